From an optimization exercise on the open Yosys and OpenROAD flow, aimed at small area and few clock cycles; shortcuts taken in it are not production practice. Where RTL was checked, it was by simulation tests only, not by an equivalence proof against the original. Runs are listed by start time; runs that overlapped did not see each other's results, and the first one shown may already differ from the original design. Some runs may be left out. An edit can pass the tests and still lose a function that they never use. For run 3, only the layout was checked, not whether the RTL still works. No activity file was given, so power comes from the tool's default toggle rates.

==> flow/design.v <==
module klb_rx (
    input  wire        clk,
    input  wire        rst,              
    input  wire        in_valid,
    input  wire [7:0]  in_data,
    output wire        in_ready,
    output wire        out_valid,
    output wire [7:0]  out_data,
    input  wire        out_ready,
    output reg  [7:0]  length_errors,
    output reg  [7:0]  crc_errors,
    output reg  [7:0]  sequence_errors,
    output reg  [7:0]  overflow_errors
);
    localparam PACKET_LENGTH = 32;
    localparam MAXP          = 128;      
    localparam [7:0] FEND  = 8'hC0;
    localparam [7:0] FESC  = 8'hDB;
    localparam [7:0] TFEND = 8'hDC;
    localparam [7:0] TFESC = 8'hDD;
    localparam [1:0] F_LEN  = 2'd0,
                     F_BODY = 2'd1,
                     F_RSSI = 2'd2,
                     F_ST1  = 2'd3;
    localparam [2:0] O_IDLE  = 3'd0,
                     O_OPEN  = 3'd1,
                     O_CMD   = 3'd2,
                     O_DATA  = 3'd3,
                     O_ESC   = 3'd4,
                     O_CLOSE = 3'd5;
    reg [1:0]  fstate;
    reg [7:0]  blen;             
    reg [7:0]  bidx;             
    reg [7:0]  bcd;              
    reg        in_chain;
    reg [7:0]  prev_cd;
    reg [7:0]  rlen;             
    reg [7:0]  buffer [0:MAXP-1];
    reg [2:0]  ostate;
    reg [7:0]  olen;
    reg [7:0]  optr;
    wire accept = in_valid && in_ready;
    wire send   = out_valid && out_ready;
    assign in_ready = (ostate == O_IDLE);
    wire       len_ok  = (blen >= 8'd1) && (blen <= PACKET_LENGTH - 1);
    wire [7:0] plen    = blen - 8'd1;               
    wire [8:0] new_len = {1'b0, rlen} + {1'b0, plen};
    wire [7:0] wr_pos  = rlen + bidx - 8'd1;        
    reg [7:0] cur;
    reg [7:0] out_byte;
    always @(*) begin
        cur = buffer[optr[6:0]];
        case (ostate)
            O_CMD:   out_byte = 8'h00;
            O_DATA:  out_byte = (cur == FEND || cur == FESC) ? FESC : cur;
            O_ESC:   out_byte = (cur == FEND) ? TFEND : TFESC;
            default: out_byte = FEND;
        endcase
    end
    assign out_valid = (ostate != O_IDLE);
    assign out_data  = out_byte;
    always @(posedge clk) begin
        if (rst) begin
            fstate          <= F_LEN;
            blen            <= 8'd0;
            bidx            <= 8'd0;
            bcd             <= 8'd0;
            in_chain        <= 1'b0;
            prev_cd         <= 8'd0;
            rlen            <= 8'd0;
            ostate          <= O_IDLE;
            olen            <= 8'd0;
            optr            <= 8'd0;
            length_errors   <= 8'd0;
            crc_errors      <= 8'd0;
            sequence_errors <= 8'd0;
            overflow_errors <= 8'd0;
        end else begin
            if (accept) begin
                case (fstate)
                F_LEN: begin
                    blen   <= in_data;
                    bidx   <= 8'd0;
                    fstate <= (in_data == 8'd0) ? F_RSSI : F_BODY;
                end
                F_BODY: begin
                    if (bidx == 8'd0)
                        bcd <= in_data;
                    else if (len_ok && wr_pos < MAXP)
                        buffer[wr_pos[6:0]] <= in_data;
                    bidx <= bidx + 8'd1;
                    if (bidx == blen - 8'd1)
                        fstate <= F_RSSI;
                end
                F_RSSI: fstate <= F_ST1;
                default: begin       
                    fstate <= F_LEN;
                    if (!len_ok) begin
                        length_errors <= length_errors + 8'd1;
                        in_chain      <= 1'b0;
                        rlen          <= 8'd0;
                    end else if (!in_data[7]) begin
                        crc_errors <= crc_errors + 8'd1;
                        in_chain   <= 1'b0;
                        rlen       <= 8'd0;
                    end else if (in_chain && bcd != prev_cd - 8'd1) begin
                        sequence_errors <= sequence_errors + 8'd1;
                        in_chain        <= 1'b0;
                        rlen            <= 8'd0;
                    end else if (new_len > MAXP) begin
                        overflow_errors <= overflow_errors + 8'd1;
                        in_chain        <= 1'b0;
                        rlen            <= 8'd0;
                    end else begin
                        prev_cd <= bcd;
                        if (bcd == 8'd0) begin
                            in_chain <= 1'b0;
                            rlen     <= 8'd0;
                            olen     <= new_len[7:0];
                            optr     <= 8'd0;
                            ostate   <= O_OPEN;
                        end else begin
                            in_chain <= 1'b1;
                            rlen     <= new_len[7:0];
                        end
                    end
                end
                endcase
            end
            if (send) begin
                case (ostate)
                O_OPEN: ostate <= O_CMD;
                O_CMD:  ostate <= (olen == 8'd0) ? O_CLOSE : O_DATA;
                O_DATA: begin
                    if (cur == FEND || cur == FESC)
                        ostate <= O_ESC;
                    else begin
                        optr <= optr + 8'd1;
                        if (optr == olen - 8'd1)
                            ostate <= O_CLOSE;
                    end
                end
                O_ESC: begin
                    optr <= optr + 8'd1;
                    ostate <= (optr == olen - 8'd1) ? O_CLOSE : O_DATA;
                end
                default: ostate <= O_IDLE;    
                endcase
            end
        end
    end
endmodule
==> flow/run.sh <==
#!/bin/bash
# synth_recipe.tcl (not shown) runs the flow's synth.tcl, then flattens the netlist and writes it again
# the make line also repeats each setting of config.mk as NAME=value (left out here)
make -C /OpenROAD-flow-scripts/flow DESIGN_CONFIG=/design/flow/config.mk WORK_HOME=/design/flow/orfs CLKGATE_MAP_FILE= SYNTH_SCRIPT=/design/flow/synth_recipe.tcl finish
==> flow/config.mk <==
export PLATFORM = sky130hd
export DESIGN_NAME = klb_rx
export DESIGN_NICKNAME = klb_rx
export VERILOG_FILES = /design/flow/design.v
export SDC_FILE = /design/flow/constraint.sdc
export NUM_CORES = 4
export LEC_CHECK = 0
export CAP_MARGIN = 20
export CORE_MARGIN = 2
export CORE_UTILIZATION = 40
export SLEW_MARGIN = 20
==> flow/constraint.sdc <==
create_clock -name core_clock -period 8.0 [get_ports {clk}]
set_input_delay 1.6000 -clock core_clock [delete_from_list [all_inputs] [get_ports {clk}]]
set_output_delay 1.6000 -clock core_clock [all_outputs]
set_load 0.01 [all_outputs]
==> results.yml, run 1 <==
run_status:
  status: "timing/DRC/antenna clean"
logic_synthesis:
  postSynthAreaPerCell_sq_um: 18.05
  syn_nets: 2568
  ys_seq_elements: 1118
  yosysUniqueCellTypes: 70
  ys_seq_area_share_pct: 71.83
  synth_edf_count: 1024
  synthFlopType: "edfxtp_1"
  yosysWarnings: 1
  syn_inst: 2517
  synthesis.area_sq_um: 45430
  synth-async-reset-ratio_pct: 0
floorplan:
  die_area_sq_um: 116300
  initial_core_util_pct: 40.38
  fp.dieW_um: 341.0
  pin_count: 54
  row_count: 123
  coreArea_sq_um: 112500
  die_h_um: 341.0
cts:
  htreeDepth: 3
  clk_pin_slew_ps: 60
  cts_made_buffers: 113
  cts-root-buf: "clkbuf_16"
  clkSinkCount: 1118
  ctsHoldBuffers: 0
  cts_resized: 0
  cts_tree: "built"
  cts_setup_buffers: 0
  clockBufferDepth: 3
  clk_latency_ps: 700
pwr:
  irDropWorstVdd_mv: 0.1915
  swShare_pct: 20.50
  p_switching_uw: 2486
  combPwrFrac_pct: 2.4
  intPower_uw: 9638
  power.leakage_uw: 0.01596
  power.density_nw_per_um2: 236.4
  pwr-share-seq_pct: 52.7
  pwr-share-clk_pct: 44.9
worst_setup_path:
  path_cells: "buf_12 > mux4_2 > mux4_2 > o21ai_0 > and4_1 > and4b_1 > o21a_1 > nor2_1 > nor2_1 > clkdlybuf4s50_1"
  rr_endpoint: "buffer[79][5]"
  crit_path_end: "out_data[1]"
  cp-end-kind: "primary output"
  critPathMaxStageDelay_ps: 740
  cp_max_fo: 52
  critPathLaunchType: "flop"
  required_ps: 6400
  r2r_slack_ps: 2690
  crit_type: "flop to primary output"
  rr_worst_depth: 14
  arrival_ps: 5520
  cp-startpoint: "optr[0]"
  r2r-start: "bidx[1]"
  slowest_stage: "dfxtp_4"
placed_design:
  gp_congestion: 0.8766
  pre_cts_ws_ps: 1613
  numPortBuffers: 53
  dp_hpwl_mm: 70.56
detailed_routing:
  drt_iter0_drc: 2404
  drc_errors: 0
  first_pass_iters: 5
  wirelength_mm: 112.7
  via_count: 24017
  via_per_inst: 5.722
  antenna_left: 0
  drt-wirelength-per-cell_um: 26.84
cells_and_area:
  final_layout_size_suffix_gt1_share_pct: 18.84
  final_common_cell: "edfxtp_1"
  nNetsFinal: 2654
  n_fill_cell: 9463
  multi_input_area_sq_um: 11880
  seq_area_sq_um: 32640
  area_delta_synth_final_pct: 12.89
  layout_common_cells: "1024 x edfxtp_1, 256 x mux4_2, 247 x nor2_1"
grt:
  grt_max_degree: 85
  first_global_vias: 24406
  antenna_found_initial: 3
  gr-total-overflow: 0
  grt_pass1_wl_mm: 165.4
  grtUsageTotal_pct: 19.30
timing:
  rsz0062_at_grt: "false"
  setup_ws_ps: 883.7
  fin_crit_sh_pct: 88.95
  finClkSkew_ps: 31.70
  hold_viol_final: 0
  fin_setup_tns_ps: 0
  post-route-min-period_ps: 7116
  max_slew.worst_pin.slew_ps: 1090
  maxSlewHeadroom_pct: 27.04
  max_freq_mhz: 140.5
  setup_viol: 0
  drv_slew: 0
job:
  maxCapViolCount: 0
min_path:
  hold_class: "flop to flop"
## critical path, delay by kind of cell, from the launching register on
family | cells | cell delay (ps)
buffers and inverters | 2 | 1030
AND/OR/NAND/NOR | 4 | 1100
multiplexers | 2 | 1080
AO/OA/AOI/OAI | 2 | 810
flip-flops | 1 | 740
## per-stage QoR
stage	util (%)	cell area, sq um	instances	power (uW)	hold WS (ps)
finish	45.59	51280	4197	12120	489.5
global route	45.58	51280	4196	12450	505.8
CTS	45.58	51280	4196	12200	485.3
detailed placement	42.19	47460	3988	6802	472.5
global placement	42.19	47460	3988	6786	467.0
floorplan	-	45430	2517	6643	449.8
## worst min path at each step
stage	startpoint	endpoint	slack, ps	depth (start not counted)
2_1_floorplan	in_chain	in_chain	450	2
3_3_place_gp	in_chain	in_chain	470	2
3_5_place_dp	in_chain	in_chain	470	2
4_1_cts	in_chain	in_chain	490	2
5_1_grt	in_chain	in_chain	510	2
6_report	in_chain	in_chain	490	2
## sequential cells by signal (all words and copies together), names as in the netlist, 2 cells and up
signal           flops
bcd                  8
bidx                 8
blen                 8
buffer            1024
crc_errors           8
fstate               2
length_errors        8
olen                 8
optr                 8
ostate               3
overflow_errors      8
prev_cd              8
rlen                 8
sequence_errors      8
## cells by family after synthesis
family,Yosys count,synth area share (%)
buffers and inverters,172,2.049
DFF,1118,71.83
xor gates and xnor gates,80,1.542
adders and majority gates,39,1.107
AOI/OAI and AO/OA,220,3.537
muxes,338,14.52
and+or+nand+nor,550,5.410
## power groups by stage
| stage | Clock (uW) | Sequential, uW | Combinational [uW] |
|---|---|---|---|
| detailed placement | 0 | 6510 | 291 |
| floorplan | 0 | 6510 | 133 |
| global route | 5750 | 6380 | 317 |
| global placement | 0 | 6510 | 276 |
| CTS | 5530 | 6390 | 292 |
| finish | 5450 | 6390 | 288 |
## layout make-up
| type | instances | share of cell area (%) |
|---|---|---|
| sequential | 1118 | 63.65 |
| multi-input combinational | 1227 | 23.17 |
| tap | 1500 | 3.660 |
| timing repair buffer | 95 | 1.722 |
| clock buffer | 130 | 5.680 |
| clock inverter | 78 | 1.757 |
| inverter | 48 | 0.3513 |
| antenna | 1 | 0.004880 |
## cell usage after synthesis (5+ instances only)
master / number / share of area, %
a21oi_1: 32 / 0.35
a21o_1: 10 / 0.17
buf_2: 32 / 0.35
xor2_1: 41 / 0.79
o21bai_1: 7 / 0.12
a31oi_1: 17 / 0.23
nor4_1: 10 / 0.14
nand3b_1: 7 / 0.12
o221ai_1: 8 / 0.15
nor2_1: 247 / 2.0
dfxtp_1: 94 / 4.1
buf_4: 12 / 0.20
nand2b_1: 11 / 0.15
nor3_1: 20 / 0.22
a32oi_1: 12 / 0.23
o31ai_1: 6 / 0.099
buf_1: 11 / 0.091
o22ai_1: 5 / 0.069
a211o_1: 5 / 0.096
mux2_2: 8 / 0.20
o2111ai_1: 9 / 0.17
edfxtp_1: 1024 / 68
o21a_1: 15 / 0.25
o21ai_1: 16 / 0.18
and3_1: 14 / 0.19
o22a_1: 12 / 0.23
mux2i_1: 74 / 1.6
nand4_1: 24 / 0.33
ha_1: 37 / 1.0
nor2b_1: 6 / 0.083
o21ai_0: 11 / 0.12
inv_1: 47 / 0.39
xnor2_1: 39 / 0.75
a221oi_1: 20 / 0.39
buf_6: 12 / 0.30
clkbuf_1: 49 / 0.40
a2111oi_0: 6 / 0.12
nand3_1: 48 / 0.53
mux4_2: 256 / 13
nand2_1: 136 / 1.1
## metal layers
metal / global-route usage (%) / wire, um / vias to the layer above / share of wire (%)
met5: 0 / 0 / - / 0
met4: 7.048 / 3899 / 0 / 3.5
met3: 2.947 / 7577 / 212 / 6.7
met2: 31.13 / 54270 / 949 / 48
met1: 26.70 / 46920 / 12614 / 42
li1: - / - / 10242 / -
Testbench counts, summed over its fixed seeds: cycles 51,459.
==> run 2, diff against run 1 <==
==> flow/design.v (replaced) <==
module klb_rx (
    input  wire        clk,
    input  wire        rst,              
    input  wire        in_valid,
    input  wire [7:0]  in_data,
    output wire        in_ready,
    output wire        out_valid,
    output wire [7:0]  out_data,
    input  wire        out_ready,
    output reg  [7:0]  length_errors,
    output reg  [7:0]  crc_errors,
    output reg  [7:0]  sequence_errors,
    output reg  [7:0]  overflow_errors
);
    localparam MAXP = 128;               
    localparam QD   = 4;                 
    localparam QW   = 2;                 
    localparam [7:0] FEND  = 8'hC0;
    localparam [7:0] FESC  = 8'hDB;
    localparam [7:0] TFEND = 8'hDC;
    localparam [7:0] TFESC = 8'hDD;
    localparam [1:0] F_LEN  = 2'd0,
                     F_BODY = 2'd1,
                     F_RSSI = 2'd2,
                     F_ST1  = 2'd3;
    localparam [2:0] O_OPEN  = 3'd0,
                     O_CMD   = 3'd1,
                     O_DATA  = 3'd2,
                     O_ESC   = 3'd3,
                     O_CLOSE = 3'd4;
    reg [1:0]  fstate;
    reg [7:0]  brem;             
    reg        bfirst;           
    reg        blen_ok;          
    reg        bovf;             
    reg [7:0]  bcd;              
    reg        in_chain;
    reg [7:0]  prev_cd;
    reg [7:0]  buffer [0:MAXP-1];
    reg [7:0]  wp;               
    reg [7:0]  cs;               
    reg [7:0]  rd;               
    reg [7:0]    qend [0:QD-1];
    reg [QW-1:0] qhead, qtail;
    reg [QW:0]   qcount;
    reg [2:0]  ostate;
    wire [7:0] clen   = wp - cs;
    wire [7:0] used   = wp - rd;
    wire       cfull  = clen[7];         
    wire       full   = used[7];         
    wire       qfull  = qcount[QW];
    wire       qany   = (qcount != 0);
    wire       payload = (fstate == F_BODY) && !bfirst && blen_ok;
    wire       store   = payload && !cfull;
    wire seq_bad = in_chain && (bcd != prev_cd - 8'd1);
    wire blk_ok  = blen_ok && in_data[7] && !seq_bad && !bovf;
    wire done    = blk_ok && (bcd == 8'd0);
    assign in_ready = !((store && full) || (fstate == F_ST1 && qfull));
    wire accept = in_valid && in_ready;
    wire judge  = accept && (fstate == F_ST1);
    wire push   = judge && done;
    wire [7:0] oend = qend[qhead];
    wire [7:0] cur  = buffer[rd[6:0]];
    wire       spec = (cur == FEND) || (cur == FESC);
    wire [7:0] rdn  = rd + 8'd1;
    wire       last = (rdn == oend);
    reg [7:0] out_byte;
    always @(*) begin
        case (ostate)
            O_CMD:   out_byte = 8'h00;
            O_DATA:  out_byte = spec ? FESC : cur;
            O_ESC:   out_byte = (cur == FEND) ? TFEND : TFESC;
            default: out_byte = FEND;
        endcase
    end
    assign out_valid = qany || (in_valid && fstate == F_ST1 && done);
    assign out_data  = out_byte;
    wire send = out_valid && out_ready;
    wire pop  = send && (ostate == O_CLOSE);
    always @(posedge clk) begin
        if (accept && store)
            buffer[wp[6:0]] <= in_data;
        if (push)
            qend[qtail] <= wp;
    end
    always @(posedge clk) begin
        if (rst) begin
            fstate          <= F_LEN;
            brem            <= 8'd0;
            bfirst          <= 1'b0;
            blen_ok         <= 1'b0;
            bovf            <= 1'b0;
            bcd             <= 8'd0;
            in_chain        <= 1'b0;
            prev_cd         <= 8'd0;
            wp              <= 8'd0;
            cs              <= 8'd0;
            rd              <= 8'd0;
            qhead           <= {QW{1'b0}};
            qtail           <= {QW{1'b0}};
            qcount          <= {(QW+1){1'b0}};
            ostate          <= O_OPEN;
            length_errors   <= 8'd0;
            crc_errors      <= 8'd0;
            sequence_errors <= 8'd0;
            overflow_errors <= 8'd0;
        end else begin
            if (accept) begin
                case (fstate)
                F_LEN: begin
                    brem    <= in_data;
                    bfirst  <= 1'b1;
                    blen_ok <= (in_data != 8'd0) && (in_data[7:5] == 3'd0);
                    bovf    <= 1'b0;
                    fstate  <= (in_data == 8'd0) ? F_RSSI : F_BODY;
                end
                F_BODY: begin
                    bfirst <= 1'b0;
                    if (bfirst)
                        bcd <= in_data;
                    if (store)
                        wp <= wp + 8'd1;
                    if (payload && cfull)
                        bovf <= 1'b1;
                    brem <= brem - 8'd1;
                    if (brem == 8'd1)
                        fstate <= F_RSSI;
                end
                F_RSSI: fstate <= F_ST1;
                default: begin       
                    fstate <= F_LEN;
                    if (!blen_ok)
                        length_errors <= length_errors + 8'd1;
                    else if (!in_data[7])
                        crc_errors <= crc_errors + 8'd1;
                    else if (seq_bad)
                        sequence_errors <= sequence_errors + 8'd1;
                    else if (bovf)
                        overflow_errors <= overflow_errors + 8'd1;
                    if (blk_ok)
                        prev_cd <= bcd;
                    in_chain <= blk_ok && !done;
                    if (!blk_ok)
                        wp <= cs;            
                    if (done) begin
                        cs    <= wp;         
                        qtail <= qtail + 1'b1;
                    end
                end
                endcase
            end
            if (send) begin
                case (ostate)
                O_OPEN: ostate <= O_CMD;
                O_CMD:  ostate <= (rd == oend) ? O_CLOSE : O_DATA;
                O_DATA: begin
                    if (spec)
                        ostate <= O_ESC;
                    else begin
                        rd <= rdn;
                        if (last)
                            ostate <= O_CLOSE;
                    end
                end
                O_ESC: begin
                    rd <= rdn;
                    ostate <= last ? O_CLOSE : O_DATA;
                end
                default: begin       
                    ostate <= O_OPEN;
                    qhead  <= qhead + 1'b1;
                end
                endcase
            end
            qcount <= qcount + {{QW{1'b0}}, push} - {{QW{1'b0}}, pop};
        end
    end
endmodule
==> run 2 against run 1 <==
  * Fmax fell by 9.5%
  * Clock-buffer cell count rose by 23
  * Sequential cell count rose by 43
  * First-iteration DRC count rose by 21%
  * Via count rose by 5.8%
  * Power barely moved
==> results.yml, run 2 <==
worst_setup_path:
  cp_max_fo: 37
  path_buf_inv: 3
  required_ps: 6400
  crit_type: "flop to primary output"
  critPathMaxStageDelay_ps: 890
  path_cells: "buf_4 > inv_1 > mux2i_1 > o21ai_1 > nand3_1 > nor4_1 > nor4b_2 > and2_1 > or2_2 > o21a_1 > clkdlybuf4s50_1"
  r2r_slack_ps: 2290
  cp-end-kind: "primary output"
  critPathTopFamily: "simple AND/OR/NAND/NOR gates"
  slowest_stage: "nor4_1"
  r2r-start: "wp[1]"
  critPathLaunchType: "flop"
  rr_endpoint: "buffer[5][5]"
  arrival_ps: 6260
  rr_worst_depth: 11
grt:
  first_global_vias: 25691
  grt_max_degree: 134
  grt_pass1_wl_mm: 182.6
  gr-total-overflow: 0
  grtUsageTotal_pct: 20.77
  antenna_found_initial: 6
floorplan:
  die_area_sq_um: 120500
  die_h_um: 347.1
  fp.dieW_um: 347.1
  pin_count: 54
  initial_core_util_pct: 40.41
  row_count: 125
  coreArea_sq_um: 116500
cts:
  clk_pin_slew_ps: 60
  clockBufferDepth: 3
  clkSinkCount: 1161
  clk_latency_ps: 720
  htreeDepth: 3
  cts_tree: "built"
  cts_made_buffers: 114
  ctsHoldBuffers: 0
  cts_setup_buffers: 0
  cts-root-buf: "clkbuf_16"
detailed_routing:
  via_count: 25409
  drc_errors: 0
  drt-wirelength-per-cell_um: 28.62
  antenna_left: 0
  drt_iter0_drc: 2918
  first_pass_iters: 6
  via_per_inst: 5.779
  wirelength_mm: 125.8
placed_design:
  gp_congestion: 0.9385
  numPortBuffers: 53
  dp_hpwl_mm: 80.27
pwr:
  irDropWorstVdd_mv: 0.1920
  intPower_uw: 9658
  pwr-share-seq_pct: 54.7
  pwr-share-clk_pct: 43.6
  p_switching_uw: 2467
  power.density_nw_per_um2: 229.8
  combPwrFrac_pct: 1.7
  swShare_pct: 20.35
  p_total_uw: 12130
  power.leakage_uw: 0.01611
logic_synthesis:
  synth_edf_count: 1056
  postSynthAreaPerCell_sq_um: 17.44
  netlist.area_leader.share_pct: 67.35
  synth_area_leaders: "edfxtp_1 67%, mux4_2 9.9%, dfxtp_1 4.5%, mux2i_1 4.1%, nor2_1 2.0%"
  synthFlopType: "edfxtp_1"
  syn_inst: 2700
  synth_commonest_cells: "1056 x edfxtp_1, 249 x nor2_1, 206 x mux4_2"
  synthesis.area_sq_um: 47080
  yosysWarnings: 1
  syn_nets: 2744
  synth_top_cell_by_area: "edfxtp_1"
  synth.most_common_cell: "edfxtp_1"
  ys_seq_area_share_pct: 71.82
  yosysUniqueCellTypes: 71
  ys_seq_elements: 1161
  synth-async-reset-ratio_pct: 0
timing:
  hold_slack_ps: 455.5
  fin_setup_tns_ps: 0
  hold_viol_final: 0
  maxSlewHeadroom_pct: 14.57
  post-route-min-period_ps: 7862
  fin_crit_sh_pct: 98.28
  max_slew.worst_pin.slew_ps: 1281
  drv_slew: 0
  max_freq_mhz: 127.2
  setup_viol: 0
  rsz0062_at_grt: "false"
  finClkSkew_ps: 22.89
min_path:
  hold_class: "flop to flop"
  holdPathEnd: "cs[1]"
  min_delay_path_depth: 2
  hold_start: "cs[1]"
cells_and_area:
  antenna_cells: 0
  post-route-util_pct: 45.28
  final_common_cell: "edfxtp_1"
  area_delta_synth_final_pct: 12.05
  largest_reg_flops: 1024
  nNetsFinal: 2818
  final_layout_size_suffix_gt1_share_pct: 15.84
  layout_common_cells: "1056 x edfxtp_1, 247 x nor2_1, 206 x mux4_2"
job:
  maxCapViolCount: 0
run_status:
  status: "timing/DRC/antenna clean"
run 2: cell types whose count changed after synthesis, moves of 16 or more:
cell and delta:
mux4_2 -50, mux2i_1 +120, edfxtp_1 +32, a21oi_1 +23, o22ai_1 +16, o21ai_0 +49, nand2_1 -19, a22oi_1 +70
run 2: tightest hold or removal path, stage by stage (launching register included):
cell and delay (ps):
dfxtp_1 310, nand2_1 50, a21oi_1 50
run 2: final cells by class:
cell class / instances / area (sq um)
flip-flops and latches: 1161 / 33830
clock inverters: 62 / 578.1
inverters: 38 / 147.6
well taps: 1524 / 1907
multi-input cells: 1360 / 12220
clock buffers: 153 / 3093
repair buffers: 99 / 977.2
fillers: 9866 / 63760
run 2: power groups by stage:
stage          Sequential [uW]  Combinational [uW]  Clock (uW)
6_report                  6630                 206        5290
5_1_grt                   6630                 226        5600
4_1_cts                   6630                 206        5370
3_5_place_dp              6760                 207           0
3_3_place_gp              6750                 196           0
2_1_floorplan             6750                79.9           0
run 2: logic make-up (layout without fill, tap and decap cells):
family / after synthesis / count (layout) / synth area share, %
AO/OA/AOI/OAI: 302 / 302 / 4.228
multiplexers: 410 / 410 / 14.23
XOR/XNOR: 57 / 57 / 1.060
buffers and inverters: 179 / 352 / 2.320
flip-flops: 1161 / 1161 / 71.82
AND/OR/NAND/NOR: 559 / 559 / 5.483
adder cells (fa/ha/maj): 32 / 32 / 0.8664
run 2: worst max-delay path by stage:
stage / endpoint / cells after the start
after global placement: out_data[4] / 11
after CTS: out_data[4] / 11
final: out_data[4] / 11
after global routing: out_data[3] / 11
after detailed placement: out_data[4] / 11
after floorplan: out_data[3] / 12
run 2: per-layer routing:
| metal | GRT usage (%) | wire, um | share of wire (%) |
|---|---|---|---|
| met5 | 0 | 35 | 0.028 |
| met4 | 6.548 | 3567 | 2.8 |
| met3 | 4.431 | 9478 | 7.5 |
| met2 | 33.36 | 59820 | 48 |
| met1 | 28.34 | 52950 | 42 |
run 2: through the flow:
stage | cells | cell area, sq um | setup slack (ps)
floorplan | 2700 | 47080 | 3752
global placement | 4179 | 49020 | 881.3
detailed placement | 4179 | 49030 | 822.3
CTS | 4394 | 52710 | 21.63
global route | 4397 | 52750 | 121.5
finish | 4397 | 52750 | 137.6
run 2: what timing repair did:
item,in CTS,in global routing
hold endpoints to repair,0,0
resized for setup,0,1
endpoints found under the setup margin,0,4
Testbench counts for the RTL of run 2, summed over its fixed seeds: cycles 27,234.
==> run 3, diff against run 2 <==
--- a/flow/design.v
+++ b/flow/design.v
@@ -38,15 +38,16 @@
     reg [7:0]  prev_cd;
     reg [7:0]  buffer [0:MAXP-1];
+    reg        ph;
     reg [7:0]  wp;               
     reg [7:0]  cs;               
     reg [7:0]  rd;               
+    reg [7:0]  rd_lo;            
+    reg [15:0] rd_hi;            
     reg [7:0]    qend [0:QD-1];
     reg [QW-1:0] qhead, qtail;
     reg [QW:0]   qcount;
     reg [2:0]  ostate;
-    wire [7:0] clen   = wp - cs;
-    wire [7:0] used   = wp - rd;
-    wire       cfull  = clen[7];         
-    wire       full   = used[7];         
+    wire       cfull  = (wp[6:0] == cs[6:0]) && (wp[7] != cs[7]);   
+    wire       full   = (wp[6:0] == rd[6:0]) && (wp[7] != rd[7]);   
     wire       qfull  = qcount[QW];
     wire       qany   = (qcount != 0);
@@ -56,10 +57,22 @@
     wire blk_ok  = blen_ok && in_data[7] && !seq_bad && !bovf;
     wire done    = blk_ok && (bcd == 8'd0);
-    assign in_ready = !((store && full) || (fstate == F_ST1 && qfull));
+    assign in_ready = !((store && full) || (fstate == F_ST1 && qfull && done));
     wire accept = in_valid && in_ready;
     wire judge  = accept && (fstate == F_ST1);
     wire push   = judge && done;
+    reg [7:0] cur_q;
+    reg [7:0] grp;
+    integer j, k;
+    always @(*) begin
+        cur_q = 8'd0;
+        for (j = 0; j < 16; j = j + 1) begin
+            grp = 8'd0;
+            for (k = 0; k < 8; k = k + 1)
+                grp = grp | (buffer[8*j+k] & {8{rd_lo[k]}});
+            cur_q = cur_q | (grp & {8{rd_hi[j]}});
+        end
+    end
     wire [7:0] oend = qend[qhead];
-    wire [7:0] cur  = buffer[rd[6:0]];
+    wire [7:0] cur  = cur_q ^ {8{ph}};
     wire       spec = (cur == FEND) || (cur == FESC);
     wire [7:0] rdn  = rd + 8'd1;
@@ -78,7 +91,13 @@
     wire send = out_valid && out_ready;
     wire pop  = send && (ostate == O_CLOSE);
+    wire radv = send && ((ostate == O_DATA && !spec) || ostate == O_ESC);
+    wire       wr = accept && store;
+    wire [7:0] wd = in_data ^ {8{ph}};
+    integer i;
     always @(posedge clk) begin
-        if (accept && store)
-            buffer[wp[6:0]] <= in_data;
+        ph <= rst ? 1'b0 : ~ph;
+        for (i = 0; i < MAXP; i = i + 1)
+            buffer[i] <= ~((buffer[i] | {8{wr && wp[6:0] == i}}) &
+                           (wd | {8{full || wp[6:0] != i}}));
         if (push)
             qend[qtail] <= wp;
@@ -97,4 +116,6 @@
             cs              <= 8'd0;
             rd              <= 8'd0;
+            rd_lo           <= 8'd1;
+            rd_hi           <= 16'd1;
             qhead           <= {QW{1'b0}};
             qtail           <= {QW{1'b0}};
@@ -150,21 +171,19 @@
                 endcase
             end
+            if (radv) begin
+                rd    <= rdn;
+                rd_lo <= {rd_lo[6:0], rd_lo[7]};
+                if (rd_lo[7])
+                    rd_hi <= {rd_hi[14:0], rd_hi[15]};
+            end
             if (send) begin
                 case (ostate)
                 O_OPEN: ostate <= O_CMD;
                 O_CMD:  ostate <= (rd == oend) ? O_CLOSE : O_DATA;
-                O_DATA: begin
-                    if (spec)
-                        ostate <= O_ESC;
-                    else begin
-                        rd <= rdn;
-                        if (last)
+                O_DATA: if (spec)
+                            ostate <= O_ESC;
+                        else if (last)
                             ostate <= O_CLOSE;
-                    end
-                end
-                O_ESC: begin
-                    rd <= rdn;
-                    ostate <= last ? O_CLOSE : O_DATA;
-                end
+                O_ESC:  ostate <= last ? O_CLOSE : O_DATA;
                 default: begin       
                     ostate <= O_OPEN;
--- a/flow/config.mk
+++ b/flow/config.mk
@@ -9,3 +9,4 @@
 export CORE_MARGIN = 2
 export CORE_UTILIZATION = 40
+export CTS_BUF_LIST = sky130_fd_sc_hd__clkbuf_4 sky130_fd_sc_hd__clkbuf_8
 export SLEW_MARGIN = 20
==> run 3 against run 2 <==
  * Fmax grew 5.5%
  * Via count increased by 46%
  * Cell count is 28% higher
  * Combinational power increased to 2.7 times the previous value
  * Power decreased by 0.25%
  * Die area shrank 10%
  * Routed wire length grew 20%
  * Non-clock buffer count increased by 40
  * Clock power grew 4.2%
  * Largest cell class unchanged
==> results.yml, run 3 <==
worst_setup_path:
  crit_path_end: "out_data[3]"
  rr_worst_depth: 9
  rr_endpoint: "buffer[10][3]"
  r2r-start: "prev_cd[0]"
  crit_type: "flop to primary output"
  r2r_slack_ps: 2710
  critPathMaxStageDelay_ps: 1070
  path_cells: "buf_4 > a22oi_1 > a41oi_1 > a2111oi_1 > nand4_1 > xnor2_1 > nor4_1 > o21ai_0 > and2_1 > a21oi_1 > clkdlybuf4s50_1"
  slowest_stage: "a2111oi_1"
  critPathLaunchType: "flop"
  cp_max_fo: 54
  cp-end-kind: "primary output"
  arrival_ps: 5850
  required_ps: 6400
  cp-startpoint: "rd_lo[3]"
cells_and_area:
  nNetsFinal: 4140
  layout_common_cells: "1139 x dfxtp_1, 1027 x o22ai_1, 515 x a22oi_1"
  final_layout_size_suffix_gt1_share_pct: 11.08
  area_delta_synth_final_pct: 13.84
  final_common_cell: "dfxtp_1"
  final_cell_area_sq_um: 47910
  largest_reg_flops: 1024
  n_fill_cell: 9869
timing:
  post-route-min-period_ps: 7450
  fin_crit_sh_pct: 93.13
  max_slew.worst_pin.slew_ps: 1246
  max_freq_mhz: 134.2
  finClkSkew_ps: 54.78
  maxSlewHeadroom_pct: 14.81
  hold_viol_final: 0
  drv_slew: 0
  rsz0062_at_grt: "false"
  setup_viol: 0
  fin_setup_tns_ps: 0
floorplan:
  die_h_um: 328.4
  coreArea_sq_um: 103900
  initial_core_util_pct: 40.49
  row_count: 118
  die_area_sq_um: 107800
  pin_count: 54
  fp.dieW_um: 328.4
detailed_routing:
  via_per_inst: 6.563
  antenna_left: 0
  drt_iter0_drc: 4083
  wirelength_mm: 151.4
  drt-wirelength-per-cell_um: 26.87
  via_count: 36980
  drc_errors: 0
  first_pass_iters: 7
cts:
  clockBufferDepth: 3
  htreeDepth: 4
  cts_tree: "built"
  clk_latency_ps: 900
  cts-root-buf: "clkbuf_8"
  clkSinkCount: 1179
  clk_pin_slew_ps: 60
  ctsHoldBuffers: 0
  cts_made_buffers: 186
  cts_setup_buffers: 0
  cts_resized: 0
job:
  maxCapViolCount: 0
grt:
  gr-total-overflow: 0
  grt_max_degree: 77
  grt_pass1_wl_mm: 227.8
  first_global_vias: 35872
  grtUsageTotal_pct: 27.34
  antenna_found_initial: 1
placed_design:
  numPortBuffers: 53
  gp_congestion: 0.9082
  dp_hpwl_mm: 92.76
  dpl-instance-area_sq_um: 43830
logic_synthesis:
  yosysWarnings: 2
  postSynthAreaPerCell_sq_um: 10.18
  synthesis.area_sq_um: 42090
  netlist.area_leader.share_pct: 54.56
  synth-async-reset-ratio_pct: 0
  syn_inst: 4136
  ys_seq_elements: 1179
  synth_top_cell_by_area: "dfxtp_1"
  synth_area_leaders: "dfxtp_1 55%, o22ai_1 15%, a22oi_1 9.2%, clkbuf_1 3.0%, edfxtp_1 2.3%"
  synthFlopType: "dfxtp_1"
  synth.most_common_cell: "dfxtp_1"
  ys_seq_area_share_pct: 56.84
  synth_commonest_cells: "1147 x dfxtp_1, 1027 x o22ai_1, 515 x a22oi_1"
  yosysUniqueCellTypes: 64
  synth_edf_count: 32
  syn_nets: 4172
pwr:
  irDropWorstVdd_mv: 0.2154
  power.density_nw_per_um2: 252.4
  power.leakage_uw: 0.01628
min_path:
  hold_class: "flop to flop"
  hold_start: "buffer[13][4]"
run_status:
  status: "timing/DRC/antenna clean"
-- run 3: changes by cell type after synthesis, moves of 28 or more --
cell / change
dfxtp_1: +1042
edfxtp_1: -1024
o22ai_1: +1006
a22oi_1: +444
clkbuf_1: +278
mux4_2: -198
mux2i_1: -157
a41oi_1: +96
nand2_1: +57
nor2_1: -41
nand4_1: +37
a2111oi_0: +32
o21ai_0: -28
-- run 3: worst min-delay path by stage --
| stage | endpoint | slack [ps] | depth (start not counted) |
|---|---|---|---|
| after floorplan | buffer[100][0] | 410 | 1 |
| after global placement | buffer[98][6] | 420 | 1 |
| after detailed placement | buffer[30][6] | 430 | 1 |
| after CTS | buffer[38][3] | 440 | 1 |
| after global routing | buffer[21][4] | 440 | 1 |
| final | buffer[13][4] | 430 | 1 |
-- run 3: through the flow --
| stage | util, % | std cells | total power, uW | hold slack, ps | setup slack [ps] |
|---|---|---|---|---|---|
| 4_1_cts | 46.07 | 5631 | 12110 | 435.7 | 590.8 |
| 3_5_place_dp | 42.17 | 5295 | 6694 | 427.9 | 1539 |
| 5_1_grt | 46.10 | 5634 | 12440 | 441.0 | 503.4 |
| 6_report | 46.10 | 5635 | 12090 | 434.8 | 549.7 |
| 3_3_place_gp | 42.17 | 5294 | 6690 | 417.7 | 1440 |
| 2_1_floorplan | - | 4136 | 6453 | 411.9 | 3748 |
-- run 3: where the power goes --
part | switching, uW | leakage (uW) | total, uW | internal, uW
registers | 57.2 | 0.0107 | 6030 | 5970
clock network | 2450 | 0.00217 | 5510 | 3060
logic | 404 | 0.00343 | 559 | 155
-- run 3: per-layer routing --
metal | global-route usage (%) | routed length [um]
met1 | 37.34 | 64530
met2 | 41.35 | 66000
met3 | 5.681 | 14290
met4 | 12.80 | 6577
met5 | 0 | 0
-- run 3: kinds of logic (layout without fill, tap and decap cells) --
kind of cell | after synthesis | in the layout | synth area share [%]
adders and majority gates | 24 | 24 | 0.7313
AOI/OAI and AO/OA | 1798 | 1798 | 28.98
muxes | 47 | 47 | 1.362
other | 0 | 3 | 0
buffers and inverters | 399 | 515 | 3.648
and+or+nand+nor | 604 | 604 | 6.668
DFF | 1179 | 1179 | 56.84
xor gates and xnor gates | 85 | 85 | 1.769
-- run 3: critical path, delay by kind of cell (launching register included) --
kind | cells | cell delay, ps
AO/OA/AOI/OAI | 5 | 2060
XOR/XNOR | 1 | 280
buffers and inverters | 2 | 970
flip-flops | 1 | 620
AND/OR/NAND/NOR | 3 | 970
-- run 3: cell type report --
cell class	count	area, sq um	area share, %
Sequential cell	1179	23950	49.99
Timing Repair Buffer	139	1232	2.572
Clock inverter	32	267.8	0.5588
Tap cell	1380	1727	3.604
Inverter	40	150.1	0.3134
Clock buffer	304	3784	7.897
Antenna cell	3	7.507	0.01567
Multi-Input combinational cell	2558	16790	35.05
==> run 4, diff against run 3 <==
--- a/flow/design.v
+++ b/flow/design.v
@@ -34,5 +34,6 @@
     reg        blen_ok;          
     reg        bovf;             
-    reg [7:0]  bcd;              
+    reg        bseq;             
+    reg        bcd0;             
     reg        in_chain;
     reg [7:0]  prev_cd;
@@ -54,7 +55,6 @@
     wire       payload = (fstate == F_BODY) && !bfirst && blen_ok;
     wire       store   = payload && !cfull;
-    wire seq_bad = in_chain && (bcd != prev_cd - 8'd1);
-    wire blk_ok  = blen_ok && in_data[7] && !seq_bad && !bovf;
-    wire done    = blk_ok && (bcd == 8'd0);
+    wire blk_ok  = blen_ok && in_data[7] && !bseq && !bovf;
+    wire done    = blk_ok && bcd0;
     assign in_ready = !((store && full) || (fstate == F_ST1 && qfull && done));
     wire accept = in_valid && in_ready;
@@ -73,5 +73,5 @@
         end
     end
-    wire [7:0] oend = qend[qhead];
+    wire [7:0] oend = qend[qhead] ^ {8{ph}};
     wire [7:0] cur  = cur_q ^ {8{ph}};
     wire       spec = (cur == FEND) || (cur == FESC);
@@ -100,6 +100,7 @@
             buffer[i] <= ~((buffer[i] | {8{wr && wp[6:0] == i}}) &
                            (wd | {8{full || wp[6:0] != i}}));
-        if (push)
-            qend[qtail] <= wp;
+        for (i = 0; i < QD; i = i + 1)
+            qend[i] <= ~((qend[i] | {8{push && qtail == i}}) &
+                         ((wp ^ {8{ph}}) | {8{qfull || qtail != i}}));
     end
     always @(posedge clk) begin
@@ -110,5 +111,6 @@
             blen_ok         <= 1'b0;
             bovf            <= 1'b0;
-            bcd             <= 8'd0;
+            bseq            <= 1'b0;
+            bcd0            <= 1'b0;
             in_chain        <= 1'b0;
             prev_cd         <= 8'd0;
@@ -138,6 +140,9 @@
                 F_BODY: begin
                     bfirst <= 1'b0;
-                    if (bfirst)
-                        bcd <= in_data;
+                    if (bfirst) begin
+                        bseq    <= in_chain && (in_data != prev_cd - 8'd1);
+                        bcd0    <= (in_data == 8'd0);
+                        prev_cd <= in_data;
+                    end
                     if (store)
                         wp <= wp + 8'd1;
@@ -155,10 +160,8 @@
                     else if (!in_data[7])
                         crc_errors <= crc_errors + 8'd1;
-                    else if (seq_bad)
+                    else if (bseq)
                         sequence_errors <= sequence_errors + 8'd1;
                     else if (bovf)
                         overflow_errors <= overflow_errors + 8'd1;
-                    if (blk_ok)
-                        prev_cd <= bcd;
                     in_chain <= blk_ok && !done;
                     if (!blk_ok)
--- a/flow/config.mk
+++ b/flow/config.mk
@@ -9,4 +9,6 @@
 export CORE_MARGIN = 2
 export CORE_UTILIZATION = 40
-export CTS_BUF_LIST = sky130_fd_sc_hd__clkbuf_4 sky130_fd_sc_hd__clkbuf_8
+export CTS_BUF_LIST = sky130_fd_sc_hd__clkbuf_16
+export CTS_CLUSTER_DIAMETER = 80
+export CTS_CLUSTER_SIZE = 24
 export SLEW_MARGIN = 20
==> run 4 against run 3 <==
  * Global-route usage down 1.4 points
  * Highest routed layer unchanged
  * Sequential cell count down 8
  * Setup slack worse by 87 ps
  * Power down 15%
  * Cell count down 4.6%
  * Still clean on timing, DRC and antenna
  * Register-to-register slack worse by 270 ps
  * Worst hold slack better by 2.6 ps
  * Critical path depth up 1
  * Die area up 0.25%
  * Largest cell class unchanged
  * Critical endpoint is now out_data[1]
  * Cell area down 5.4%
==> results.yml, run 4 <==
timing:
  hold_viol_final: 0
  finClkSkew_ps: 50.83
  max_freq_mhz: 132.7
  hold_slack_ps: 437.4
  drv_slew: 0
  fin_setup_tns_ps: 0
  post-route-min-period_ps: 7537
  setup_ws_ps: 463.2
  max_slew.worst_pin.slew_ps: 1284
  setup_viol: 0
  rsz0062_at_grt: "false"
  maxSlewHeadroom_pct: 12.16
  fin_crit_sh_pct: 94.21
logic_synthesis:
  synth.most_common_cell: "dfxtp_1"
  synthesis.area_sq_um: 42200
  yosysWarnings: 3
  synth-compound-area-share_pct: 29.03
  ys_seq_area_share_pct: 55.56
  syn_nets: 4182
  postSynthAreaPerCell_sq_um: 10.19
  yosys.area_share.simple_pct: 6.313
  synth-async-reset-ratio_pct: 0
  ys_seq_elements: 1171
  synthAdderAreaFrac_pct: 0.8481
  synth_top_cell_by_area: "dfxtp_1"
  synth-xor-area-share_pct: 2.233
  synth_mux_area_share_pct: 1.500
  yosysUniqueCellTypes: 67
  synthFlopType: "dfxtp_1"
  synth_commonest_cells: "1171 x dfxtp_1, 1057 x o22ai_1, 515 x a22oi_1"
  netlist.area_leader.share_pct: 55.56
  syn_inst: 4142
  synth_comb_area_leader: "compound AO/OA/AOI/OAI gates"
  synth_edf_count: 0
  synth_area_leaders: "dfxtp_1 56%, o22ai_1 16%, a22oi_1 9.2%, clkbuf_1 2.1%, nor2_1 2.0%"
placed_design:
  pre_cts_ws_ps: 1421
  numPortBuffers: 53
  dp.cells: 5299
  dp_hpwl_mm: 94.79
  gp_congestion: 0.9137
detailed_routing:
  via_per_inst: 6.601
  antenna_left: 0
  drt_iter0_drc: 4030
  drt-wirelength-per-cell_um: 27.03
  first_pass_iters: 6
  drc_errors: 0
  wirelength_mm: 145.3
  via_count: 35487
cts:
  clockBufferDepth: 3
  cts_resized: 0
  cts_setup_buffers: 0
  clk_latency_ps: 720
  cts-root-buf: "clkbuf_16"
  clk_pin_slew_ps: 100
  cts_made_buffers: 58
  htreeDepth: 2
  ctsHoldBuffers: 0
  cts_tree: "built"
  clkSinkCount: 1171
grt:
  antenna_found_initial: 2
  grt_max_degree: 66
  gr-total-overflow: 0
  grt_pass1_wl_mm: 217.7
  grtUsageTotal_pct: 25.91
  first_global_vias: 33757
floorplan:
  coreArea_sq_um: 105000
  row_count: 119
  die_h_um: 328.8
  fp.dieW_um: 328.8
  die_area_sq_um: 108100
  pin_count: 54
  initial_core_util_pct: 40.20
pwr:
  pwr-share-clk_pct: 32.7
  swShare_pct: 25.73
  p_switching_uw: 2632
  irDropWorstVdd_mv: 0.2065
  intPower_uw: 7597
  power.density_nw_per_um2: 225.7
  power.leakage_uw: 0.01519
  pwr-share-seq_pct: 59.5
  combPwrFrac_pct: 7.8
  p_total_uw: 10230
worst_setup_path:
  cp_max_fo: 55
  required_ps: 6400
  rr_worst_depth: 12
  arrival_ps: 5940
  crit_type: "flop to primary output"
  cp-end-kind: "primary output"
  critPathLaunchType: "flop"
job:
  maxCapViolCount: 0
min_path:
  min_delay_path_depth: 1
  hold_class: "flop to flop"
cells_and_area:
  layout_common_cells: "1162 x dfxtp_1, 1057 x o22ai_1, 515 x a22oi_1"
  layout.cells.non_filler: 5376
  antenna_cells: 0
  nNetsFinal: 4009
  area_delta_synth_final_pct: 7.422
  final_layout_size_suffix_gt1_share_pct: 5.245
  largest_reg_flops: 1024
  final_common_cell: "dfxtp_1"
  n_fill_cell: 10091
run_status:
  status: "timing/DRC/antenna clean"
## run 4: worst paths after layout
check	from	slack (ps)	to
worst max-delay path	rd_lo[0]	460	out_data[1]
worst min-delay path	buffer[46][3]	440	buffer[46][3]
worst max register to register	rd_lo[0]	2440	rd_lo[0]
worst min register to register	buffer[46][3]	440	buffer[46][3]
## run 4: layer usage
layer  track usage, %  share of wire, %
met1            34.98                42
met2            40.86                45
met3            4.698               8.3
met4            10.47               4.2
met5                0                 0
## run 4: power groups by stage
stage          combinational [uW]  clock, uW  sequential [uW]
2_1_floorplan                 497          0             6180
6_report                      797       3350             6090
3_5_place_dp                  779          0             6220
4_1_cts                       779       3380             6080
5_1_grt                       836       3590             6100
3_3_place_gp                  764          0             6220
## run 4: logic make-up (layout without fill, tap and decap cells)
kind of cell,after synthesis,in the layout
and+or+nand+nor,563,563
AOI/OAI and AO/OA,1795,1795
buffers and inverters,417,260
xor gates and xnor gates,105,105
DFF,1171,1171
muxes,63,63
adders and majority gates,28,28
## run 4: critical path: stages (launching register included)
cell and delay (ps):
dfxtp_4 600, buf_12 310, buf_4 240, a22oi_1 370
nand4_1 220, a2111oi_0 900, nand4_1 500, xnor2_2 300
or4_4 470, a21oi_1 300, inv_1 120, a21oi_1 270
clkdlybuf4s50_1 600
## run 4: area by class of cell
cell class	instances	area (sq um)	share of cell area, %
sequential	1171	23470	51.79
multi-input combinational	2554	17100	37.73
tap	1391	1740	3.840
clock buffer	58	1451	3.202
timing repair buffer	134	1171	2.584
clock inverter	18	201.4	0.4444
inverter	50	187.7	0.4141
## run 4: metrics by stage
step	area, sq um	util, %
after floorplan	42200	-
after detailed placement	43670	41.60
final	45330	43.18
after global routing	45330	43.18
after CTS	45320	43.18
after global placement	43670	41.60
Testbench counts for the RTL of run 4, summed over its fixed seeds: cycles 27,064.
==> run 5, diff against run 4 <==
--- a/flow/config.mk
+++ b/flow/config.mk
@@ -8,7 +8,8 @@
 export CAP_MARGIN = 20
 export CORE_MARGIN = 2
-export CORE_UTILIZATION = 40
+export CORE_UTILIZATION = 55
 export CTS_BUF_LIST = sky130_fd_sc_hd__clkbuf_16
 export CTS_CLUSTER_DIAMETER = 80
 export CTS_CLUSTER_SIZE = 24
+export PLACE_DENSITY = 0.68
 export SLEW_MARGIN = 20
==> run 5 against run 4 <==
  * Power fell by 2.1%
  * Fmax rose by 0.75%
  * Synthesized cell count did not move
  * Sequential power barely moved
  * Largest cell class unchanged
  * Area after synthesis did not move
  * Setup slack improved by 56 ps
  * Worst hold slack barely moved
  * Routed wire length fell by 5.7%
==> results.yml, run 5 <==
detailed_routing:
  via_per_inst: 7.120
  first_pass_iters: 6
  antenna_left: 0
  drc_errors: 0
  via_count: 35700
  drt-wirelength-per-cell_um: 27.33
  wirelength_mm: 137.1
  drt_iter0_drc: 4219
cells_and_area:
  multi_input_area_sq_um: 17000
  final_layout_size_suffix_gt1_share_pct: 5.021
  area_delta_synth_final_pct: 5.871
  final_common_cell: "dfxtp_1"
  n_fill_cell: 6518
  layout_common_cells: "1162 x dfxtp_1, 1057 x o22ai_1, 515 x a22oi_1"
  nNetsFinal: 4012
  post-route-util_pct: 58.82
  largest_reg_flops: 1024
  final_cell_area_sq_um: 44670
  seq_area_sq_um: 23470
cts:
  htreeDepth: 2
  clkSinkCount: 1171
  clockBufferDepth: 3
  clk_pin_slew_ps: 110
  ctsHoldBuffers: 0
  cts_setup_buffers: 0
  cts_resized: 0
  clk_latency_ps: 670
  cts_tree: "built"
  cts_made_buffers: 55
  cts-root-buf: "clkbuf_16"
timing:
  max_freq_mhz: 133.7
  setup_viol: 0
  finClkSkew_ps: 27.27
  maxSlewHeadroom_pct: 23.81
  max_slew.worst_pin.slew_ps: 1114
  rsz0062_at_grt: "false"
  fin_crit_sh_pct: 93.51
  post-route-min-period_ps: 7481
  drv_slew: 0
  fin_setup_tns_ps: 0
  hold_viol_final: 0
  setup_ws_ps: 519.2
floorplan:
  pin_count: 54
  initial_core_util_pct: 55.56
  row_count: 101
  die_h_um: 281.0
  fp.dieW_um: 281.0
  die_area_sq_um: 78950
  coreArea_sq_um: 75950
logic_synthesis:
  synth-async-reset-ratio_pct: 0
  syn_nets: 4182
  ys_seq_area_share_pct: 55.56
  yosysUniqueCellTypes: 67
  synth.most_common_cell: "dfxtp_1"
  synth_area_leaders: "dfxtp_1 56%, o22ai_1 16%, a22oi_1 9.2%, clkbuf_1 2.1%, nor2_1 2.0%"
  synthFlopType: "dfxtp_1"
  synth_top_cell_by_area: "dfxtp_1"
  netlist.area_leader.share_pct: 55.56
  synthesis.area_sq_um: 42200
  synth_commonest_cells: "1171 x dfxtp_1, 1057 x o22ai_1, 515 x a22oi_1"
  synth_edf_count: 0
  syn_inst: 4142
  yosysWarnings: 3
  postSynthAreaPerCell_sq_um: 10.19
  ys_seq_elements: 1171
worst_setup_path:
  cp_max_fo: 63
  r2r_slack_ps: 2720
  crit_type: "flop to primary output"
  crit_path_end: "out_data[3]"
  required_ps: 6400
  cp-end-kind: "primary output"
  cp-startpoint: "rd_lo[7]"
  arrival_ps: 5880
  r2r-start: "rd_lo[7]"
  critPathLaunchType: "flop"
  rr_worst_depth: 10
  rr_endpoint: "rd[0]"
job:
  maxCapViolCount: 0
grt:
  use_met2_pct: 51.77
  grtUsageMet3_pct: 6.526
  use_met1_pct: 45.33
  antenna_found_initial: 5
  gr-total-overflow: 0
  first_global_vias: 33954
  grt_max_degree: 84
  grtUsageTotal_pct: 33.68
  grt_pass1_wl_mm: 207.6
  grt_most_used_layer: "met2"
pwr:
  intPower_uw: 7539
  irDropWorstVdd_mv: 0.1809
  pwr-share-seq_pct: 60.7
  power.density_nw_per_um2: 224.2
  swShare_pct: 24.73
  combPwrFrac_pct: 7.7
  power.leakage_uw: 0.01510
  p_switching_uw: 2477
  p_total_uw: 10020
  pwr-share-clk_pct: 31.6
run_status:
  status: "timing/DRC/antenna clean"
min_path:
  hold_class: "flop to flop"
placed_design:
  dp_hpwl_mm: 87.66
  dpl-instance-area_sq_um: 43140
  pre_cts_ws_ps: 1559
  gp_congestion: 0.8973
  numPortBuffers: 53
run 5: cell counts after synthesis:
No cell type changed its count.
run 5: final cells by class:
class	instances	area share (%)
flip-flops and latches	1171	52.55
multi-input cells	2554	38.05
clock buffers	58	3.249
well taps	1030	2.885
repair buffers	140	2.694
inverters	50	0.4201
clock inverters	10	0.1512
diodes	1	0.005602
run 5: power by group through the flow:
| stage | logic (uW) | clock network, uW | registers, uW |
|---|---|---|---|
| 4_1_cts | 740 | 3190 | 6070 |
| 3_5_place_dp | 737 | 0 | 6210 |
| 2_1_floorplan | 497 | 0 | 6180 |
| 3_3_place_gp | 724 | 0 | 6210 |
| 5_1_grt | 815 | 3380 | 6100 |
| 6_report | 768 | 3170 | 6080 |
run 5: kinds of logic (layout without fill, tap and decap cells):
logic type | Yosys count | count (layout) | share of synthesized area [%]
XOR/XNOR | 105 | 105 | 2.233
other | 0 | 1 | 0
adder cells (fa/ha/maj) | 28 | 28 | 0.8481
AO/OA/AOI/OAI | 1795 | 1795 | 29.03
buffers and inverters | 417 | 258 | 4.522
AND/OR/NAND/NOR | 563 | 563 | 6.313
multiplexers | 63 | 63 | 1.500
flip-flops | 1171 | 1171 | 55.56
run 5: worst min-delay path by stage:
| stage | endpoint | slack, ps | cells after the start | startpoint |
|---|---|---|---|---|
| after floorplan | qend[2][0] | 410 | 1 | qend[2][0] |
| after global placement | qend[0][6] | 420 | 1 | qend[0][6] |
| after detailed placement | qend[2][1] | 430 | 1 | qend[2][1] |
| after CTS | qend[2][1] | 440 | 1 | qend[2][1] |
| after global routing | buffer[124][6] | 450 | 1 | buffer[124][6] |
| final | buffer[55][4] | 440 | 1 | buffer[55][4] |
run 5: per-layer routing:
layer	share of wire, %	up-vias
li1	-	15913
met1	41	17370
met2	44	2021
met3	10	388
met4	5.3	8
met5	0.041	-
run 5: critical path: stages, from the launching register on:
cell	delay, ps
dfxtp_4	650
buf_4	340
a22oi_1	210
a41oi_1	300
a2111oi_0	970
nand4_1	470
xnor2_1	320
or4_4	580
a21oi_1	270
nor2_1	100
a21oi_1	350
clkdlybuf4s50_1	620
run 5: per-stage QoR:
stage	hold WS [ps]	std cells
2_1_floorplan	410.6	4142
3_3_place_gp	416.7	4944
3_5_place_dp	426.9	4944
4_1_cts	440.0	5012
5_1_grt	446.4	5013
6_report	437.8	5014
==> run 6, diff against run 5 <==
--- a/flow/design.v
+++ b/flow/design.v
@@ -40,4 +40,5 @@
     reg [7:0]  buffer [0:MAXP-1];
     reg        ph;
+    reg        wclr;             
     reg [7:0]  wp;               
     reg [7:0]  cs;               
@@ -50,5 +51,8 @@
     reg [2:0]  ostate;
     wire       cfull  = (wp[6:0] == cs[6:0]) && (wp[7] != cs[7]);   
-    wire       full   = (wp[6:0] == rd[6:0]) && (wp[7] != rd[7]);   
+    wire [7:0] used   = wp - rd;
+    wire       full   = used[7];                  
+    wire       clr0   = !full;                    
+    wire       clr1   = !full && (used != 8'd127);   
     wire       qfull  = qcount[QW];
     wire       qany   = (qcount != 0);
@@ -57,5 +61,5 @@
     wire blk_ok  = blen_ok && in_data[7] && !bseq && !bovf;
     wire done    = blk_ok && bcd0;
-    assign in_ready = !((store && full) || (fstate == F_ST1 && qfull && done));
+    assign in_ready = !((store && (full || !wclr)) || (fstate == F_ST1 && qfull && done));
     wire accept = in_valid && in_ready;
     wire judge  = accept && (fstate == F_ST1);
@@ -94,10 +98,16 @@
     wire       wr = accept && store;
     wire [7:0] wd = in_data ^ {8{ph}};
+    wire [7:0] d_even = (wr && !wp[0]) ? wd : 8'hFF;
+    wire [7:0] d_odd  = (wr &&  wp[0]) ? wd : 8'hFF;
+    wire [6:0] wp1 = wp[6:0] + 7'd1;
+    reg  [MAXP-1:0] clr;
     integer i;
+    always @(*)
+        for (i = 0; i < MAXP; i = i + 1)
+            clr[i] = (clr0 && wp[6:0] == i) || (clr1 && wp1 == i);
     always @(posedge clk) begin
         ph <= rst ? 1'b0 : ~ph;
         for (i = 0; i < MAXP; i = i + 1)
-            buffer[i] <= ~((buffer[i] | {8{wr && wp[6:0] == i}}) &
-                           (wd | {8{full || wp[6:0] != i}}));
+            buffer[i] <= ~(({8{clr[i]}} & ((i % 2) ? d_odd : d_even)) | buffer[i]);
         for (i = 0; i < QD; i = i + 1)
             qend[i] <= ~((qend[i] | {8{push && qtail == i}}) &
@@ -116,4 +126,5 @@
             prev_cd         <= 8'd0;
             wp              <= 8'd0;
+            wclr            <= 1'b0;
             cs              <= 8'd0;
             rd              <= 8'd0;
@@ -174,4 +185,10 @@
                 endcase
             end
+            if (judge && !blk_ok)
+                wclr <= 1'b0;
+            else if (wr)
+                wclr <= clr1;
+            else
+                wclr <= clr0;
             if (radv) begin
                 rd    <= rdn;
--- a/flow/config.mk
+++ b/flow/config.mk
@@ -8,8 +8,7 @@
 export CAP_MARGIN = 20
 export CORE_MARGIN = 2
-export CORE_UTILIZATION = 55
+export CORE_UTILIZATION = 40
 export CTS_BUF_LIST = sky130_fd_sc_hd__clkbuf_16
 export CTS_CLUSTER_DIAMETER = 80
 export CTS_CLUSTER_SIZE = 24
-export PLACE_DENSITY = 0.68
 export SLEW_MARGIN = 20
==> run 6 against run 5 <==
  * Still clean
  * Combinational power fell by 27%
  * Setup slack lost 91 ps
  * Largest cell class unchanged
  * Fmax is 1.2% lower
  * First-iteration DRC count fell by 1.7%
  * Cell area up 0.78%
  * Register-to-register slack better by 250 ps
  * Critical path depth is the same
  * Sequential cell count rose by 1
  * Largest power group unchanged
  * Utilization down 15 points
  * Cell count increased by 9.3%
==> results.yml, run 6 <==
timing:
  setup_ws_ps: 427.8
  fin_setup_tns_ps: 0
  fin_crit_sh_pct: 94.65
  finClkSkew_ps: 30.46
  drv_slew: 0
  maxSlewHeadroom_pct: 20.69
  max_slew.worst_pin.slew_ps: 1179
  rsz0062_at_grt: "false"
  hold_viol_final: 0
  max_freq_mhz: 132.1
  setup_viol: 0
  post-route-min-period_ps: 7572
cells_and_area:
  final_common_cell: "dfxtp_1"
  post-route-util_pct: 43.56
  final_layout_size_suffix_gt1_share_pct: 5.758
  largest_reg_flops: 1024
  nNetsFinal: 4133
  layout_common_cells: "1163 x dfxtp_1, 1060 x a21oi_1, 512 x a22oi_1"
  area_delta_synth_final_pct: 8.331
worst_setup_path:
  cp-end-kind: "primary output"
  critPathLaunchType: "flop"
  arrival_ps: 5970
  cp_max_fo: 49
  crit_type: "flop to primary output"
  required_ps: 6400
logic_synthesis:
  netlist.area_leader.share_pct: 56.46
  synth.most_common_cell: "dfxtp_1"
  synth_commonest_cells: "1172 x dfxtp_1, 1060 x a21oi_1, 512 x a22oi_1"
  synth_edf_count: 0
  synthFlopType: "dfxtp_1"
  postSynthAreaPerCell_sq_um: 9.985
  yosysWarnings: 3
  synth-async-reset-ratio_pct: 0
  synth_area_leaders: "dfxtp_1 56%, a21oi_1 13%, a22oi_1 9.2%, a41oi_1 2.7%, clkbuf_1 1.5%"
  synthesis.area_sq_um: 41560
  syn_inst: 4162
  ys_seq_area_share_pct: 56.46
  synth_top_cell_by_area: "dfxtp_1"
  syn_nets: 4211
  yosysUniqueCellTypes: 69
  ys_seq_elements: 1172
pwr:
  pwr-share-seq_pct: 61.8
  power.leakage_uw: 0.01513
  swShare_pct: 24.46
  intPower_uw: 7550
  combPwrFrac_pct: 5.6
  pwr-share-clk_pct: 32.6
  p_switching_uw: 2444
  power.density_nw_per_um2: 222.0
  irDropWorstVdd_mv: 0.1912
detailed_routing:
  via_count: 34684
  antenna_left: 0
  drc_errors: 0
  wirelength_mm: 150.8
  drt-wirelength-per-cell_um: 27.51
  first_pass_iters: 6
  drt_iter0_drc: 4149
  via_per_inst: 6.329
cts:
  clk_latency_ps: 710
  clockBufferDepth: 3
  clkSinkCount: 1172
  htreeDepth: 2
  ctsHoldBuffers: 0
  cts_resized: 0
  cts_setup_buffers: 0
  cts-root-buf: "clkbuf_16"
  clk_pin_slew_ps: 100
  cts_tree: "built"
  cts_made_buffers: 57
min_path:
  hold_class: "flop to flop"
grt:
  grt_max_degree: 71
  grtUsageTotal_pct: 27.37
  first_global_vias: 32807
  antenna_found_initial: 3
  gr-total-overflow: 0
  grt_pass1_wl_mm: 222.2
floorplan:
  die_area_sq_um: 106500
  coreArea_sq_um: 103300
  fp.dieW_um: 326.3
  row_count: 118
  initial_core_util_pct: 40.21
  die_h_um: 326.3
  pin_count: 54
placed_design:
  pre_cts_ws_ps: 1370
  numPortBuffers: 53
  gp_congestion: 0.9592
  dp_hpwl_mm: 96.42
run_status:
  status: "timing/DRC/antenna clean"
job:
  maxCapViolCount: 0
-- run 6: per-stage QoR --
stage / total power, uW / area, sq um / hold slack, ps / std cells
2_1_floorplan: 6646 / 41560 / 389.4 / 4162
3_3_place_gp: 6838 / 43420 / 396.8 / 5405
6_report: 9994 / 45020 / 409.7 / 5480
5_1_grt: 10290 / 45020 / 419.0 / 5479
4_1_cts: 9990 / 45000 / 412.1 / 5479
3_5_place_dp: 6846 / 43440 / 399.6 / 5405
-- run 6: area by class of cell --
class / instances / area, sq um
clock buffer: 57 / 1426
fill: 9854 / 58330
timing repair buffer: 162 / 1434
antenna: 1 / 2.502
inverter: 60 / 225.2
sequential: 1172 / 23490
clock inverter: 17 / 130.1
multi-input combinational: 2631 / 16580
tap: 1380 / 1727
-- run 6: worst paths after layout --
path / start / endpoint / slack [ps] / cells after the start
setup / recovery: rd_lo[5] / out_data[3] / 430 / 11
hold / removal: buffer[102][7] / buffer[102][7] / 410 / 1
setup reg to reg: rd_lo[5] / rd_hi[10] / 2970 / 12
hold reg to reg: buffer[102][7] / buffer[102][7] / 410 / 1
-- run 6: power groups by stage --
stage / logic [uW] / registers (uW) / clock network (uW)
2_1_floorplan: 370 / 6280 / 0
3_3_place_gp: 529 / 6310 / 0
3_5_place_dp: 542 / 6300 / 0
4_1_cts: 542 / 6170 / 3280
5_1_grt: 603 / 6200 / 3480
6_report: 557 / 6180 / 3260
-- run 6: critical path: stages (launching register included) --
cell,delay [ps]
dfxtp_4,620
buf_4,350
a22oi_1,240
a41oi_1,370
nor4_1,1060
nand4_1,290
xnor2_2,250
or4_4,480
a21oi_1,420
nor2_1,100
a21oi_1,410
clkdlybuf4s50_1,640
-- run 6: cell families after synthesis --
| logic type | Yosys count | share of synthesized area, % |
|---|---|---|
| AO/OA/AOI/OAI | 1951 | 29.06 |
| XOR/XNOR | 112 | 2.379 |
| adder cells (fa/ha/maj) | 37 | 1.150 |
| buffers and inverters | 359 | 4.050 |
| flip-flops | 1172 | 56.46 |
| multiplexers | 57 | 1.376 |
| AND/OR/NAND/NOR | 474 | 5.525 |
-- run 6: metal layers --
| metal | vias to the layer above | GRT usage [%] | wire (um) |
|---|---|---|---|
| li1 | 15502 | - | - |
| met1 | 16866 | 36.60 | 62930 |
| met2 | 1929 | 40.68 | 63910 |
| met3 | 381 | 8.234 | 16740 |
| met4 | 6 | 12.29 | 7135 |
| met5 | - | 0 | 46 |
Testbench counts for the RTL of run 6, summed over its fixed seeds: cycles 27,083.
==> run 7, diff against run 6 <==
--- a/flow/config.mk
+++ b/flow/config.mk
@@ -8,7 +8,8 @@
 export CAP_MARGIN = 20
 export CORE_MARGIN = 2
-export CORE_UTILIZATION = 40
+export CORE_UTILIZATION = 65
 export CTS_BUF_LIST = sky130_fd_sc_hd__clkbuf_16
 export CTS_CLUSTER_DIAMETER = 80
 export CTS_CLUSTER_SIZE = 24
+export PLACE_DENSITY = 0.75
 export SLEW_MARGIN = 20
==> run 7 against run 6 <==
  * Fmax shrank 0.55%
  * Register-to-register slack lost 550 ps
  * Via count grew 1.9%
  * Sequential share of layout area grew 0.80 points
  * Setup slack lost 42 ps
  * Clock skew grew 9.3 ps
  * Combinational power shrank 0.9%
  * Non-clock buffer count shrank 7
  * Power shrank 0.89%
  * Clock-buffer cell count is the same
  * First-iteration DRC count grew 37%
  * Critical path type unchanged
==> results.yml, run 7 <==
timing:
  setup_viol: 0
  maxSlewHeadroom_pct: 12.16
  rsz0062_at_grt: "false"
  hold_viol_final: 0
  max_freq_mhz: 131.3
  fin_crit_sh_pct: 95.18
  finClkSkew_ps: 39.80
  fin_setup_tns_ps: 0
  drv_slew: 0
  post-route-min-period_ps: 7614
  max_slew.worst_pin.slew_ps: 1306
  setup_ws_ps: 385.9
pwr:
  p_switching_uw: 2339
  p_total_uw: 9904
  pwr-share-clk_pct: 31.9
  intPower_uw: 7565
  irDropWorstVdd_mv: 0.2178
  power.leakage_uw: 0.01509
  power.density_nw_per_um2: 223.4
  combPwrFrac_pct: 5.6
  pwr-share-seq_pct: 62.5
  swShare_pct: 23.62
worst_setup_path:
  cp-end-kind: "primary output"
  crit_type: "flop to primary output"
  cp_max_fo: 62
  arrival_ps: 6010
  critPathLaunchType: "flop"
  required_ps: 6400
logic_synthesis:
  yosysWarnings: 3
  synthesis.area_sq_um: 41560
  synth_area_leaders: "dfxtp_1 56%, a21oi_1 13%, a22oi_1 9.2%, a41oi_1 2.7%, clkbuf_1 1.5%"
  syn_nets: 4211
  synth.most_common_cell: "dfxtp_1"
  netlist.area_leader.share_pct: 56.46
  yosysUniqueCellTypes: 69
  synth-async-reset-ratio_pct: 0
  ys_seq_area_share_pct: 56.46
  synth_top_cell_by_area: "dfxtp_1"
  syn_inst: 4162
  ys_seq_elements: 1172
  synthFlopType: "dfxtp_1"
  synth_edf_count: 0
  synth_commonest_cells: "1172 x dfxtp_1, 1060 x a21oi_1, 512 x a22oi_1"
  postSynthAreaPerCell_sq_um: 9.985
grt:
  first_global_vias: 33087
  antenna_found_initial: 1
  grt_pass1_wl_mm: 209.8
  gr-total-overflow: 0
  grt_max_degree: 87
  grtUsageTotal_pct: 41.20
cts:
  clk_pin_slew_ps: 90
  htreeDepth: 2
  cts_tree: "built"
  cts_made_buffers: 55
  clockBufferDepth: 3
  cts_resized: 0
  cts_setup_buffers: 0
  clk_latency_ps: 690
  ctsHoldBuffers: 0
  cts-root-buf: "clkbuf_16"
  clkSinkCount: 1172
job:
  maxCapViolCount: 0
cells_and_area:
  layout.cells.non_filler: 4937
  final_layout_size_suffix_gt1_share_pct: 5.844
  layout_common_cells: "1163 x dfxtp_1, 1059 x a21oi_1, 512 x a22oi_1"
  largest_reg_flops: 1024
  post-route-util_pct: 70.17
  area_delta_synth_final_pct: 6.699
  nNetsFinal: 4124
  final_common_cell: "dfxtp_1"
floorplan:
  coreArea_sq_um: 63200
  initial_core_util_pct: 65.76
  fp.dieW_um: 256.9
  pin_count: 54
  row_count: 92
  die_h_um: 256.9
  die_area_sq_um: 65970
placed_design:
  pre_cts_ws_ps: 1858
  dp_hpwl_mm: 89.54
  dp.cells: 4861
  gp_congestion: 1.014
  numPortBuffers: 53
run_status:
  status: "timing/DRC/antenna clean"
detailed_routing:
  via_count: 35339
  wirelength_mm: 140.5
  antenna_left: 0
  drt_iter0_drc: 5704
  drc_errors: 0
  first_pass_iters: 9
  via_per_inst: 7.158
  drt-wirelength-per-cell_um: 28.46
min_path:
  hold_class: "flop to flop"
-- run 7: changes by cell type in the layout (fill, tap and decap cells not counted), sizes merged --
cell and change:
bufinv +1, inv -4, clkinv +1, buf -7
-- run 7: routing by layer --
layer | wire length [um] | part of all wire (%) | GRT usage (%) | vias up
met5 | 62 | 0.044 | 0.6579 | -
met4 | 7793 | 5.5 | 19.85 | 4
met3 | 18660 | 13 | 11.50 | 488
met2 | 58740 | 42 | 59.77 | 2494
met1 | 55280 | 39 | 56.75 | 16885
li1 | - | - | - | 15468
-- run 7: logic make-up (layout without fill, tap and decap cells) --
kind of cell / Yosys count / in the layout / synth area share, %
and+or+nand+nor: 474 / 474 / 5.525
DFF: 1172 / 1172 / 56.46
adders and majority gates: 37 / 37 / 1.150
xor gates and xnor gates: 112 / 112 / 2.379
muxes: 57 / 57 / 1.376
other: 0 / 1 / 0
buffers and inverters: 359 / 287 / 4.050
AOI/OAI and AO/OA: 1951 / 1951 / 29.06
-- run 7: worst max-delay path, stage by stage (launching register included) --
cell and delay (ps):
dfxtp_4 660, buf_12 340, buf_4 240, a22oi_1 210, a41oi_1 280, nor4_1 1120
nand4_1 650, xor2_1 330, nand4b_2 340, a21oi_1 290, nor2_1 90, a21oi_1 160
clkdlybuf4s50_1 550
-- run 7: final cells by class --
type                    instances  area (sq um)
clock inverters                15         110.1
flip-flops and latches       1172         23490
fillers                      4804         18850
multi-input cells            2631         16640
well taps                     846          1059
inverters                      60         225.2
clock buffers                  57          1426
diodes                          1         2.502
repair buffers                155          1381
-- run 7: worst paths after layout --
path | start | endpoint | slack [ps] | cells past startpoint
setup / recovery | rd_lo[2] | out_data[3] | 390 | 12
hold / removal | buffer[43][6] | buffer[43][6] | 410 | 1
setup reg to reg | rd_lo[2] | rd_hi[0] | 2420 | 13
hold reg to reg | buffer[43][6] | buffer[43][6] | 410 | 1
-- run 7: power groups by stage --
| stage | registers [uW] | logic (uW) | clock network [uW] |
|---|---|---|---|
| 3_3_place_gp | 6320 | 509 | 0 |
| 4_1_cts | 6180 | 527 | 3150 |
| 5_1_grt | 6210 | 592 | 3360 |
| 3_5_place_dp | 6310 | 528 | 0 |
| 2_1_floorplan | 6280 | 370 | 0 |
| 6_report | 6190 | 552 | 3160 |
-- run 7: through the flow --
step / instance area (sq um) / hold slack (ps)
3_5_place_dp: 42710 / 399.6
2_1_floorplan: 41560 / 389.4
3_3_place_gp: 42620 / 396.6
6_report: 44340 / 410.3
4_1_cts: 44240 / 412.2
5_1_grt: 44340 / 417.7
==> run 8, diff against run 7 <==
--- a/flow/design.v
+++ b/flow/design.v
@@ -38,5 +38,4 @@
     reg        in_chain;
     reg [7:0]  prev_cd;
-    reg [7:0]  buffer [0:MAXP-1];
     reg        ph;
     reg        wclr;             
@@ -65,16 +64,14 @@
     wire judge  = accept && (fstate == F_ST1);
     wire push   = judge && done;
-    reg [7:0] cur_q;
-    reg [7:0] grp;
-    integer j, k;
-    always @(*) begin
-        cur_q = 8'd0;
-        for (j = 0; j < 16; j = j + 1) begin
-            grp = 8'd0;
-            for (k = 0; k < 8; k = k + 1)
-                grp = grp | (buffer[8*j+k] & {8{rd_lo[k]}});
-            cur_q = cur_q | (grp & {8{rd_hi[j]}});
-        end
-    end
+    wire       wr = accept && store;
+    wire [7:0] wd = in_data ^ {8{ph}};
+    wire [7:0] d_even = (wr && !wp[0]) ? wd : 8'hFF;
+    wire [7:0] d_odd  = (wr &&  wp[0]) ? wd : 8'hFF;
+    wire [7:0] cur_q;
+    klb_rx_store u_store (
+        .clk(clk), .clr0(clr0), .clr1(clr1), .wp(wp[6:0]),
+        .d_even(d_even), .d_odd(d_odd), .rd_lo(rd_lo), .rd_hi(rd_hi),
+        .cur_q(cur_q)
+    );
     wire [7:0] oend = qend[qhead] ^ {8{ph}};
     wire [7:0] cur  = cur_q ^ {8{ph}};
@@ -96,18 +93,7 @@
     wire pop  = send && (ostate == O_CLOSE);
     wire radv = send && ((ostate == O_DATA && !spec) || ostate == O_ESC);
-    wire       wr = accept && store;
-    wire [7:0] wd = in_data ^ {8{ph}};
-    wire [7:0] d_even = (wr && !wp[0]) ? wd : 8'hFF;
-    wire [7:0] d_odd  = (wr &&  wp[0]) ? wd : 8'hFF;
-    wire [6:0] wp1 = wp[6:0] + 7'd1;
-    reg  [MAXP-1:0] clr;
     integer i;
-    always @(*)
-        for (i = 0; i < MAXP; i = i + 1)
-            clr[i] = (clr0 && wp[6:0] == i) || (clr1 && wp1 == i);
     always @(posedge clk) begin
         ph <= rst ? 1'b0 : ~ph;
-        for (i = 0; i < MAXP; i = i + 1)
-            buffer[i] <= ~(({8{clr[i]}} & ((i % 2) ? d_odd : d_even)) | buffer[i]);
         for (i = 0; i < QD; i = i + 1)
             qend[i] <= ~((qend[i] | {8{push && qtail == i}}) &
@@ -216,2 +202,48 @@
     end
 endmodule
+module klb_rx_store (
+    input  wire        clk,
+    input  wire        clr0,             
+    input  wire        clr1,             
+    input  wire [6:0]  wp,
+    input  wire [7:0]  d_even,           
+    input  wire [7:0]  d_odd,            
+    input  wire [7:0]  rd_lo,            
+    input  wire [15:0] rd_hi,            
+    output reg  [7:0]  cur_q
+);
+    reg [7:0]  buffer [0:127];
+    reg  [127:0] clr;
+    reg  [7:0]   wl, wm;
+    reg  [15:0]  wh;
+    integer i;
+    always @(*) begin
+        for (i = 0; i < 8; i = i + 1)
+            wl[i] = (wp[2:0] == i);
+        for (i = 0; i < 16; i = i + 1)
+            wh[i] = (wp[6:3] == i);
+        wm[0] = 1'b0;
+        for (i = 1; i < 8; i = i + 1)
+            wm[i] = (wl[i] && clr0) || (wl[i-1] && clr1);
+        for (i = 0; i < 128; i = i + 1)
+            if (i % 8 != 0)
+                clr[i] = wh[i/8] && wm[i%8];
+            else
+                clr[i] = (wh[i/8] && wl[0] && clr0) ||
+                         (wh[(i/8+15)%16] && wl[7] && clr1);
+    end
+    always @(posedge clk)
+        for (i = 0; i < 128; i = i + 1)
+            buffer[i] <= ~(({8{clr[i]}} & ((i % 2) ? d_odd : d_even)) | buffer[i]);
+    reg [7:0] grp;
+    integer j, k;
+    always @(*) begin
+        cur_q = 8'd0;
+        for (j = 0; j < 16; j = j + 1) begin
+            grp = 8'd0;
+            for (k = 0; k < 8; k = k + 1)
+                grp = grp | (buffer[8*j+k] & {8{rd_lo[k]}});
+            cur_q = cur_q | (grp & {8{rd_hi[j]}});
+        end
+    end
+endmodule
--- a/flow/config.mk
+++ b/flow/config.mk
@@ -8,8 +8,8 @@
 export CAP_MARGIN = 20
 export CORE_MARGIN = 2
-export CORE_UTILIZATION = 65
+export CORE_UTILIZATION = 40
 export CTS_BUF_LIST = sky130_fd_sc_hd__clkbuf_16
 export CTS_CLUSTER_DIAMETER = 80
 export CTS_CLUSTER_SIZE = 24
-export PLACE_DENSITY = 0.75
 export SLEW_MARGIN = 20
+export SYNTH_HIERARCHICAL = 1
==> run 8 against run 7 <==
  * Worst hold slack gained 1.1 ps
  * Sequential share of layout area grew 0.73 points
  * Clock power grew 3%
  * Clock-buffer cell count grew 1
  * Fmax grew 4.6%
  * Utilization shrank 26 points
  * Largest power group unchanged
==> results.yml, run 8 <==
cells_and_area:
  area_delta_synth_final_pct: 8.152
  largest_reg_flops: 1024
  final_layout_size_suffix_gt1_share_pct: 4.598
  layout_common_cells: "1163 x dfxtp_1, 1085 x a21oi_1, 513 x a22oi_1"
  nNetsFinal: 4030
  final_cell_area_sq_um: 43740
  post-route-util_pct: 43.68
  antenna_cells: 0
  final_common_cell: "dfxtp_1"
detailed_routing:
  drt_iter0_drc: 4241
  wirelength_mm: 135.8
  drc_errors: 0
  via_per_inst: 6.227
  first_pass_iters: 6
  drt-wirelength-per-cell_um: 25.62
  antenna_left: 0
  via_count: 33004
pwr:
  power.density_nw_per_um2: 222.5
  combPwrFrac_pct: 5.0
  irDropWorstVdd_mv: 0.1946
  power.leakage_uw: 0.01482
  p_switching_uw: 2313
  swShare_pct: 23.77
  intPower_uw: 7419
  pwr-share-clk_pct: 33.5
  pwr-share-seq_pct: 61.5
floorplan:
  die_h_um: 322.0
  initial_core_util_pct: 40.39
  coreArea_sq_um: 100100
  die_area_sq_um: 103700
  fp.dieW_um: 322.0
  pin_count: 54
  row_count: 116
timing:
  hold_viol_final: 0
  drv_slew: 0
  fin_crit_sh_pct: 90.98
  max_freq_mhz: 137.4
  setup_viol: 0
  maxSlewHeadroom_pct: 10.39
  rsz0062_at_grt: "false"
  fin_setup_tns_ps: 0
  finClkSkew_ps: 26.90
  post-route-min-period_ps: 7279
  max_slew.worst_pin.slew_ps: 1310
  setup_ws_ps: 721.2
worst_setup_path:
  slowest_stage: "a2111oi_0"
  cp-end-kind: "primary output"
  arrival_ps: 5680
  cp_max_fo: 60
  crit_type: "flop to primary output"
  path_buf_inv: 2
  required_ps: 6400
  critPathTopFamily: "compound AO/OA/AOI/OAI gates"
  critPathMaxStageDelay_ps: 1150
  path_cells: "buf_4 > a22oi_1 > a41oi_1 > a2111oi_0 > nand4_1 > or4_1 > a21o_1 > nor2b_1 > a31oi_1 > or2_2 > clkdlybuf4s50_1"
  critPathLaunchType: "flop"
logic_synthesis:
  synthFlopType: "dfxtp_1"
  synth_commonest_cells: "1172 x dfxtp_1, 1085 x a21oi_1, 513 x a22oi_1"
  syn_nets: 4158
  yosysUniqueCellTypes: 71
  yosysWarnings: 10
  synth.most_common_cell: "dfxtp_1"
  synth-async-reset-ratio_pct: 0
  synth_area_leaders: "dfxtp_1 58%, a21oi_1 13%, a22oi_1 9.5%, clkbuf_1 2.3%, a41oi_1 2.1%"
  syn_inst: 4115
  synthesis.area_sq_um: 40450
  synth_top_cell_by_area: "dfxtp_1"
  ys_seq_area_share_pct: 58.01
  synth_edf_count: 0
  netlist.area_leader.share_pct: 58.01
  postSynthAreaPerCell_sq_um: 9.829
  ys_seq_elements: 1172
placed_design:
  dp_hpwl_mm: 80.08
  pre_cts_ws_ps: 1583
  numPortBuffers: 53
  gp_congestion: 0.8565
  dpl-instance-area_sq_um: 42090
cts:
  cts_resized: 0
  htreeDepth: 2
  clk_latency_ps: 690
  cts_made_buffers: 56
  clk_pin_slew_ps: 100
  clockBufferDepth: 3
  cts_tree: "built"
  clkSinkCount: 1172
  ctsHoldBuffers: 0
  cts-root-buf: "clkbuf_16"
  cts_setup_buffers: 0
grt:
  grt_pass1_wl_mm: 203.8
  grt_max_degree: 73
  antenna_found_initial: 2
  first_global_vias: 31224
  gr-total-overflow: 0
  use_met2_pct: 38.98
  grtUsageMet3_pct: 3.565
  use_met1_pct: 36.89
  grtUsageTotal_pct: 25.46
  grt_most_used_layer: "met2"
min_path:
  hold_class: "flop to flop"
job:
  maxCapViolCount: 0
run_status:
  status: "timing/DRC/antenna clean"
-- run 8: path summary, 6_finish.rpt --
check | from | to | slack (ps) | depth (start not counted)
worst max-delay path | rd_lo[2] | out_data[6] | 720 | 11
worst min-delay path | u_store.buffer[115][6] | u_store.buffer[115][6] | 410 | 1
worst max register to register | rd_lo[2] | rd_hi[7] | 2800 | 12
worst min register to register | u_store.buffer[115][6] | u_store.buffer[115][6] | 410 | 1
-- run 8: cell type report --
cell class	count	area [sq um]
fillers	9567	56400
flip-flops and latches	1172	23490
multi-input cells	2589	15780
well taps	1298	1624
clock buffers	58	1451
repair buffers	116	1062
inverters	52	195.2
clock inverters	15	131.4
-- run 8: Yosys stat by module, one instance, submodules excluded --
module / copies in the design / flip-flops and latches / area, sq um
klb_rx: 1 / 148 / 7920
klb_rx_store: 1 / 1024 / 32520
-- run 8: power by group through the flow --
stage	Clock (uW)	Combinational, uW	Sequential, uW
global placement	0	473	6120
floorplan	0	295	6100
global route	3500	520	6000
CTS	3300	480	5980
finish	3260	489	5990
detailed placement	0	479	6120
-- run 8: kinds of logic after synthesis --
| family | synth area share [%] |
|---|---|
| simple gates | 6.524 |
| buf+inv | 3.406 |
| flops | 58.01 |
| fa+ha+maj | 0.9961 |
| compound gates | 27.94 |
| mux | 0.7951 |
| xor+xnor | 2.329 |
-- run 8: metal layers --
layer,vias up,routed length [um]
li1,14938,-
met1,16312,61260
met2,1516,59730
met3,236,10530
met4,2,4245
met5,-,13
-- run 8: metrics by stage --
stage               instances  total power (uW)  hold WS, ps
floorplan                4115              6400        389.1
global placement         5224              6595        396.8
detailed placement       5224              6596        399.6
CTS                      5297              9763        412.4
global route             5300             10020        418.2
finish                   5300              9732        411.4
Testbench counts for the RTL of run 8, summed over its fixed seeds: cycles 27,083.
==> run 9, diff against run 8 <==
--- a/flow/config.mk
+++ b/flow/config.mk
@@ -6,10 +6,10 @@
 export NUM_CORES = 4
 export LEC_CHECK = 0
-export CAP_MARGIN = 20
+export CAP_MARGIN = 5
 export CORE_MARGIN = 2
-export CORE_UTILIZATION = 40
+export CORE_UTILIZATION = 45
 export CTS_BUF_LIST = sky130_fd_sc_hd__clkbuf_16
 export CTS_CLUSTER_DIAMETER = 80
 export CTS_CLUSTER_SIZE = 24
-export SLEW_MARGIN = 20
+export SLEW_MARGIN = 5
 export SYNTH_HIERARCHICAL = 1
==> run 9 against run 8 <==
  * Worst hold slack about the same
  * Clock power down 2%
  * Sequential cell count unchanged
  * First-iteration DRC count down 11%
  * Power down 0.60%
  * Die area down 11%
  * Largest cell class unchanged
  * Cell count down 2.7%
  * Via count down 1.2%
  * Sequential power about the same
==> results.yml, run 9 <==
pwr:
  p_switching_uw: 2279
  swShare_pct: 23.56
  p_total_uw: 9674
  intPower_uw: 7395
  pwr-share-clk_pct: 33.0
  power.leakage_uw: 0.01479
  pwr-share-seq_pct: 61.9
  irDropWorstVdd_mv: 0.2184
  power.density_nw_per_um2: 222.4
  combPwrFrac_pct: 5.1
detailed_routing:
  first_pass_iters: 6
  drt-wirelength-per-cell_um: 25.67
  via_per_inst: 6.324
  drt_iter0_drc: 3790
  wirelength_mm: 132.4
  via_count: 32611
  antenna_left: 0
  drc_errors: 0
timing:
  setup_viol: 0
  fin_crit_sh_pct: 91.74
  max_freq_mhz: 136.3
  hold_slack_ps: 411.2
  fin_setup_tns_ps: 0
  post-route-min-period_ps: 7339
  finClkSkew_ps: 39.43
  rsz0062_at_grt: "false"
  hold_viol_final: 0
  maxSlewHeadroom_pct: 7.912
  max_slew.worst_pin.slew_ps: 1347
  drv_slew: 0
worst_setup_path:
  cp-end-kind: "primary output"
  critPathLaunchType: "flop"
  rr_endpoint: "rd_hi[4]"
  r2r_slack_ps: 2920
  required_ps: 6400
  cp_max_fo: 43
  arrival_ps: 5740
  rr_worst_depth: 14
  crit_type: "flop to primary output"
  r2r-start: "rd_lo[2]"
grt:
  grtUsageTotal_pct: 27.55
  first_global_vias: 30671
  gr-total-overflow: 0
  grt_max_degree: 73
  grt_pass1_wl_mm: 198.4
  antenna_found_initial: 2
floorplan:
  die_area_sq_um: 92290
  fp.dieW_um: 303.8
  pin_count: 54
  die_h_um: 303.8
  coreArea_sq_um: 88780
  row_count: 109
  initial_core_util_pct: 45.55
logic_synthesis:
  netlist.area_leader.share_pct: 58.01
  ys_seq_elements: 1172
  synth_comb_area_leader: "compound AO/OA/AOI/OAI gates"
  synth_commonest_cells: "1172 x dfxtp_1, 1085 x a21oi_1, 513 x a22oi_1"
  synth_edf_count: 0
  yosysWarnings: 10
  synth-async-reset-ratio_pct: 0
  syn_inst: 4115
  ys_seq_area_share_pct: 58.01
  synth_top_cell_by_area: "dfxtp_1"
  synth-compound-area-share_pct: 27.94
  synth-xor-area-share_pct: 2.329
  synthFlopType: "dfxtp_1"
  synthAdderAreaFrac_pct: 0.9961
  yosys.area_share.simple_pct: 6.524
  synth_mux_area_share_pct: 0.7951
  synth_area_leaders: "dfxtp_1 58%, a21oi_1 13%, a22oi_1 9.5%, clkbuf_1 2.3%, a41oi_1 2.1%"
  postSynthAreaPerCell_sq_um: 9.829
  yosysUniqueCellTypes: 71
  synth.most_common_cell: "dfxtp_1"
  syn_nets: 4158
  synthesis.area_sq_um: 40450
cells_and_area:
  largest_reg_flops: 1024
  final_layout_size_suffix_gt1_share_pct: 4.409
  final_common_cell: "dfxtp_1"
  layout_common_cells: "1163 x dfxtp_1, 1085 x a21oi_1, 513 x a22oi_1"
  nNetsFinal: 4025
  area_delta_synth_final_pct: 7.555
  layout.cells.non_filler: 5157
  antenna_cells: 0
cts:
  ctsHoldBuffers: 0
  htreeDepth: 2
  cts_made_buffers: 56
  clockBufferDepth: 3
  cts_resized: 0
  cts_tree: "built"
  clk_latency_ps: 670
  clk_pin_slew_ps: 100
  cts_setup_buffers: 0
  clkSinkCount: 1172
  cts-root-buf: "clkbuf_16"
placed_design:
  dp_hpwl_mm: 78.47
  dp.cells: 5089
  numPortBuffers: 53
  gp_congestion: 0.8510
run_status:
  status: "timing/DRC/antenna clean"
min_path:
  hold_class: "flop to flop"
  min_delay_path_depth: 1
  hold_start: "u_store.buffer[108][5]"
  holdPathEnd: "u_store.buffer[108][5]"
job:
  maxCapViolCount: 0
## run 9: changes by cell type in the layout (fill, tap and decap cells not counted), sizes merged
| cell | before | now |
|---|---|---|
| inv | 58 | 59 |
| clkinv | 6 | 3 |
| buf | 64 | 59 |
| clkbuf | 58 | 56 |
| clkinvlp | 2 | 1 |
## run 9: critical path: stages (launching register included)
cell	delay [ps]
dfxtp_4	580
buf_4	380
a22oi_1	230
a41oi_1	190
a2111oi_0	1170
nand4_1	350
nand3_1	180
nor3_1	50
a31oi_1	370
a21o_1	270
nor2b_1	380
a31oi_1	130
or2_2	290
clkdlybuf4s50_1	480
## run 9: power groups by stage
stage                     logic [uW]  clock network [uW]  registers, uW
after global placement           484                   0           6120
after CTS                        487                3230           5980
final                            495                3190           5980
after global routing             529                3420           6000
after floorplan                  295                   0           6100
after detailed placement         487                   0           6120
## run 9: worst max-delay path by stage
stage               start  slack [ps]     endpoint  depth (start not counted)
3_5_place_dp     rd_lo[2]        1450  out_data[7]                         13
3_3_place_gp     rd_lo[3]        1410  out_data[7]                         13
6_report         rd_lo[2]         660  out_data[7]                         13
2_1_floorplan  in_data[7]        3550    qcount[2]                         15
5_1_grt          rd_lo[2]         570  out_data[7]                         13
4_1_cts          rd_lo[2]         710  out_data[7]                         13
## run 9: Yosys stat by module, one instance, submodules excluded
module	times used	flops+latches
klb_rx	1	148
klb_rx_store	1	1024
## run 9: metal layers
layer / vias up / global-route usage, % / wire length [um]
met4: 2 / 9.337 / 4764
met3: 257 / 3.691 / 10310
met1: 15903 / 39.51 / 58980
met5: - / 0 / 13
met2: 1510 / 42.76 / 58300
li1: 14939 / - / -
## run 9: logic make-up (layout without fill, tap and decap cells)
family	count (synthesis)	after routing
AO/OA/AOI/OAI	1854	1854
flip-flops	1172	1172
AND/OR/NAND/NOR	567	567
buffers and inverters	354	231
XOR/XNOR	105	105
multiplexers	32	32
adder cells (fa/ha/maj)	31	31
## run 9: through the flow
stage	worst slack [ps]	area, sq um	utilization [%]
2_1_floorplan	3546	40450	-
3_3_place_gp	1412	41970	47.27
3_5_place_dp	1450	41970	47.27
4_1_cts	706.3	43500	49.00
5_1_grt	569.4	43500	49.00
6_report	661.0	43500	49.00
## run 9: cell type report
type / count / area [sq um]
Fill cell: 8196 / 45280
Inverter: 52 / 195.2
Multi-Input combinational cell: 2589 / 15770
Sequential cell: 1172 / 23490
Timing Repair Buffer: 111 / 1051
Clock inverter: 12 / 130.1
Clock buffer: 56 / 1401
Tap cell: 1165 / 1458
==> run 10, diff against run 9 <==
==> flow/flow/run.sh (new file) <==
#!/bin/bash
# The standard layout (standard.sh), with two changes to how it is made:
#  - clock tree: clkbuf_16 buffers, sink clusters of at most 24 flip-flops
#    within 80 um, and no dummy loads;
#  - the buffers that port buffering puts on every input and output are buf_1.
# make's full output goes to flow_make.log in this folder; ORFS keeps each
# step's log under orfs/logs/.
set -euo pipefail
export CTS_ARGS="-sink_clustering_enable -repair_clock_nets -dont_use_dummy_load -buf_list sky130_fd_sc_hd__clkbuf_16 -sink_clustering_size 24 -sink_clustering_max_diameter 80"
export BUFFER_PORTS_ARGS="-buffer_cell sky130_fd_sc_hd__buf_1"
bash standard.sh > flow_make.log 2>&1
==> flow/standard.sh (new file) <==
#!/bin/bash
# synth_recipe.tcl (not shown) runs the flow's synth.tcl, then flattens the netlist and writes it again
# the make line also repeats each setting of config.mk as NAME=value (left out here)
make -C /OpenROAD-flow-scripts/flow DESIGN_CONFIG=/design/flow/config.mk WORK_HOME=/design/flow/orfs CLKGATE_MAP_FILE= SYNTH_SCRIPT=/design/flow/synth_recipe.tcl "${@:-finish}"
==> flow/config.mk (replaced) <==
export PLATFORM = sky130hd
export DESIGN_NAME = klb_rx
export DESIGN_NICKNAME = klb_rx
export VERILOG_FILES = /design/flow/design.v
export SDC_FILE = /design/flow/constraint.sdc
export NUM_CORES = 4
export LEC_CHECK = 0
export CAP_MARGIN = 20
export CORE_MARGIN = 2
export CORE_UTILIZATION = 40
export SLEW_MARGIN = 20
export SYNTH_HIERARCHICAL = 1
removed: flow/run.sh
==> run 10 against run 9 <==
  * Cell area is 0.51% lower
  * Die area rose by 12%
  * Sequential cell count did not move
  * Setup slack gained 360 ps
  * Non-clock buffer count rose by 9
  * Combinational power barely moved
  * Clock power decreased by 3%
  * Utilization fell by 5.8 points
==> results.yml, run 10 <==
run_status:
  status: "timing/DRC/antenna clean"
cts:
  cts_made_buffers: 56
  cts-root-buf: "clkbuf_16"
  cts_tree: "built"
  cts_setup_buffers: 0
  clk_latency_ps: 680
  clockBufferDepth: 3
  cts_resized: 0
  ctsHoldBuffers: 0
  clk_pin_slew_ps: 100
  htreeDepth: 2
  clkSinkCount: 1172
logic_synthesis:
  netlist.area_leader.share_pct: 58.01
  syn_inst: 4115
  ys_seq_area_share_pct: 58.01
  synthesis.area_sq_um: 40450
  synth.most_common_cell: "dfxtp_1"
  synth_top_cell_by_area: "dfxtp_1"
  yosysWarnings: 10
  ys_seq_elements: 1172
  syn_nets: 4158
  synthFlopType: "dfxtp_1"
  yosysUniqueCellTypes: 71
  postSynthAreaPerCell_sq_um: 9.829
  synth-async-reset-ratio_pct: 0
  synth_commonest_cells: "1172 x dfxtp_1, 1085 x a21oi_1, 513 x a22oi_1"
  synth_edf_count: 0
  synth_area_leaders: "dfxtp_1 58%, a21oi_1 13%, a22oi_1 9.5%, clkbuf_1 2.3%, a41oi_1 2.1%"
timing:
  hold_slack_ps: 408.7
  finClkSkew_ps: 61.21
  rsz0062_at_grt: "false"
  drv_slew: 0
  post-route-min-period_ps: 6977
  setup_viol: 0
  fin_setup_tns_ps: 0
  max_slew.worst_pin.slew_ps: 1176
  maxSlewHeadroom_pct: 19.60
  fin_crit_sh_pct: 87.22
  hold_viol_final: 0
  max_freq_mhz: 143.3
cells_and_area:
  final_cell_area_sq_um: 43280
  final_layout_size_suffix_gt1_share_pct: 4.437
  largest_reg_flops: 1024
  area_delta_synth_final_pct: 7.001
  layout_common_cells: "1163 x dfxtp_1, 1085 x a21oi_1, 513 x a22oi_1"
  antenna_cells: 0
  nNetsFinal: 4034
  final_common_cell: "dfxtp_1"
placed_design:
  gp_congestion: 0.8407
  numPortBuffers: 53
  dp_hpwl_mm: 79.91
  dpl-instance-area_sq_um: 41820
pwr:
  power.density_nw_per_um2: 221.1
  irDropWorstVdd_mv: 0.1959
  power.leakage_uw: 0.01463
grt:
  antenna_found_initial: 1
  gr-total-overflow: 0
  first_global_vias: 30855
  grt_pass1_wl_mm: 201.9
  grtUsageTotal_pct: 25.23
  grt_max_degree: 77
worst_setup_path:
  cp-end-kind: "primary output"
  slowest_stage: "a2111oi_0"
  critPathMaxStageDelay_ps: 1050
  cp_common_cell: "a31oi_1"
  required_ps: 6400
  critPathLaunchType: "flop"
  critPathTopFamily: "compound AO/OA/AOI/OAI gates"
  crit_type: "flop to primary output"
  path_cells: "buf_12 > a22oi_1 > a41oi_1 > a2111oi_0 > nand4_1 > nand3_1 > nor3_1 > a31oi_1 > a21o_1 > nor2b_1 > a31oi_1 > or2_2 > buf_1"
  cp_max_fo: 66
  path_buf_inv: 2
  arrival_ps: 5380
detailed_routing:
  via_count: 32823
  drt_iter0_drc: 4034
  drt-wirelength-per-cell_um: 25.45
  wirelength_mm: 134.5
  antenna_left: 0
  drc_errors: 0
  via_per_inst: 6.208
  first_pass_iters: 7
floorplan:
  pin_count: 54
  fp.dieW_um: 322.0
  row_count: 116
  coreArea_sq_um: 100100
  die_h_um: 322.0
  die_area_sq_um: 103700
  initial_core_util_pct: 40.39
min_path:
  hold_class: "flop to flop"
job:
  maxCapViolCount: 0
-- run 10: cell types whose count changed in the layout (fill, tap and decap cells not counted), moves of 2 or more --
| cell | delta |
|---|---|
| clkdlybuf4s50_1 | -52 |
| buf_12 | -3 |
| buf_1 | +52 |
| buf_4 | +8 |
| inv_1 | -4 |
| a2111oi_0 | -2 |
| clkinv_8 | -2 |
| a2111oi_1 | +2 |
| clkbuf_4 | +2 |
-- run 10: stage by stage --
step | setup WS [ps] | utilization, % | cells | power [uW]
2_1_floorplan | 3546 | - | 4115 | 6400
3_3_place_gp | 1998 | 41.76 | 5228 | 6595
3_5_place_dp | 1867 | 41.76 | 5228 | 6598
4_1_cts | 1136 | 43.16 | 5284 | 9598
5_1_grt | 983.8 | 43.21 | 5287 | 9852
6_report | 1023 | 43.21 | 5287 | 9567
-- run 10: layout make-up --
type,instances,area [sq um]
inverter,52,195.2
sequential,1172,23490
timing repair buffer,120,779.5
tap,1298,1624
fill,9660,56870
clock buffer,56,1401
multi-input combinational,2589,15780
-- run 10: modules after synthesis, one instance, submodules excluded --
| module | area (sq um) | times used | flip-flops and latches |
|---|---|---|---|
| klb_rx | 7920 | 1 | 148 |
| klb_rx_store | 32520 | 1 | 1024 |
-- run 10: path summary, 6_finish.rpt --
path,from,end,slack [ps],cells after the start
max,rd_lo[1],out_data[6],1020,13
min,u_store.buffer[49][1],u_store.buffer[49][1],410,1
max reg2reg,rd_lo[1],rd_hi[15],2890,14
min reg2reg,u_store.buffer[49][1],u_store.buffer[49][1],410,1
-- run 10: kinds of logic after synthesis --
group | after synthesis | share of synthesized area (%)
AO/OA/AOI/OAI | 1854 | 27.94
XOR/XNOR | 105 | 2.329
adder cells (fa/ha/maj) | 31 | 0.9961
buffers and inverters | 354 | 3.406
flip-flops | 1172 | 58.01
multiplexers | 32 | 0.7951
AND/OR/NAND/NOR | 567 | 6.524
-- run 10: per-layer routing --
| layer | track usage, % | share of wire [%] | up-vias |
|---|---|---|---|
| met4 | 7.435 | 2.9 | 2 |
| met2 | 38.78 | 44 | 1501 |
| met3 | 3.571 | 7.9 | 214 |
| met1 | 36.63 | 45 | 16182 |
| met5 | 0 | 0.0097 | - |
| li1 | - | - | 14924 |
-- run 10: where the power goes --
part / switching, uW / total (uW) / internal [uW]
Combinational: 344 / 494 / 150
Sequential: 63.8 / 5990 / 5920
Clock: 1840 / 3090 / 1250
-- run 10: worst register-to-register path, cell delays in order (launching register included) --
cell and delay [ps]:
dfxtp_4 620, buf_12 360, a22oi_1 320, a41oi_1 220
a2111oi_0 1050, nand4_1 320, nand3_1 200, nor3_1 60
a31oi_1 320, a21o_1 310, o211a_1 180, buf_4 270
nand2_1 450, nand2_1 210, a21oi_1 80
==> run 11, diff against run 10 <==
==> flow/flow/run.sh (replaced) <==
#!/bin/bash
# The standard layout (standard.sh), with these changes to how it is made:
#  - clock tree: clkbuf_16 buffers, sink clusters of at most 24 flip-flops
#    within 80 um, and no dummy loads;
#  - the buffers that port buffering puts on every input and output are buf_1;
#  - after global routing, gates off the critical paths are sized down
#    (ORFS's RECOVER_POWER, on all paths with positive slack).
# make's full output goes to flow_make.log in this folder; ORFS keeps each
# step's log under orfs/logs/.
set -euo pipefail
export CTS_ARGS="-sink_clustering_enable -repair_clock_nets -dont_use_dummy_load -buf_list sky130_fd_sc_hd__clkbuf_16 -sink_clustering_size 24 -sink_clustering_max_diameter 80"
export BUFFER_PORTS_ARGS="-buffer_cell sky130_fd_sc_hd__buf_1"
export RECOVER_POWER=100
bash standard.sh > flow_make.log 2>&1
==> run 11 against run 10 <==
  * Now fails the layout checks on max-capacitance violations, max-slew violations
  * Cell count stayed put
  * Synthesized cell count unchanged
  * Clock skew rose by 2.4 ps
  * Sequential cell count stayed put
  * Combinational power decreased by 1%
  * Register-to-register slack lost 2200 ps
  * Die area did not move
  * Cell area fell by 0.36%
  * Clock power is essentially flat
  * Critical endpoint is now u_store.buffer[127][1]
  * Largest cell class unchanged
  * Largest power group unchanged
==> results.yml, run 11 <==
run_status:
  status: "failed layout checks"
  failed_checks: "max-capacitance violations, max-slew violations"
timing:
  fin_crit_sh_pct: 91.93
  fin_setup_tns_ps: 0
  hold_viol_final: 0
  post-route-min-period_ps: 7354
  setup_ws_ps: 645.7
  setup_viol: 0
  hold_slack_ps: 408.7
  maxSlewHeadroom_pct: -139.7
  finClkSkew_ps: 63.63
  rsz0062_at_grt: "false"
  max_slew.worst_pin.slew_ps: 3596
  max_freq_mhz: 136.0
  drv_slew: 926
placed_design:
  dp.cells: 5228
  pre_cts_ws_ps: 1867
  dp_hpwl_mm: 79.91
  numPortBuffers: 53
  gp_congestion: 0.8407
grt:
  gr-total-overflow: 0
  grtUsageTotal_pct: 25.23
  first_global_vias: 30855
  antenna_found_initial: 1
  grt_max_degree: 77
  grt_pass1_wl_mm: 201.9
worst_setup_path:
  slowest_stage: "clkbuf_1"
  r2r_slack_ps: 650
  crit_type: "flop to flop"
  rr_worst_depth: 9
  critPathTopFamily: "buffers and inverters"
  path_cells: "ha_1 > nor2b_1 > or4_1 > a31oi_4 > clkbuf_1 > nor4_4 > nand2_1 > clkbuf_1 > a21oi_1"
  path_buf_inv: 2
  cp_common_cell: "clkbuf_1"
  required_ps: 8390
  critPathMaxStageDelay_ps: 2320
  cp-end-kind: "flop"
  cp_max_fo: 43
  critPathLaunchType: "flop"
  cp.depth: 9
  arrival_ps: 7740
floorplan:
  row_count: 116
  initial_core_util_pct: 40.39
  die_area_sq_um: 103700
  fp.dieW_um: 322.0
  die_h_um: 322.0
  pin_count: 54
  coreArea_sq_um: 100100
logic_synthesis:
  ys_seq_elements: 1172
  postSynthAreaPerCell_sq_um: 9.829
  synth_area_leaders: "dfxtp_1 58%, a21oi_1 13%, a22oi_1 9.5%, clkbuf_1 2.3%, a41oi_1 2.1%"
  ys_seq_area_share_pct: 58.01
  synth_commonest_cells: "1172 x dfxtp_1, 1085 x a21oi_1, 513 x a22oi_1"
  synth_edf_count: 0
  yosysWarnings: 10
  syn_inst: 4115
  synth.most_common_cell: "dfxtp_1"
  synth_top_cell_by_area: "dfxtp_1"
  syn_nets: 4158
  synthFlopType: "dfxtp_1"
  synth-async-reset-ratio_pct: 0
  yosysUniqueCellTypes: 71
  synthesis.area_sq_um: 40450
  netlist.area_leader.share_pct: 58.01
cts:
  htreeDepth: 2
  cts_made_buffers: 56
  cts_setup_buffers: 0
  ctsHoldBuffers: 0
  clkSinkCount: 1172
  cts_resized: 0
  clk_latency_ps: 680
  clockBufferDepth: 3
  cts-root-buf: "clkbuf_16"
  cts_tree: "built"
  clk_pin_slew_ps: 100
cells_and_area:
  largest_reg_flops: 1024
  layout_common_cells: "1163 x dfxtp_1, 1085 x a21oi_1, 513 x a22oi_1"
  final_layout_size_suffix_gt1_share_pct: 3.961
  layout.cells.non_filler: 5287
  n_fill_cell: 9687
  antenna_cells: 0
  final_common_cell: "dfxtp_1"
  area_delta_synth_final_pct: 6.620
  nNetsFinal: 4034
detailed_routing:
  top_layer_used: "met5"
  drt-wirelength-per-cell_um: 25.45
  antenna_left: 0
  via_per_inst: 6.190
  drt-met1-wl_mm: 61.29
  drt_iter0_drc: 3874
  met2_length_mm: 58.92
  wl_met3_mm: 10.34
  first_pass_iters: 6
  via_count: 32729
  wirelength_mm: 134.6
  drc_errors: 0
min_path:
  hold_class: "flop to flop"
  min_delay_path_depth: 1
pwr:
  irDropWorstVdd_mv: 0.1956
  power.leakage_uw: 0.01450
  power.density_nw_per_um2: 221.8
job:
  maxCapViolCount: 19
-- run 11: cell families after synthesis --
kind of cell / count (synthesis) / synth area share, %
flip-flops: 1172 / 58.01
AND/OR/NAND/NOR: 567 / 6.524
adder cells (fa/ha/maj): 31 / 0.9961
AO/OA/AOI/OAI: 1854 / 27.94
XOR/XNOR: 105 / 2.329
multiplexers: 32 / 0.7951
buffers and inverters: 354 / 3.406
-- run 11: final cells by class --
| class | instances | area [sq um] | share of cell area, % |
|---|---|---|---|
| clock buffer | 56 | 1401 | 3.250 |
| tap | 1298 | 1624 | 3.766 |
| timing repair buffer | 120 | 723.2 | 1.677 |
| multi-input combinational | 2589 | 15690 | 36.38 |
| inverter | 52 | 195.2 | 0.4526 |
| sequential | 1172 | 23490 | 54.48 |
-- run 11: where the power goes --
group / leakage [uW] / switching [uW] / internal [uW] / total, uW
logic: 0.00321 / 338 / 149 / 487
clock network: 0.000690 / 1840 / 1250 / 3090
registers: 0.0106 / 64.1 / 5920 / 5990
-- run 11: layer usage --
layer	global-route usage [%]	vias up
met5	0	-
met4	7.435	2
met3	3.571	218
met2	38.78	1459
met1	36.63	16135
li1	-	14915
-- run 11: path summary, 6_finish.rpt --
kind / startpoint / endpoint
worst max-delay path: wp[6] / u_store.buffer[127][1]
worst max register to register: wp[6] / u_store.buffer[127][1]
worst min-delay path: u_store.buffer[49][1] / u_store.buffer[49][1]
worst min register to register: u_store.buffer[49][1] / u_store.buffer[49][1]
-- run 11: stage by stage --
stage / power [uW] / util [%] / cell area, sq um
5_1_grt: 9847 / 43.06 / 43120
6_report: 9565 / 43.06 / 43120
2_1_floorplan: 6400 / - / 40450
3_5_place_dp: 6598 / 41.76 / 41820
4_1_cts: 9598 / 43.16 / 43220
3_3_place_gp: 6595 / 41.76 / 41820
-- run 11: modules after synthesis, one instance, submodules excluded --
module	copies in the design	cells inside	flip-flops and latches	cell area, sq um
klb_rx_store	1	3147	1024	32520
klb_rx	1	968	148	7920

==> re-timing with driven ports <==
In the flow no input, the clock included, has a driving cell. The finished layouts below were timed again as built, in two steps. Step 1 sets driving cells, clkbuf_16 on the clock port and buf_2 on the other inputs (assumed; they add their load-dependent delay and slew). Step 2 times the ports against the registers' clock, not the clock port: input delays grow and output delays shrink by t, the midpoint of the rising clock arrivals with the driver on. Slacks: ideal / step 1 / step 2; pairs: ideal / step 1.
run	t (ns)	setup slack, ns	pins driven straight from the clock port
run 1	0.756	0.884 / 0.815 / 1.571	1
run 2	0.772	0.138 / 0.068 / 0.840	1
run 3	0.940	0.550 / 0.482 / 1.421	1
run 4	0.764	0.463 / 0.393 / 1.156	1
run 5	0.732	0.519 / 0.447 / 1.179	1
run 6	0.768	0.428 / 0.354 / 1.122	1
run 7	0.740	0.386 / 0.320 / 1.061	1
run 8	0.746	0.721 / 0.653 / 1.400	1
run 9	0.722	0.661 / 0.593 / 1.314	1
run 10	0.716	1.023 / 0.959 / 1.674	1
run 11	0.715	0.646 / 0.646 / 0.646	1
